What follows belongs to an exercise in optimizing a design on an open flow for small area, a short achievable clock period and few clock cycles; a production flow would make more cautious choices.
At most, simulation tests tie the RTL to the original design; equivalence was not proved.
Runs are listed by start time; runs that overlapped did not see each other's results, and the first one shown may already differ from the original design.
Some runs may be left out. An edit can pass the tests and still lose a function that they never use.
The RTL of run 4 was laid out without a check of its function.

<file path="flow/design.v">
module rfmp_add12 (
  input  wire [23:0] a,
  input  wire [23:0] b,
  input  wire [1:0]  cin,      
  output reg  [23:0] sum       
);
  integer i;
  reg signed [2:0] s;
  reg signed [2:0] c;
  reg signed [2:0] d;
  function automatic signed [2:0] tval(input [1:0] t);
    tval = t[0] ? 3'sd1 : (t[1] ? -3'sd1 : 3'sd0);
  endfunction
  always @* begin
    c = tval(cin);
    sum = 24'd0;
    for (i = 0; i < 12; i = i + 1) begin
      s = tval(a[2*i +: 2]) + tval(b[2*i +: 2]) + c;    
      if (s >= 3'sd2)       c = 3'sd1;
      else if (s <= -3'sd2) c = -3'sd1;
      else                  c = 3'sd0;
      d = s - 3'sd3 * c;                                  
      sum[2*i +: 2] = (d > 0) ? 2'b01 : ((d < 0) ? 2'b10 : 2'b00);
    end
  end
endmodule
module rfmp_alu (
  input  wire [23:0] a,
  input  wire [23:0] b,
  input  wire [2:0]  fn,       
  output reg  [23:0] y
);
  localparam FN_ADD = 3'd0, FN_SUB = 3'd1, FN_AND = 3'd2, FN_OR = 3'd3, FN_NOT = 3'd4;
  function automatic [23:0] neg_word(input [23:0] w);
    integer k;
    for (k = 0; k < 12; k = k + 1)
      neg_word[2*k +: 2] = {w[2*k], w[2*k+1]};
  endfunction
  function automatic signed [2:0] tval(input [1:0] t);
    tval = t[0] ? 3'sd1 : (t[1] ? -3'sd1 : 3'sd0);
  endfunction
  wire [23:0] b_neg = neg_word(b);
  wire [23:0] add_b = (fn == FN_SUB) ? b_neg : b;
  wire [23:0] sum;
  rfmp_add12 u_add (.a(a), .b(add_b), .cin(2'b00), .sum(sum));
  integer i;
  always @* begin
    y = 24'd0;
    case (fn)
      FN_ADD, FN_SUB: y = sum;
      FN_NOT:         y = neg_word(a);
      FN_AND:
        for (i = 0; i < 12; i = i + 1)
          y[2*i +: 2] = (tval(a[2*i +: 2]) < tval(b[2*i +: 2])) ? a[2*i +: 2] : b[2*i +: 2];
      FN_OR:
        for (i = 0; i < 12; i = i + 1)
          y[2*i +: 2] = (tval(a[2*i +: 2]) > tval(b[2*i +: 2])) ? a[2*i +: 2] : b[2*i +: 2];
      default:        y = 24'd0;
    endcase
  end
endmodule
module rfmp_core #(
  parameter MEM_SIZE = 32
) (
  input  wire        clk,
  input  wire        rst,           
  input  wire        cmd_valid,
  output wire        cmd_ready,
  input  wire [2:0]  cmd_op,
  input  wire [4:0]  cmd_addr,
  input  wire [23:0] cmd_word,
  input  wire [4:0]  dbg_addr,
  output wire [23:0] dbg_word,
  output wire [23:0] reg0,
  output wire [23:0] reg1,
  output wire [23:0] reg2,
  output wire [23:0] reg3,
  output wire [23:0] pc,
  output wire        halted,
  output wire [2:0]  halt_cause
);
  localparam CMD_NOP   = 3'd0,
             CMD_STEP  = 3'd1,
             CMD_LOAD  = 3'd2,
             CMD_START = 3'd3,
             CMD_POKE  = 3'd4,
             CMD_WREG  = 3'd5;
  localparam H_NONE = 3'd0, H_FETCH_OOB = 3'd1, H_UNMAPPED = 3'd2,
             H_ECC = 3'd3, H_CAP = 3'd4, H_DATA_OOB = 3'd5;
  localparam FN_ADD = 3'd0, FN_SUB = 3'd1, FN_AND = 3'd2, FN_OR = 3'd3, FN_NOT = 3'd4;
  function automatic signed [2:0] tval(input [1:0] t);
    tval = t[0] ? 3'sd1 : (t[1] ? -3'sd1 : 3'sd0);
  endfunction
  function automatic signed [19:0] wval(input [23:0] w);
    integer k;
    reg signed [19:0] acc;
    begin
      acc = 20'sd0;
      for (k = 11; k >= 0; k = k - 1)
        acc = acc * 20'sd3 + tval(w[2*k +: 2]);
      wval = acc;
    end
  endfunction
  function automatic [1:0] parity(input [23:0] w);
    integer k;
    reg signed [5:0] s;
    begin
      s = 6'sd0;
      for (k = 0; k < 12; k = k + 1)
        s = s + tval(w[2*k +: 2]);
      s = s + 6'sd12;                
      parity = s % 3;
    end
  endfunction
  reg [23:0] regs [0:3];
  reg [23:0] mem  [0:MEM_SIZE-1];
  reg [1:0]  par  [0:MEM_SIZE-1];
  reg [23:0] pc_q;
  reg        halted_q;
  reg [2:0]  cause_q;
  assign cmd_ready  = 1'b1;
  assign reg0       = regs[0];
  assign reg1       = regs[1];
  assign reg2       = regs[2];
  assign reg3       = regs[3];
  assign pc         = pc_q;
  assign halted     = halted_q;
  assign halt_cause = cause_q;
  assign dbg_word   = mem[dbg_addr];
  wire signed [19:0] pc_int = wval(pc_q);
  wire               pc_inb = (pc_int >= 0) && (pc_int < MEM_SIZE);
  wire [23:0]        iw     = mem[pc_int[4:0]];
  wire               wide   = (iw[5:0] != 6'd0);
  wire signed [19:0] op3    = wval({18'd0, iw[5:0]});
  wire signed [19:0] w_ra   = wval({18'd0, iw[11:6]});
  wire signed [19:0] w_rb   = wval({18'd0, iw[17:12]});
  wire signed [19:0] w_imm  = wval({18'd0, iw[23:18]});
  wire signed [19:0] m_sub  = wval({20'd0, iw[9:6]});
  wire signed [19:0] m_ra   = wval({20'd0, iw[13:10]});
  wire signed [19:0] m_arg  = wval({20'd0, iw[17:14]});
  wire signed [19:0] opv    = wide ? op3 : m_sub;
  wire [1:0]         ra_idx = wide ? w_ra[1:0] : m_ra[1:0];
  wire [1:0]         rb_idx = wide ? w_rb[1:0] : m_arg[1:0];
  wire signed [19:0] ea     = wide ? w_imm : m_arg;
  wire [23:0]        tgt_w  = wide ? {18'd0, iw[23:18]} : {20'd0, iw[17:14]};
  wire [23:0] ra_val = regs[ra_idx];
  wire [23:0] rb_val = regs[rb_idx];
  wire is_add    = (opv == 1);
  wire is_sub    = (opv == 2);
  wire is_and    = (opv == 3);
  wire is_or     = (opv == 4);
  wire is_not    = (opv == -1);
  wire is_ld     = (opv == -2);
  wire is_st     = (opv == -3);
  wire is_jmp    = (opv == -4);
  wire is_jmprel = wide && (opv == -5);
  wire is_cst    = wide && (opv == -6);
  wire is_cld    = wide && (opv == -7);
  wire mapped    = is_add | is_sub | is_and | is_or | is_not | is_ld | is_st |
                   is_jmp | is_jmprel | is_cst | is_cld;
  reg [2:0] alu_fn;
  always @* begin
    alu_fn = FN_ADD;
    if (is_sub) alu_fn = FN_SUB;
    if (is_and) alu_fn = FN_AND;
    if (is_or)  alu_fn = FN_OR;
    if (is_not) alu_fn = FN_NOT;
  end
  wire [23:0] alu_y;
  rfmp_alu u_alu (.a(ra_val), .b(rb_val), .fn(alu_fn), .y(alu_y));
  wire [23:0] pc_plus1;
  wire [23:0] pc_rel;
  rfmp_add12 u_inc (.a(pc_q), .b(24'd0), .cin(2'b01), .sum(pc_plus1));
  rfmp_add12 u_rel (.a(pc_q), .b({18'd0, iw[23:18]}), .cin(2'b01), .sum(pc_rel));
  wire signed [19:0] cap_base = wval({12'd0, rb_val[11:0]});
  wire signed [19:0] cap_len  = wval({16'd0, rb_val[19:12]});
  wire               cap_rd   = (rb_val[21:20] == 2'b01);
  wire               cap_wr   = (rb_val[23:22] == 2'b01);
  wire               in_range = (cap_base <= ea) && (ea < cap_base + cap_len);
  wire               cap_ok   = is_cld ? (cap_rd && in_range) :
                                is_cst ? (cap_wr && in_range) : 1'b1;
  wire        ea_inb   = (ea >= 0) && (ea < MEM_SIZE);
  wire [23:0] ld_word  = mem[ea[4:0]];
  wire        ecc_ok   = (parity(ld_word) == par[ea[4:0]]);
  wire        is_load  = is_ld | is_cld;
  wire        is_store = is_st | is_cst;
  wire        is_alu   = is_add | is_sub | is_and | is_or | is_not;
  reg        s_halt;
  reg [2:0]  s_cause;
  reg        s_reg_we;
  reg [23:0] s_reg_wd;
  reg        s_mem_we;
  reg [23:0] s_pc;
  always @* begin
    s_halt   = 1'b0;
    s_cause  = H_NONE;
    s_reg_we = 1'b0;
    s_reg_wd = alu_y;
    s_mem_we = 1'b0;
    s_pc     = pc_plus1;
    if (!pc_inb) begin
      s_halt = 1'b1; s_cause = H_FETCH_OOB;
    end else if (!mapped) begin
      s_halt = 1'b1; s_cause = H_UNMAPPED;
    end else if (!cap_ok) begin
      s_halt = 1'b1; s_cause = H_CAP;
    end else if ((is_load || is_store) && !ea_inb) begin
      s_halt = 1'b1; s_cause = H_DATA_OOB;
    end else if (is_load && !ecc_ok) begin
      s_halt = 1'b1; s_cause = H_ECC;
    end else begin
      if (is_alu) begin
        s_reg_we = 1'b1;
      end
      if (is_load) begin
        s_reg_we = 1'b1;
        s_reg_wd = ld_word;
      end
      if (is_store)
        s_mem_we = 1'b1;
      if (is_jmp)
        s_pc = tgt_w;
      if (is_jmprel)
        s_pc = pc_rel;
    end
  end
  wire do_cmd  = cmd_valid && cmd_ready;
  wire do_step = do_cmd && (cmd_op == CMD_STEP) && !halted_q;
  integer j;
  always @(posedge clk) begin
    if (rst) begin
      for (j = 0; j < 4; j = j + 1)
        regs[j] <= 24'd0;
      pc_q     <= 24'd0;
      halted_q <= 1'b0;
      cause_q  <= H_NONE;
    end else if (do_cmd) begin
      case (cmd_op)
        CMD_STEP:
          if (!halted_q) begin
            if (s_halt) begin
              halted_q <= 1'b1;
              cause_q  <= s_cause;
            end else begin
              pc_q <= s_pc;
              if (s_reg_we)
                regs[ra_idx] <= s_reg_wd;
            end
          end
        CMD_START: begin
          pc_q     <= 24'd0;
          halted_q <= 1'b0;
          cause_q  <= H_NONE;
        end
        CMD_WREG:
          regs[cmd_addr[1:0]] <= cmd_word;
        default: ;
      endcase
    end
  end
  genvar g;
  generate
    for (g = 0; g < MEM_SIZE; g = g + 1) begin : g_mem
      wire host_wr = do_cmd && ((cmd_op == CMD_LOAD) || (cmd_op == CMD_POKE)) &&
                     (cmd_addr == g);
      wire step_wr = do_step && s_mem_we && (ea[4:0] == g);
      always @(posedge clk) begin
        if (rst) begin
          mem[g] <= 24'd0;
          par[g] <= 2'd0;
        end else if (host_wr) begin
          mem[g] <= cmd_word;
          if (cmd_op == CMD_LOAD)
            par[g] <= parity(cmd_word);
        end else if (step_wr) begin
          mem[g] <= ra_val;
          par[g] <= parity(ra_val);
        end
      end
    end
  endgenerate
endmodule
</file>
<file path="flow/run.sh">
#!/bin/bash
# synth_recipe.tcl (not shown) runs the flow's synth.tcl, then flattens the netlist and writes it again
# the make line also repeats each setting of config.mk as NAME=value (left out here)
make -C /OpenROAD-flow-scripts/flow DESIGN_CONFIG=/design/flow/config.mk WORK_HOME=/design/flow/orfs CLKGATE_MAP_FILE= SYNTH_SCRIPT=/design/flow/synth_recipe.tcl finish
</file>
<file path="flow/config.mk">
export PLATFORM = sky130hd
export DESIGN_NAME = rfmp_core
export DESIGN_NICKNAME = rfmp_core
export VERILOG_FILES = /design/flow/design.v
export SDC_FILE = /design/flow/constraint.sdc
export NUM_CORES = 8
export LEC_CHECK = 0
export CAP_MARGIN = 20
export CORE_MARGIN = 2
export CORE_UTILIZATION = 28
export PLACE_DENSITY = 0.42
export SETUP_SLACK_MARGIN = 2
export SLEW_MARGIN = 20
</file>
<file path="flow/constraint.sdc">
create_clock -name core_clock -period 50.0 [get_ports {clk}]
set_input_delay 10.0000 -clock core_clock [delete_from_list [all_inputs] [get_ports {clk}]]
set_output_delay 10.0000 -clock core_clock [all_outputs]
set_load 0.01 [all_outputs]
</file>
==> summary.txt, run 1 <==
- The standard cell core area is 349000 sq um.
- The count of nets after finishing is 13800.
- The number of DRC violations after detailed routing is 0.
- The capturing instance or port of the critical path is regs[1][22]$_SDFFCE_PN0P_.
- The post-synthesis cell count is 12800.
- The sequential fraction of the synthesis area is 20.5%.
- The number of cells on the worst reg-to-reg path is 200.
- The maximum net fanout on the critical path is 31.
- The required arrival time at the worst endpoint is 50.62 ns.
- Clock tree synthesis found a total of 956 sinks.
- The count of final setup violators is 0.
- Once detailed placement completed, the half-perimeter wirelength came to 427 mm.
- The largest net degree at the start of global routing is 100.
- The antenna violation net count after detailed routing is 0.
- The synthesized design contains 96 enable-type register cells.
- Setup repair after global routing left no endpoint under its margin.
- Measured against the total synthesized area, the mux share comes to 2.78%.
- The maximum clock skew at final layout is 0.0686 ns.
- Of the available clock period, the critical path in the final layout requires 89.8%.
- The final number of max-transition violations was 0.
- The dominant synthesized flop cell is sky130_fd_sc_hd__dfxtp_1.
- Clock latency on the worst-skew pair, taken at its later pin, is 0.89 ns.
- The floorplan die area is 356000 sq um.
- The number of search-and-repair iterations in the first detailed-routing pass is 12.
- Summing the areas of all compound-gate instances in the mapped netlist gives 28.3% of the synthesized area.
- The final number of hold-violating endpoints came to 0.
- The post-cts hold buffer count is 0.
- The final critical path time including I/O delays and setup is 44.90 ns.
- The cell with the largest stage delay on the worst path is sky130_fd_sc_hd__fa_4.
- The all-layer global routing usage is 34.1%.
- In this run the worst hold path is classified as reg -> reg.
- Fill cells in the final layout number 37200.
- In this run the biggest area consumer among cell types represents 17.5% of the synthesized area.
- The path type of the worst setup path is reg -> reg.
- The H-tree was split into 4 levels.
- STA classifies the critical path endpoint as a flop.
- The initial detailed-routing violation count is 16200.
- The synthesis warning total is 5.
- The initial utilization of the core area, before any placement, comes to 28.1%.
- In this design, the stage delay of the slowest critical-path cell is 1.04 ns.
- Ranked by total cell area, the synthesized netlist is headed by sky130_fd_sc_hd__dfxtp_1 18%, sky130_fd_sc_hd__ha_1 10%, sky130_fd_sc_hd__fa_1 8.7%.
- Summed over all layers, the global routing overflow is 0.
- The maximum root-to-sink buffer count is 4.
- In this run the vertical extent of the chip is 596 um.
- The per-instance average area after synthesis is 7.65 sq um.
- After Yosys synthesis, XOR and XNOR cells account for 3.94% of the synthesized area.
- The number of unique standard cell types used by synthesis is 108.
- The transition time at the pin with the least slew margin is 1.32 ns.
- Clock tree synthesis selected as its root buffer the cell sky130_fd_sc_hd__clkbuf_16.
- TritonCTS built the clock tree.
- In this run the horizontal extent of the chip is 596 um.
- After detailed placement, the design holds a cell count of 17000.
- Routability-driven placement finished with a final weighted congestion of 1.06.
- The number of buffers inserted by port buffering is 187.
- Across the run, the number of max-cap violations was 0.
- The clock-pin transition on the worst setup and hold timing paths is 0.06 ns.
- Of the total synthesized cell area, the portion taken by full adders, half adders and majority gates is 19.1%.
- The sequential cells in the finished layout cover a total of 20100 sq um.
- The area growth from synthesis to final layout is 13.0%.
- After synthesis, the largest family of logic cells by area is compound AO/OA/AOI/OAI gates.
- Pin placement for this block handled 189 I/O pins.
- Row generation in the floorplan step produced 217 rows.
- The beginning of the worst register-to-register path is pc_q[20]$_SDFFE_PP0P_.
- Summing the areas of all and, or, nand and nor instances in the mapped netlist gives 15.9% of the synthesized area.
- The synthesized area is 98200 sq um.
- The via count is 109000.
- The capture instance of the worst register-to-register path is regs[1][22]$_SDFFCE_PN0P_.
- The maximum clock rate is 22.3 MHz.
- The first global-routing pass estimated 847 mm of wire.
- The post-detailed-routing wire length is 629 mm.
- The cell accounting for the most synthesized area is sky130_fd_sc_hd__dfxtp_1.
- The setup TNS after final layout is 0 ns.
- The worst setup path is launched from a flop.
- The initial antenna violation count came to 67.
- The flow ran to the end and the layout has no timing, DRC or antenna violations.
- Measured against its own limit, the worst slew margin works out to 12.1%.
- The routed via count divided by cell count is 6.26.
- The critical path's most frequent cell is sky130_fd_sc_hd__inv_1.
- The mean routed wirelength per cell is 36.3 um.
- Tracing the worst setup path back leads to its startpoint at pc_q[20]$_SDFFE_PP0P_.
- The count of cells along the worst hold path is 1.
- The fraction of final layout cells with drive strength greater than 1 is 8.07%.
- The via count of the first global-routing pass is 99900.
- Clock tree synthesis inserted a total of 138 buffers.
- The multi-input combinational cell area is 70500 sq um.
- Once layout is complete, the cells apart from fillers number 17300.
- The share of async-settable or async-resettable flops after synthesis is 0%.
- Data on the critical path arrives at its endpoint at 45.52 ns.
- The share of the core filled with cells in the final layout is 31.8%.
- Across all register-to-register paths, the minimum setup slack is 5.10 ns.
- The post-synthesis sequential element count is 956.
-- sequential cells by signal, summed over array words and instances, names as in the netlist --
name      cells
mem         768
regs         96
par          64
pc_q         24
cause_q       3
halted_q      1
-- critical path, delay by kind of cell (launching register included) --
family	cells	cell delay [ns]
xor+xnor	25	5.21
flops	1	0.37
simple gates	27	3.51
compound gates	29	5.34
buf+inv	53	5.63
fa+ha+maj	65	24.32
mux	1	0.20
-- cell usage in the layout (no fill, tap or decap), drive strengths merged, types with 76 or more instances in the layout --
cell type	count
a211oi	786
a21o	105
a21oi	1252
a221oi	228
a22o	205
a22oi	437
buf	374
clkbuf	190
clkdlybuf4s50	163
dfxtp	860
diode	86
edfxtp	96
fa	426
ha	821
inv	1388
mux2i	133
nand2	515
nand2b	123
nand3	157
nand4	155
nor2	2079
nor2b	85
nor3	129
o21ai	380
or2	76
xnor2	283
xor2	134
-- routing by layer --
metal | wire length, um | GRT usage, %
met1 | 246000 | 42.2
met2 | 257000 | 49.5
met3 | 72000 | 11.2
met4 | 53600 | 24.0
met5 | 141 | 0.446
-- area by class of cell --
cell class	instances	share of cell area (%)
timing repair buffer	540	4.23
tap	4599	5.18
sequential	956	18.1
clock buffer	187	3.57
clock inverter	51	0.565
multi-input combinational	9535	63.5
antenna	86	0.194
inverter	1381	4.67
-- metrics by stage --
step / worst slack, ns / area (sq um) / hold slack, ns
CTS: 3.42 / 111000 / 0.498
finish: 5.10 / 111000 / 0.497
detailed placement: 3.60 / 106000 / 0.486
global placement: 4.23 / 106000 / 0.468
floorplan: 9.08 / 98200 / 0.461
global route: 2.05 / 111000 / 0.520
-- cell usage after synthesis, types with 76 or more instances --
library cell                  n
sky130_fd_sc_hd__a211oi_1   784
sky130_fd_sc_hd__a21o_1     105
sky130_fd_sc_hd__a21oi_1   1250
sky130_fd_sc_hd__a221oi_1   228
sky130_fd_sc_hd__a22o_1     205
sky130_fd_sc_hd__a22oi_1    437
sky130_fd_sc_hd__clkbuf_1   767
sky130_fd_sc_hd__dfxtp_1    860
sky130_fd_sc_hd__edfxtp_1    96
sky130_fd_sc_hd__fa_1       426
sky130_fd_sc_hd__ha_1       821
sky130_fd_sc_hd__inv_1     1377
sky130_fd_sc_hd__mux2i_1    132
sky130_fd_sc_hd__nand2_1    515
sky130_fd_sc_hd__nand2b_1   123
sky130_fd_sc_hd__nand3_1    157
sky130_fd_sc_hd__nand4_1    154
sky130_fd_sc_hd__nor2_1    2078
sky130_fd_sc_hd__nor2b_1     85
sky130_fd_sc_hd__nor3_1     128
sky130_fd_sc_hd__o21ai_0    347
sky130_fd_sc_hd__or2_2       76
sky130_fd_sc_hd__xnor2_1    282
sky130_fd_sc_hd__xor2_1     133
-- repair_timing --
item / CTS / global route
gates resized for setup: 0 / 18
setup buffers: 0 / 4
endpoints found under the setup margin: 0 / 16
-- worst min path at each step --
stage | startpoint | endpoint | slack [ns]
after floorplan | mem[9][22]$_SDFFE_PP0P_ | mem[9][22]$_SDFFE_PP0P_ | 0.46
after global placement | pc_q[20]$_SDFFE_PP0P_ | pc_q[20]$_SDFFE_PP0P_ | 0.47
after detailed placement | pc_q[23]$_SDFFE_PP0P_ | pc_q[23]$_SDFFE_PP0P_ | 0.49
after CTS | pc_q[23]$_SDFFE_PP0P_ | pc_q[23]$_SDFFE_PP0P_ | 0.50
after global routing | pc_q[4]$_SDFFE_PP0P_ | pc_q[4]$_SDFFE_PP0P_ | 0.52
final | pc_q[23]$_SDFFE_PP0P_ | pc_q[23]$_SDFFE_PP0P_ | 0.50
-- cell families (layout without fill, tap and decap cells) --
kind of cell,after synthesis,in the layout
AO/OA/AOI/OAI,4074,4074
AND/OR/NAND/NOR,3557,3557
buffers and inverters,2356,2159
adder cells (fa/ha/maj),1248,1248
flip-flops,956,956
XOR/XNOR,426,426
multiplexers,229,229
other,1,87
Testbench counts, summed over its fixed seeds: cycles 82,053.
Power of run 1 is not shown: default switching activity piles up to over one toggle a cycle in this logic, so the estimate is an artifact.
==> run 2: changes to the inputs <==
==> flow/design.v (replaced) <==
module rfmp_add12 (
  input  wire [23:0] a,
  input  wire [23:0] b,
  output wire [23:0] sum
);
  wire [25:0] c;                        
  assign c[1:0] = 2'b00;
  genvar i;
  generate
    for (i = 0; i < 12; i = i + 1) begin : g_t
      wire ap = a[2*i], an = a[2*i+1];
      wire bp = b[2*i], bn = b[2*i+1];
      wire cp = c[2*i], cn = c[2*i+1];
      wire kp  = ap & bp, kn = an & bn;
      wire hp  = (ap & ~(bp | bn)) | (bp & ~(ap | an)) | kn;
      wire hn  = (an & ~(bp | bn)) | (bn & ~(ap | an)) | kp;
      wire k2p = hp & cp, k2n = hn & cn;
      wire [1:0] d  = {(hn & ~(cp | cn)) | (cn & ~(hp | hn)) | k2p,
                       (hp & ~(cp | cn)) | (cp & ~(hp | hn)) | k2n};
      wire [1:0] co = {(kn & ~k2p) | (k2n & ~kp),
                       (kp & ~k2n) | (k2p & ~kn)};
      assign sum[2*i +: 2]  = d;
      assign c[2*i+2 +: 2]  = co;
    end
  endgenerate
endmodule
module rfmp_alu (
  input  wire [23:0] a,
  input  wire [23:0] b,
  input  wire        sub,      
  input  wire [1:0]  fn,       
  output reg  [23:0] y
);
  wire [23:0] bx;
  wire [23:0] sum;
  genvar k;
  generate
    for (k = 0; k < 12; k = k + 1) begin : g_n
      assign bx[2*k]   = sub ? b[2*k+1] : b[2*k];
      assign bx[2*k+1] = sub ? b[2*k]   : b[2*k+1];
    end
  endgenerate
  rfmp_add12 u_add (.a(a), .b(bx), .sum(sum));
  integer i;
  always @* begin
    for (i = 0; i < 12; i = i + 1) begin
      case (fn)
        2'd0: y[2*i +: 2] = sum[2*i +: 2];
        2'd1: y[2*i +: 2] = {a[2*i+1] | b[2*i+1], a[2*i] & b[2*i]};    
        2'd2: y[2*i +: 2] = {a[2*i+1] & b[2*i+1], a[2*i] | b[2*i]};    
        default: y[2*i +: 2] = {a[2*i], a[2*i+1]};                      
      endcase
    end
  end
endmodule
module rfmp_core #(
  parameter MEM_SIZE = 32
) (
  input  wire        clk,
  input  wire        rst,           
  input  wire        cmd_valid,
  output wire        cmd_ready,
  input  wire [2:0]  cmd_op,
  input  wire [4:0]  cmd_addr,
  input  wire [23:0] cmd_word,
  input  wire [4:0]  dbg_addr,
  output wire [23:0] dbg_word,
  output wire [23:0] reg0,
  output wire [23:0] reg1,
  output wire [23:0] reg2,
  output wire [23:0] reg3,
  output wire [23:0] pc,
  output wire        halted,
  output wire [2:0]  halt_cause
);
  localparam CMD_NOP   = 3'd0,
             CMD_STEP  = 3'd1,
             CMD_LOAD  = 3'd2,
             CMD_START = 3'd3,
             CMD_POKE  = 3'd4,
             CMD_WREG  = 3'd5;
  localparam H_NONE = 3'd0, H_FETCH_OOB = 3'd1, H_UNMAPPED = 3'd2,
             H_ECC = 3'd3, H_CAP = 3'd4, H_DATA_OOB = 3'd5;
  reg [23:0] r0_q, r1_q, r2_q, r3_q;
  reg [6:0]  pc_q;
  reg        halted_q;
  reg [2:0]  cause_q;
  wire [639:0] mem_f;      
  wire [27:0]  par_f;      
  assign cmd_ready  = 1'b1;
  assign reg0       = r0_q;
  assign reg1       = r1_q;
  assign reg2       = r2_q;
  assign reg3       = r3_q;
  assign halted     = halted_q;
  assign halt_cause = cause_q;
  rfmp_pc2t u_pc2t (.v(pc_q), .w(pc));
  wire [31:0] dbg_sel;
  wire [19:0] dbg_e;
  rfmp_onehot32 u_dbg_dec (.a(dbg_addr), .s(dbg_sel));
  rfmp_rd32     u_dbg_rd  (.m(mem_f), .s(dbg_sel), .y(dbg_e));
  rfmp_dec20    u_dbg_w   (.e(dbg_e), .w(dbg_word));
  wire        pc_inb = (pc_q[6:5] == 2'b00);           
  wire [31:0] pc_sel;
  wire [19:0] iw;
  rfmp_onehot32 u_pc_dec (.a(pc_q[4:0]), .s(pc_sel));
  rfmp_rd32     u_pc_rd  (.m(mem_f), .s(pc_sel), .y(iw));
  wire [1:0] ra_idx, rb_idx;
  wire [4:0] ea;                  
  wire is_add, is_sub, is_and, is_or, is_not, is_ld, is_st, is_jmp,
       is_jmprel, is_cst, is_cld, mapped;
  rfmp_idec u_idec (
    .iw(iw), .ra_idx(ra_idx), .rb_idx(rb_idx), .ea(ea),
    .is_add(is_add), .is_sub(is_sub), .is_and(is_and), .is_or(is_or),
    .is_not(is_not), .is_ld(is_ld), .is_st(is_st), .is_jmp(is_jmp),
    .is_jmprel(is_jmprel), .is_cst(is_cst), .is_cld(is_cld), .mapped(mapped));
  reg [23:0] ra_val, rb_val;
  always @* begin
    case (ra_idx)
      2'd0: ra_val = r0_q;
      2'd1: ra_val = r1_q;
      2'd2: ra_val = r2_q;
      default: ra_val = r3_q;
    endcase
    case (rb_idx)
      2'd0: rb_val = r0_q;
      2'd1: rb_val = r1_q;
      2'd2: rb_val = r2_q;
      default: rb_val = r3_q;
    endcase
  end
  wire [1:0]  alu_fn = is_and ? 2'd1 : is_or ? 2'd2 : is_not ? 2'd3 : 2'd0;
  wire [23:0] alu_y;
  rfmp_alu u_alu (.a(ra_val), .b(rb_val), .sub(is_sub), .fn(alu_fn), .y(alu_y));
  wire in_range;
  rfmp_cap u_cap (.c(rb_val[19:0]), .ea(ea), .in_range(in_range));
  wire cap_rd = (rb_val[21:20] == 2'b01);
  wire cap_wr = (rb_val[23:22] == 2'b01);
  wire cap_ok = is_cld ? (cap_rd && in_range) :
                is_cst ? (cap_wr && in_range) : 1'b1;
  wire        ea_inb = !ea[4];
  wire [13:0] ea_sel;
  wire [19:0] ld_e;
  wire [1:0]  ld_par;
  wire [23:0] ld_w;
  wire [1:0]  ld_wpar;
  rfmp_onehot14 u_ea_dec (.a(ea[3:0]), .s(ea_sel));
  rfmp_rd14     u_ea_rd  (.m(mem_f[279:0]), .p(par_f), .s(ea_sel), .y(ld_e), .yp(ld_par));
  rfmp_dec20    u_ld_w   (.e(ld_e), .w(ld_w));
  rfmp_tpar     u_ld_par (.w(ld_w), .p(ld_wpar));
  wire ecc_ok   = (ld_wpar == ld_par);
  wire is_load  = is_ld | is_cld;
  wire is_store = is_st | is_cst;
  wire is_alu   = is_add | is_sub | is_and | is_or | is_not;
  wire [6:0] pc_plus1 = pc_q + 7'd1;
  wire [6:0] pc_rel   = pc_q + 7'd1 + {{2{ea[4]}}, ea};
  wire [6:0] ea_pc    = {{2{ea[4]}}, ea};
  reg        s_halt;
  reg [2:0]  s_cause;
  always @* begin
    s_halt  = 1'b1;
    s_cause = H_NONE;
    if (!pc_inb)                               s_cause = H_FETCH_OOB;
    else if (!mapped)                          s_cause = H_UNMAPPED;
    else if (!cap_ok)                          s_cause = H_CAP;
    else if ((is_load || is_store) && !ea_inb) s_cause = H_DATA_OOB;
    else if (is_load && !ecc_ok)               s_cause = H_ECC;
    else                                       s_halt  = 1'b0;
  end
  wire [6:0] s_pc = is_jmp ? ea_pc : is_jmprel ? pc_rel : pc_plus1;
  wire do_step  = cmd_valid && (cmd_op == CMD_STEP) && !halted_q;
  wire do_wreg  = cmd_valid && (cmd_op == CMD_WREG);
  wire do_start = cmd_valid && (cmd_op == CMD_START);
  wire do_load  = cmd_valid && (cmd_op == CMD_LOAD);
  wire do_poke  = cmd_valid && (cmd_op == CMD_POKE);
  wire commit   = do_step && !s_halt;
  wire [23:0] reg_wd = do_wreg ? cmd_word : is_load ? ld_w : alu_y;
  wire [1:0]  reg_wa = do_wreg ? cmd_addr[1:0] : ra_idx;
  wire        reg_we = do_wreg || (commit && (is_alu || is_load));
  always @(posedge clk) begin
    if (rst) begin
      r0_q     <= 24'd0;
      r1_q     <= 24'd0;
      r2_q     <= 24'd0;
      r3_q     <= 24'd0;
      pc_q     <= 7'd0;
      halted_q <= 1'b0;
      cause_q  <= H_NONE;
    end else begin
      if (reg_we) begin
        case (reg_wa)
          2'd0: r0_q <= reg_wd;
          2'd1: r1_q <= reg_wd;
          2'd2: r2_q <= reg_wd;
          default: r3_q <= reg_wd;
        endcase
      end
      if (do_start) begin
        pc_q     <= 7'd0;
        halted_q <= 1'b0;
        cause_q  <= H_NONE;
      end else if (do_step) begin
        if (s_halt) begin
          halted_q <= 1'b1;
          cause_q  <= s_cause;
        end else begin
          pc_q <= s_pc;
        end
      end
    end
  end
  wire        host_mem = do_load || do_poke;
  wire        step_st  = commit && is_store;
  wire [23:0] mw_src   = host_mem ? cmd_word : ra_val;
  wire [19:0] mw_enc;
  wire [1:0]  mw_tpar;
  rfmp_enc24 u_mw_enc (.w(mw_src), .e(mw_enc));
  rfmp_tpar  u_mw_par (.w(mw_src), .p(mw_tpar));
  wire [19:0] mw_e     = rst ? 20'd0 : mw_enc;
  wire [1:0]  mw_par   = rst ? 2'd0 : mw_tpar;
  wire [4:0]  mw_addr  = host_mem ? cmd_addr : {1'b0, ea[3:0]};
  wire        mw_en    = host_mem || step_st;
  wire        mp_en    = do_load || step_st;
  genvar g;
  generate
    for (g = 0; g < 32; g = g + 1) begin : g_mem
      reg [19:0] w;
      always @(posedge clk)
        if (rst || (mw_en && mw_addr == g))
          w <= mw_e;
      assign mem_f[20*g +: 20] = w;
    end
    for (g = 0; g < 14; g = g + 1) begin : g_par
      reg [1:0] p;
      always @(posedge clk)
        if (rst || (mp_en && mw_addr == g))
          p <= mw_par;
      assign par_f[2*g +: 2] = p;
    end
  endgenerate
endmodule
module rfmp_idec (
  input  wire [19:0] iw,
  output wire [1:0]  ra_idx,
  output wire [1:0]  rb_idx,
  output wire [4:0]  ea,
  output wire is_add, is_sub, is_and, is_or, is_not, is_ld, is_st, is_jmp,
  output wire is_jmprel, is_cst, is_cld, mapped
);
  function automatic [5:0] mini1(input [4:0] v);
    reg [5:0] y;
    begin
      case (v)
        5'd19: y = {2'b10, 4'd12};
        5'd20: y = {2'b10, 4'd13};
        5'd21: y = {2'b10, 4'd14};
        5'd22: y = {2'b10, 4'd15};
        5'd23: y = {2'b10, 4'd0};
        5'd24: y = {2'b10, 4'd1};
        5'd25: y = {2'b10, 4'd2};
        5'd26: y = {2'b10, 4'd3};
        5'd27: y = {2'b10, 4'd4};
        5'd28: y = {2'b00, 4'd12};
        5'd29: y = {2'b00, 4'd13};
        5'd30: y = {2'b00, 4'd14};
        5'd31: y = {2'b00, 4'd15};
        5'd0: y = {2'b00, 4'd0};
        5'd1: y = {2'b00, 4'd1};
        5'd2: y = {2'b00, 4'd2};
        5'd3: y = {2'b00, 4'd3};
        5'd4: y = {2'b00, 4'd4};
        5'd5: y = {2'b01, 4'd12};
        5'd6: y = {2'b01, 4'd13};
        5'd7: y = {2'b01, 4'd14};
        5'd8: y = {2'b01, 4'd15};
        5'd9: y = {2'b01, 4'd0};
        5'd10: y = {2'b01, 4'd1};
        5'd11: y = {2'b01, 4'd2};
        5'd12: y = {2'b01, 4'd3};
        5'd13: y = {2'b01, 4'd4};
        default: y = 6'd0;
      endcase
      mini1 = y;
    end
  endfunction
  function automatic [5:0] mini2(input [4:0] v);
    reg [5:0] y;
    begin
      case (v)
        5'd19: y = {2'b10, 4'd12};
        5'd20: y = {2'b00, 4'd12};
        5'd21: y = {2'b01, 4'd12};
        5'd22: y = {2'b10, 4'd13};
        5'd23: y = {2'b00, 4'd13};
        5'd24: y = {2'b01, 4'd13};
        5'd25: y = {2'b10, 4'd14};
        5'd26: y = {2'b00, 4'd14};
        5'd27: y = {2'b01, 4'd14};
        5'd28: y = {2'b10, 4'd15};
        5'd29: y = {2'b00, 4'd15};
        5'd30: y = {2'b01, 4'd15};
        5'd31: y = {2'b10, 4'd0};
        5'd0: y = {2'b00, 4'd0};
        5'd1: y = {2'b01, 4'd0};
        5'd2: y = {2'b10, 4'd1};
        5'd3: y = {2'b00, 4'd1};
        5'd4: y = {2'b01, 4'd1};
        5'd5: y = {2'b10, 4'd2};
        5'd6: y = {2'b00, 4'd2};
        5'd7: y = {2'b01, 4'd2};
        5'd8: y = {2'b10, 4'd3};
        5'd9: y = {2'b00, 4'd3};
        5'd10: y = {2'b01, 4'd3};
        5'd11: y = {2'b10, 4'd4};
        5'd12: y = {2'b00, 4'd4};
        5'd13: y = {2'b01, 4'd4};
        default: y = 6'd0;
      endcase
      mini2 = y;
    end
  endfunction
  wire [4:0] g0 = iw[4:0], g1 = iw[9:5], g2 = iw[14:10], g3 = iw[19:15];
  wire       wide = (g0 != 5'd0);
  wire [5:0] m1 = mini1(g1);
  wire [5:0] m2 = mini2(g2);
  wire [1:0] t5 = {m1[5], m1[5] | m1[4]};
  wire [1:0] t6 = {m2[5], m2[5] | m2[4]};
  wire [1:0] m_ra = t5 - t6;                  
  wire [4:0] opv = wide ? g0 : {m1[3], m1[3:0]};
  assign ra_idx = wide ? g1[1:0] : m_ra;
  assign rb_idx = wide ? g2[1:0] : m2[1:0];
  assign ea     = wide ? g3 : {m2[3], m2[3:0]};
  assign is_add    = (opv == 5'd1);
  assign is_sub    = (opv == 5'd2);
  assign is_and    = (opv == 5'd3);
  assign is_or     = (opv == 5'd4);
  assign is_not    = (opv == 5'd31);    
  assign is_ld     = (opv == 5'd30);    
  assign is_st     = (opv == 5'd29);    
  assign is_jmp    = (opv == 5'd28);    
  assign is_jmprel = (opv == 5'd27);    
  assign is_cst    = (opv == 5'd26);    
  assign is_cld    = (opv == 5'd25);    
  assign mapped    = is_add | is_sub | is_and | is_or | is_not | is_ld | is_st |
                     is_jmp | is_jmprel | is_cst | is_cld;
endmodule
module rfmp_cap (
  input  wire [19:0] c,
  input  wire [4:0]  ea,
  output wire        in_range
);
  function automatic [4:0] enc3(input [5:0] t);
    reg [4:0] y;
    begin
      case (t)
        6'b101010: y = 5'd19;
        6'b101000: y = 5'd20;
        6'b101001: y = 5'd21;
        6'b100010: y = 5'd22;
        6'b100000: y = 5'd23;
        6'b100001: y = 5'd24;
        6'b100110: y = 5'd25;
        6'b100100: y = 5'd26;
        6'b100101: y = 5'd27;
        6'b001010: y = 5'd28;
        6'b001000: y = 5'd29;
        6'b001001: y = 5'd30;
        6'b000010: y = 5'd31;
        6'b000000: y = 5'd0;
        6'b000001: y = 5'd1;
        6'b000110: y = 5'd2;
        6'b000100: y = 5'd3;
        6'b000101: y = 5'd4;
        6'b011010: y = 5'd5;
        6'b011000: y = 5'd6;
        6'b011001: y = 5'd7;
        6'b010010: y = 5'd8;
        6'b010000: y = 5'd9;
        6'b010001: y = 5'd10;
        6'b010110: y = 5'd11;
        6'b010100: y = 5'd12;
        6'b010101: y = 5'd13;
        default: y = 5'd0;
      endcase
      enc3 = y;
    end
  endfunction
  function automatic signed [2:0] tval(input [1:0] t);
    tval = t[0] ? 3'sd1 : (t[1] ? -3'sd1 : 3'sd0);
  endfunction
  wire signed [4:0] ea_s  = ea;
  wire signed [4:0] b_lo  = enc3(c[5:0]);
  wire signed [4:0] l_lo  = enc3(c[17:12]);
  wire signed [6:0] y     = ea_s - b_lo;
  wire signed [6:0] z     = y - l_lo;
  wire signed [3:0] v     = tval(c[7:6]) + 4'sd3 * tval(c[9:8]);
  wire signed [3:0] w     = v + tval(c[19:18]);
  wire lo_ok = (c[11:10] == 2'b00) && ((v < 0) || (v == 0 && y >= 0));
  wire hi_ok = (w >= 2) || (w == 1 && z < 27) || (w == 0 && z < 0) || (w == -1 && z < -27);
  assign in_range = lo_ok && hi_ok;
endmodule
module rfmp_dec20 (
  input  wire [19:0] e,
  output wire [23:0] w
);
  function automatic [5:0] dec3(input [4:0] v);
    reg [5:0] y;
    begin
      case (v)
        5'd19: y = 6'b101010;
        5'd20: y = 6'b101000;
        5'd21: y = 6'b101001;
        5'd22: y = 6'b100010;
        5'd23: y = 6'b100000;
        5'd24: y = 6'b100001;
        5'd25: y = 6'b100110;
        5'd26: y = 6'b100100;
        5'd27: y = 6'b100101;
        5'd28: y = 6'b001010;
        5'd29: y = 6'b001000;
        5'd30: y = 6'b001001;
        5'd31: y = 6'b000010;
        5'd0: y = 6'b000000;
        5'd1: y = 6'b000001;
        5'd2: y = 6'b000110;
        5'd3: y = 6'b000100;
        5'd4: y = 6'b000101;
        5'd5: y = 6'b011010;
        5'd6: y = 6'b011000;
        5'd7: y = 6'b011001;
        5'd8: y = 6'b010010;
        5'd9: y = 6'b010000;
        5'd10: y = 6'b010001;
        5'd11: y = 6'b010110;
        5'd12: y = 6'b010100;
        5'd13: y = 6'b010101;
        default: y = 6'd0;
      endcase
      dec3 = y;
    end
  endfunction
  assign w = {dec3(e[19:15]), dec3(e[14:10]), dec3(e[9:5]), dec3(e[4:0])};
endmodule
module rfmp_enc24 (
  input  wire [23:0] w,
  output wire [19:0] e
);
  function automatic [4:0] enc3(input [5:0] t);
    reg [4:0] y;
    begin
      case (t)
        6'b101010: y = 5'd19;
        6'b101000: y = 5'd20;
        6'b101001: y = 5'd21;
        6'b100010: y = 5'd22;
        6'b100000: y = 5'd23;
        6'b100001: y = 5'd24;
        6'b100110: y = 5'd25;
        6'b100100: y = 5'd26;
        6'b100101: y = 5'd27;
        6'b001010: y = 5'd28;
        6'b001000: y = 5'd29;
        6'b001001: y = 5'd30;
        6'b000010: y = 5'd31;
        6'b000000: y = 5'd0;
        6'b000001: y = 5'd1;
        6'b000110: y = 5'd2;
        6'b000100: y = 5'd3;
        6'b000101: y = 5'd4;
        6'b011010: y = 5'd5;
        6'b011000: y = 5'd6;
        6'b011001: y = 5'd7;
        6'b010010: y = 5'd8;
        6'b010000: y = 5'd9;
        6'b010001: y = 5'd10;
        6'b010110: y = 5'd11;
        6'b010100: y = 5'd12;
        6'b010101: y = 5'd13;
        default: y = 5'd0;
      endcase
      enc3 = y;
    end
  endfunction
  assign e = {enc3(w[23:18]), enc3(w[17:12]), enc3(w[11:6]), enc3(w[5:0])};
endmodule
module rfmp_tpar (
  input  wire [23:0] w,
  output wire [1:0]  p
);
  function automatic [1:0] madd3(input [1:0] x, input [1:0] y);
    madd3 = (x + y >= 3) ? x + y - 2'd3 : x + y;
  endfunction
  wire [1:0] s0 = madd3(madd3(w[1:0],   w[3:2]),   madd3(w[5:4],   w[7:6]));
  wire [1:0] s1 = madd3(madd3(w[9:8],   w[11:10]), madd3(w[13:12], w[15:14]));
  wire [1:0] s2 = madd3(madd3(w[17:16], w[19:18]), madd3(w[21:20], w[23:22]));
  assign p = madd3(madd3(s0, s1), s2);
endmodule
module rfmp_pc2t (
  input  wire [6:0]  v,
  output wire [23:0] w
);
  reg [9:0] y;
  always @* begin
    case (v)
      7'd115: y = 10'b0000101010;
      7'd116: y = 10'b0000101000;
      7'd117: y = 10'b0000101001;
      7'd118: y = 10'b0000100010;
      7'd119: y = 10'b0000100000;
      7'd120: y = 10'b0000100001;
      7'd121: y = 10'b0000100110;
      7'd122: y = 10'b0000100100;
      7'd123: y = 10'b0000100101;
      7'd124: y = 10'b0000001010;
      7'd125: y = 10'b0000001000;
      7'd126: y = 10'b0000001001;
      7'd127: y = 10'b0000000010;
      7'd0: y = 10'b0000000000;
      7'd1: y = 10'b0000000001;
      7'd2: y = 10'b0000000110;
      7'd3: y = 10'b0000000100;
      7'd4: y = 10'b0000000101;
      7'd5: y = 10'b0000011010;
      7'd6: y = 10'b0000011000;
      7'd7: y = 10'b0000011001;
      7'd8: y = 10'b0000010010;
      7'd9: y = 10'b0000010000;
      7'd10: y = 10'b0000010001;
      7'd11: y = 10'b0000010110;
      7'd12: y = 10'b0000010100;
      7'd13: y = 10'b0000010101;
      7'd14: y = 10'b0001101010;
      7'd15: y = 10'b0001101000;
      7'd16: y = 10'b0001101001;
      7'd17: y = 10'b0001100010;
      7'd18: y = 10'b0001100000;
      7'd19: y = 10'b0001100001;
      7'd20: y = 10'b0001100110;
      7'd21: y = 10'b0001100100;
      7'd22: y = 10'b0001100101;
      7'd23: y = 10'b0001001010;
      7'd24: y = 10'b0001001000;
      7'd25: y = 10'b0001001001;
      7'd26: y = 10'b0001000010;
      7'd27: y = 10'b0001000000;
      7'd28: y = 10'b0001000001;
      7'd29: y = 10'b0001000110;
      7'd30: y = 10'b0001000100;
      7'd31: y = 10'b0001000101;
      7'd32: y = 10'b0001011010;
      7'd33: y = 10'b0001011000;
      7'd34: y = 10'b0001011001;
      7'd35: y = 10'b0001010010;
      7'd36: y = 10'b0001010000;
      7'd37: y = 10'b0001010001;
      7'd38: y = 10'b0001010110;
      7'd39: y = 10'b0001010100;
      7'd40: y = 10'b0001010101;
      7'd41: y = 10'b0110101010;
      7'd42: y = 10'b0110101000;
      7'd43: y = 10'b0110101001;
      7'd44: y = 10'b0110100010;
      7'd45: y = 10'b0110100000;
      default: y = 10'd0;
    endcase
  end
  assign w = {14'd0, y};
endmodule
module rfmp_onehot32 (
  input  wire [4:0]  a,
  output wire [31:0] s
);
  genvar k;
  generate
    for (k = 0; k < 32; k = k + 1) begin : g_s
      assign s[k] = (a == k);
    end
  endgenerate
endmodule
module rfmp_onehot14 (
  input  wire [3:0]  a,
  output wire [13:0] s
);
  genvar k;
  generate
    for (k = 0; k < 14; k = k + 1) begin : g_s
      assign s[k] = (a == k);
    end
  endgenerate
endmodule
module rfmp_rd32 (
  input  wire [639:0] m,
  input  wire [31:0]  s,
  output reg  [19:0]  y
);
  integer k;
  always @* begin
    y = 20'd0;
    for (k = 0; k < 32; k = k + 1)
      y = y | (m[20*k +: 20] & {20{s[k]}});
  end
endmodule
module rfmp_rd14 (
  input  wire [279:0] m,
  input  wire [27:0]  p,
  input  wire [13:0]  s,
  output reg  [19:0]  y,
  output reg  [1:0]   yp
);
  integer k;
  always @* begin
    y  = 20'd0;
    yp = 2'd0;
    for (k = 0; k < 14; k = k + 1) begin
      y  = y  | (m[20*k +: 20] & {20{s[k]}});
      yp = yp | (p[2*k +: 2] & {2{s[k]}});
    end
  end
endmodule
==> run 2 against run 1 <==
- clock skew increased by 0.011 ns
- die area shrank 49%
- worst setup slack better by 20 ns
- global-route usage fell by 4.3 points
- final cell count shrank 57%
- critical path depth is 183 lower
- via count down 56%
- synthesized cell count fell by 62%
- sequential cell count decreased by 173
- first-iteration DRC count is 57% lower
- wire length is 56% lower
- non-clock buffer count shrank 149
- critical path type is now in -> out
==> summary.txt, run 2 <==
- The cell accounting for the most synthesized area is sky130_fd_sc_hd__edfxtp_1.
- The setup TNS after final layout is 0 ns.
- The number of buffers inserted by port buffering is 172.
- The post-route clock period utilization is 48.9%.
- The top cell type by area accounts for 40.4% of the synthesized area.
- The share of async-settable or async-resettable flops after synthesis is 0%.
- The clock-pin transition on the worst setup and hold timing paths is 0.06 ns.
- Wires add up to 279 mm.
- The floorplan die area is 181000 sq um.
- The final number of max-transition violations came to 0.
- The detail route stage leaves a number of antenna-violating nets equal to 0.
- The all-layer global routing usage is 29.8%.
- Synthesis handed over a netlist of 4933 instances.
- The initial antenna violation count is 12.
- The reg-to-reg setup timing slack is 31.56 ns.
- The most used flip-flop cell after synthesis is sky130_fd_sc_hd__edfxtp_1.
- The initial utilization of the core area, before any placement, comes to 28.2%.
- During I/O placement, the number of pins put on the boundary was 189.
- After the last flow step, the layout net total stands at 5295.
- For this run, design rule violations remaining after detail routing come to 0.
- After synthesis the netlist holds a flip-flop and latch count of 783.
- The path type of the worst setup path is in -> out.
- The maximum clock skew at final layout is 0.0792 ns.
- The required arrival time at the worst endpoint is 40.00 ns.
- The width of the die is 425 um.
- Entering global routing, the biggest net connects 106 pins.
- The placer congestion estimate is 0.949.
- The final number of hold-violating endpoints is 0.
- Of the cells placed in the final design, the portion with a size suffix greater than 1 is 12.7%.
- The flip-flop count of the largest register after layout is 640.
- In this run the number of H-tree levels came out at 3.
- The first detailed-routing pass ran for 8 iterations.
- The run finished with no timing, DRC or antenna violations.
- The worst register-to-register path begins at pc_q[3]$_SDFFE_PP0N_.
- The first global-routing pass estimated 376 mm of wire.
- The leading cell type by number of instances after synthesis is sky130_fd_sc_hd__edfxtp_1.
- In the synthesized netlist, the cells that appear most often are 668 x sky130_fd_sc_hd__edfxtp_1, 455 x sky130_fd_sc_hd__nand2_1, 418 x sky130_fd_sc_hd__nor2_1, 380 x sky130_fd_sc_hd__a22oi_1, 256 x sky130_fd_sc_hd__clkbuf_1.
- The number of maximum-capacitance constraint violations is 0.
- In this run the vertical extent of the chip is 425 um.
- The post-cts hold buffer count is 0.
- The register with the highest flop count is g_mem.w.
- Setup repair after global routing left no endpoint under its margin.
- The sequential fraction of the synthesis area is 45.0%.
- No sink is reached through more buffers than the 3 on the longest clock path.
- The Yosys step of the flow raised 10 warnings.
- Post-CTS repair changed the size of 0 cells.
- The largest registers in the layout are g_mem.w: 640 flops, g_par.p: 28 flops.
- The CTS sink count is 783.
- The via count of the first global-routing pass is 44100.
- The synthesized area is 49700 sq um.
- Setup violations remaining at the end of the flow were counted as 0.
- The clock latency reported for the late side of the worst-skew pair is 0.79 ns.
- The critical path arrival is 14.47 ns.
- The maximum clock rate is 40.9 MHz.
- Headroom to the max-slew limit came out at 11.9%.
- Leaving out fill and tap cells, the most frequent cells in the layout are 668 x sky130_fd_sc_hd__edfxtp_1, 429 x sky130_fd_sc_hd__nand2_1, 380 x sky130_fd_sc_hd__a22oi_1, 378 x sky130_fd_sc_hd__nor2_1, 218 x sky130_fd_sc_hd__buf_4.
- In the routed layout, each cell is associated on average with a via count of 6.35.
- The detailed placement HPWL is 183 mm.
- The number of rows in the core area is 154.
- TritonCTS built the clock tree.
- The most common cell after layout, fill and taps aside is sky130_fd_sc_hd__edfxtp_1.
- The worst setup path is launched from an input pin.
- The area growth from synthesis to final layout is 17.5%.
- STA classifies the critical path endpoint as an output port.
- The length in cells of the worst reg-to-reg path is 54.
- The maximum net fanout on the critical path is 20.
- For this block, the initial DRC count from the detailed router was 6930.
- The post-CTS setup repair buffer count is 0.
- The worst hold path passes through 2 cells.
- The capturing instance or port of the critical path is dbg_word[13].
- Dividing the detail-routed wire length by the instance count gives 37.2 um.
- The via count is 47600.
- The standard cell core area is 176000 sq um.
- In this run the critical register-to-register path is captured at g_mem[7].w[9]$_DFFE_PP_.
- The per-instance average area after synthesis is 10.1 sq um.
- The number of enable flip-flop cells after synthesis is 668.
- The number of buffers inserted during clock tree synthesis is 95.
- The transition time at the pin with the least slew margin is 1.32 ns.
- The final critical path time including I/O delays and setup is 24.47 ns.
- The class of the tightest hold or removal check is reg -> reg.
- After global routing the overflow that remains totals 0.
- Ranked by total cell area, the synthesized netlist is headed by sky130_fd_sc_hd__edfxtp_1 40%, sky130_fd_sc_hd__a22oi_1 5.7%, sky130_fd_sc_hd__dfxtp_1 4.6%.
- The most critical setup path has its startpoint at dbg_addr[0].
- The netlist uses 113 different library cells.
- In this run the clock root is driven by a sky130_fd_sc_hd__clkbuf_16.
run 2: cell types whose count changed after synthesis, moves of 511 or more:
cell | before | now
sky130_fd_sc_hd__clkbuf_1 | 767 | 256
sky130_fd_sc_hd__a211oi_1 | 784 | 63
sky130_fd_sc_hd__nor2_1 | 2078 | 418
sky130_fd_sc_hd__dfxtp_1 | 860 | 115
sky130_fd_sc_hd__ha_1 | 821 | 162
sky130_fd_sc_hd__a21oi_1 | 1250 | 206
sky130_fd_sc_hd__edfxtp_1 | 96 | 668
sky130_fd_sc_hd__inv_1 | 1377 | 153
run 2: cell type report:
class | count | area (sq um)
fillers | 17800 | 118000
multi-input cells | 3637 | 25700
clock buffers | 108 | 2450
diodes | 11 | 27.5
clock inverters | 69 | 913
inverters | 159 | 597
flip-flops and latches | 783 | 22400
repair buffers | 391 | 3380
well taps | 2340 | 2930
run 2: kinds of logic after synthesis:
group                    count (synthesis)  share of synthesized area (%)
AND/OR/NAND/NOR                       1537                           15.2
multiplexers                           247                           5.46
flip-flops                             783                           45.0
other                                    2                         0.0151
XOR/XNOR                                57                           1.03
adder cells (fa/ha/maj)                188                           5.13
buffers and inverters                  527                           4.55
AO/OA/AOI/OAI                         1592                           23.6
run 2: metal layers:
metal,up-vias,GRT usage (%),share of wire [%]
met5,-,0.185,0.053
met4,16,14.5,5.8
met3,906,9.63,12
met2,3513,44.2,43
met1,23600,38.9,40
li1,19600,-,-
run 2: how the worst min path moves through the flow:
stage / startpoint / endpoint / slack [ns]
after floorplan: r0_q[16]$_SDFFE_PP0P_ / r0_q[16]$_SDFFE_PP0P_ / 0.50
after global placement: r1_q[16]$_SDFFE_PP0P_ / r1_q[16]$_SDFFE_PP0P_ / 0.48
after detailed placement: r1_q[16]$_SDFFE_PP0P_ / r1_q[16]$_SDFFE_PP0P_ / 0.49
after CTS: r1_q[16]$_SDFFE_PP0P_ / r1_q[16]$_SDFFE_PP0P_ / 0.50
after global routing: r2_q[16]$_SDFFE_PP0P_ / r2_q[16]$_SDFFE_PP0P_ / 0.52
final: r1_q[16]$_SDFFE_PP0P_ / r1_q[16]$_SDFFE_PP0P_ / 0.50
run 2: worst max-delay path, cell delays in order:
cell and delay [ns]:
sky130_fd_sc_hd__clkdlybuf4s50_1 0.50, sky130_fd_sc_hd__nand2b_1 0.45, sky130_fd_sc_hd__nor2_2 0.07, sky130_fd_sc_hd__buf_4 0.33, sky130_fd_sc_hd__a22o_1 0.32, sky130_fd_sc_hd__a221oi_1 0.21, sky130_fd_sc_hd__nand3_1 0.09, sky130_fd_sc_hd__or4_1 0.79
sky130_fd_sc_hd__inv_1 0.21, sky130_fd_sc_hd__ha_1 0.19, sky130_fd_sc_hd__nor2_1 0.05, sky130_fd_sc_hd__a21oi_1 0.18, sky130_fd_sc_hd__nand2_1 0.07, sky130_fd_sc_hd__o21ai_0 0.10, sky130_fd_sc_hd__nand2_1 0.07, sky130_fd_sc_hd__o221ai_1 0.17
sky130_fd_sc_hd__clkdlybuf4s50_1 0.61
run 2: metrics by stage:
step / setup slack [ns] / instance area, sq um / cells / hold slack [ns] / util [%]
floorplan: 27.28 / 49700 / 4947 / 0.504 / -
global placement: 25.48 / 54900 / 7308 / 0.483 / 31.2
detailed placement: 25.54 / 55000 / 7309 / 0.489 / 31.2
CTS: 25.54 / 58300 / 7486 / 0.498 / 33.1
global route: 25.36 / 58400 / 7489 / 0.521 / 33.1
finish: 25.53 / 58400 / 7498 / 0.498 / 33.1
Testbench counts for the RTL of run 2, summed over its fixed seeds: cycles 82,053.
Power of run 2 is left out for the same reason.
==> run 3: changes to the inputs <==
==> flow/design.v (replaced) <==
module rfmp_add12 (
  input  wire [23:0] a,
  input  wire [23:0] b,
  output wire [23:0] sum
);
  wire [25:0] c;                        
  assign c[1:0] = 2'b00;
  genvar i;
  generate
    for (i = 0; i < 12; i = i + 1) begin : g_t
      wire ap = a[2*i], an = a[2*i+1];
      wire bp = b[2*i], bn = b[2*i+1];
      wire cp = c[2*i], cn = c[2*i+1];
      wire kp  = ap & bp, kn = an & bn;
      wire hp  = (ap & ~(bp | bn)) | (bp & ~(ap | an)) | kn;
      wire hn  = (an & ~(bp | bn)) | (bn & ~(ap | an)) | kp;
      wire k2p = hp & cp, k2n = hn & cn;
      wire [1:0] d  = {(hn & ~(cp | cn)) | (cn & ~(hp | hn)) | k2p,
                       (hp & ~(cp | cn)) | (cp & ~(hp | hn)) | k2n};
      wire [1:0] co = {(kn & ~k2p) | (k2n & ~kp),
                       (kp & ~k2n) | (k2p & ~kn)};
      assign sum[2*i +: 2]  = d;
      assign c[2*i+2 +: 2]  = co;
    end
  endgenerate
endmodule
module rfmp_alu (
  input  wire [23:0] a,
  input  wire [23:0] b,
  input  wire        sub,      
  input  wire [1:0]  fn,       
  output reg  [23:0] y
);
  wire [23:0] bx;
  wire [23:0] sum;
  genvar k;
  generate
    for (k = 0; k < 12; k = k + 1) begin : g_n
      assign bx[2*k]   = sub ? b[2*k+1] : b[2*k];
      assign bx[2*k+1] = sub ? b[2*k]   : b[2*k+1];
    end
  endgenerate
  rfmp_add12 u_add (.a(a), .b(bx), .sum(sum));
  integer i;
  always @* begin
    for (i = 0; i < 12; i = i + 1) begin
      case (fn)
        2'd0: y[2*i +: 2] = sum[2*i +: 2];
        2'd1: y[2*i +: 2] = {a[2*i+1] | b[2*i+1], a[2*i] & b[2*i]};    
        2'd2: y[2*i +: 2] = {a[2*i+1] & b[2*i+1], a[2*i] | b[2*i]};    
        default: y[2*i +: 2] = {a[2*i], a[2*i+1]};                      
      endcase
    end
  end
endmodule
module rfmp_core #(
  parameter MEM_SIZE = 32
) (
  input  wire        clk,
  input  wire        rst,           
  input  wire        cmd_valid,
  output wire        cmd_ready,
  input  wire [2:0]  cmd_op,
  input  wire [4:0]  cmd_addr,
  input  wire [23:0] cmd_word,
  input  wire [4:0]  dbg_addr,
  output wire [23:0] dbg_word,
  output wire [23:0] reg0,
  output wire [23:0] reg1,
  output wire [23:0] reg2,
  output wire [23:0] reg3,
  output wire [23:0] pc,
  output wire        halted,
  output wire [2:0]  halt_cause
);
  localparam CMD_NOP   = 3'd0,
             CMD_STEP  = 3'd1,
             CMD_LOAD  = 3'd2,
             CMD_START = 3'd3,
             CMD_POKE  = 3'd4,
             CMD_WREG  = 3'd5;
  localparam H_NONE = 3'd0, H_FETCH_OOB = 3'd1, H_UNMAPPED = 3'd2,
             H_ECC = 3'd3, H_CAP = 3'd4, H_DATA_OOB = 3'd5;
  reg [23:0] r0_q, r1_q, r2_q, r3_q;
  reg [9:0]  pc_q;
  reg        halted_q;
  reg [2:0]  cause_q;
  wire [639:0] mem_f;      
  wire [27:0]  par_f;      
  assign cmd_ready  = 1'b1;
  assign reg0       = r0_q;
  assign reg1       = r1_q;
  assign reg2       = r2_q;
  assign reg3       = r3_q;
  assign pc         = {14'd0, pc_q};
  assign halted     = halted_q;
  assign halt_cause = cause_q;
  wire [31:0] dbg_sel;
  wire [19:0] dbg_e;
  rfmp_onehot32 u_dbg_dec (.a(dbg_addr), .s(dbg_sel));
  rfmp_rd32     u_dbg_rd  (.m(mem_f), .s(dbg_sel), .y(dbg_e));
  rfmp_dec20    u_dbg_w   (.e(dbg_e), .w(dbg_word));
  wire [31:0] pc_sel;
  wire [19:0] iw_e;
  wire [23:0] iw;
  rfmp_tsel32 u_pc_dec (.t(pc_q), .s(pc_sel));
  rfmp_rd32   u_pc_rd  (.m(mem_f), .s(pc_sel), .y(iw_e));
  rfmp_dec20  u_pc_w   (.e(iw_e), .w(iw));
  wire pc_inb = |pc_sel;                               
  wire [1:0] ra_idx, rb_idx;
  wire [5:0] ea_t;                
  wire [4:0] ea;                  
  wire is_add, is_sub, is_and, is_or, is_not, is_ld, is_st, is_jmp,
       is_jmprel, is_cst, is_cld, mapped;
  rfmp_idec u_idec (
    .iw(iw), .ra_idx(ra_idx), .rb_idx(rb_idx), .ea_t(ea_t), .ea(ea),
    .is_add(is_add), .is_sub(is_sub), .is_and(is_and), .is_or(is_or),
    .is_not(is_not), .is_ld(is_ld), .is_st(is_st), .is_jmp(is_jmp),
    .is_jmprel(is_jmprel), .is_cst(is_cst), .is_cld(is_cld), .mapped(mapped));
  reg [23:0] ra_val, rb_val;
  always @* begin
    case (ra_idx)
      2'd0: ra_val = r0_q;
      2'd1: ra_val = r1_q;
      2'd2: ra_val = r2_q;
      default: ra_val = r3_q;
    endcase
    case (rb_idx)
      2'd0: rb_val = r0_q;
      2'd1: rb_val = r1_q;
      2'd2: rb_val = r2_q;
      default: rb_val = r3_q;
    endcase
  end
  wire [1:0]  alu_fn = is_and ? 2'd1 : is_or ? 2'd2 : is_not ? 2'd3 : 2'd0;
  wire [23:0] alu_y;
  rfmp_alu u_alu (.a(ra_val), .b(rb_val), .sub(is_sub), .fn(alu_fn), .y(alu_y));
  wire in_range;
  rfmp_cap u_cap (.c(rb_val[19:0]), .ea(ea), .in_range(in_range));
  wire cap_rd = (rb_val[21:20] == 2'b01);
  wire cap_wr = (rb_val[23:22] == 2'b01);
  wire cap_ok = is_cld ? (cap_rd && in_range) :
                is_cst ? (cap_wr && in_range) : 1'b1;
  wire        ea_inb = !ea[4];
  wire [13:0] ea_sel;
  wire [19:0] ld_e;
  wire [1:0]  ld_par;
  wire [23:0] ld_w;
  wire [1:0]  ld_wpar;
  rfmp_onehot14 u_ea_dec (.a(ea[3:0]), .s(ea_sel));
  rfmp_rd14     u_ea_rd  (.m(mem_f[279:0]), .p(par_f), .s(ea_sel), .y(ld_e), .yp(ld_par));
  rfmp_dec20    u_ld_w   (.e(ld_e), .w(ld_w));
  rfmp_tpar     u_ld_par (.w(ld_w), .p(ld_wpar));
  wire ecc_ok   = (ld_wpar == ld_par);
  wire is_load  = is_ld | is_cld;
  wire is_store = is_st | is_cst;
  wire is_alu   = is_add | is_sub | is_and | is_or | is_not;
  wire [9:0] pc_next;
  rfmp_pcadd u_pcadd (.pc(pc_q), .imm(is_jmprel ? ea_t : 6'd0), .y(pc_next));
  wire [9:0] s_pc = is_jmp ? {4'd0, ea_t} : pc_next;
  reg        s_halt;
  reg [2:0]  s_cause;
  always @* begin
    s_halt  = 1'b1;
    s_cause = H_NONE;
    if (!pc_inb)                               s_cause = H_FETCH_OOB;
    else if (!mapped)                          s_cause = H_UNMAPPED;
    else if (!cap_ok)                          s_cause = H_CAP;
    else if ((is_load || is_store) && !ea_inb) s_cause = H_DATA_OOB;
    else if (is_load && !ecc_ok)               s_cause = H_ECC;
    else                                       s_halt  = 1'b0;
  end
  wire do_step  = cmd_valid && (cmd_op == CMD_STEP) && !halted_q;
  wire do_wreg  = cmd_valid && (cmd_op == CMD_WREG);
  wire do_start = cmd_valid && (cmd_op == CMD_START);
  wire do_load  = cmd_valid && (cmd_op == CMD_LOAD);
  wire do_poke  = cmd_valid && (cmd_op == CMD_POKE);
  wire commit   = do_step && !s_halt;
  wire [23:0] reg_wd = do_wreg ? cmd_word : is_load ? ld_w : alu_y;
  wire [1:0]  reg_wa = do_wreg ? cmd_addr[1:0] : ra_idx;
  wire        reg_we = do_wreg || (commit && (is_alu || is_load));
  always @(posedge clk) begin
    if (rst) begin
      r0_q     <= 24'd0;
      r1_q     <= 24'd0;
      r2_q     <= 24'd0;
      r3_q     <= 24'd0;
      pc_q     <= 10'd0;
      halted_q <= 1'b0;
      cause_q  <= H_NONE;
    end else begin
      if (reg_we) begin
        case (reg_wa)
          2'd0: r0_q <= reg_wd;
          2'd1: r1_q <= reg_wd;
          2'd2: r2_q <= reg_wd;
          default: r3_q <= reg_wd;
        endcase
      end
      if (do_start) begin
        pc_q     <= 10'd0;
        halted_q <= 1'b0;
        cause_q  <= H_NONE;
      end else if (do_step) begin
        if (s_halt) begin
          halted_q <= 1'b1;
          cause_q  <= s_cause;
        end else begin
          pc_q <= s_pc;
        end
      end
    end
  end
  wire        host_mem = do_load || do_poke;
  wire        step_st  = commit && is_store;
  wire [23:0] mw_src   = host_mem ? cmd_word : ra_val;
  wire [19:0] mw_enc;
  wire [1:0]  mw_tpar;
  rfmp_enc24 u_mw_enc (.w(mw_src), .e(mw_enc));
  rfmp_tpar  u_mw_par (.w(mw_src), .p(mw_tpar));
  wire [19:0] mw_e     = rst ? 20'd0 : mw_enc;
  wire [1:0]  mw_par   = rst ? 2'd0 : mw_tpar;
  wire [4:0]  mw_addr  = host_mem ? cmd_addr : {1'b0, ea[3:0]};
  wire        mw_en    = host_mem || step_st;
  wire        mp_en    = do_load || step_st;
  genvar g;
  generate
    for (g = 0; g < 32; g = g + 1) begin : g_mem
      reg [19:0] w;
      always @(posedge clk)
        if (rst || (mw_en && mw_addr == g))
          w <= mw_e;
      assign mem_f[20*g +: 20] = w;
    end
    for (g = 0; g < 14; g = g + 1) begin : g_par
      reg [1:0] p;
      always @(posedge clk)
        if (rst || (mp_en && mw_addr == g))
          p <= mw_par;
      assign par_f[2*g +: 2] = p;
    end
  endgenerate
endmodule
module rfmp_idec (
  input  wire [23:0] iw,
  output wire [1:0]  ra_idx,
  output wire [1:0]  rb_idx,
  output wire [5:0]  ea_t,
  output wire [4:0]  ea,
  output wire is_add, is_sub, is_and, is_or, is_not, is_ld, is_st, is_jmp,
  output wire is_jmprel, is_cst, is_cld, mapped
);
  function automatic [1:0] tv2(input [1:0] t);
    tv2 = {t[1], t[1] | t[0]};
  endfunction
  function automatic signed [2:0] tval(input [1:0] t);
    tval = t[0] ? 3'sd1 : (t[1] ? -3'sd1 : 3'sd0);
  endfunction
  localparam [1:0] Z = 2'b00, P = 2'b01, N = 2'b10;
  wire       wide = |iw[5:0];
  wire [5:0] op_t = wide ? iw[5:0]   : {2'b00, iw[9:6]};
  wire [5:0] ra_t = wide ? iw[11:6]  : {2'b00, iw[13:10]};
  wire [5:0] rb_t = wide ? iw[17:12] : {2'b00, iw[17:14]};
  assign     ea_t = wide ? iw[23:18] : {2'b00, iw[17:14]};
  assign ra_idx = tv2(ra_t[1:0]) - tv2(ra_t[3:2]) + tv2(ra_t[5:4]);
  assign rb_idx = tv2(rb_t[1:0]) - tv2(rb_t[3:2]) + tv2(rb_t[5:4]);
  wire signed [4:0] ea_s = tval(ea_t[1:0]) + 5'sd3 * tval(ea_t[3:2]) + 5'sd9 * tval(ea_t[5:4]);
  assign ea = ea_s;
  assign is_add    = (op_t == {Z, Z, P});    
  assign is_sub    = (op_t == {Z, P, N});    
  assign is_and    = (op_t == {Z, P, Z});    
  assign is_or     = (op_t == {Z, P, P});    
  assign is_not    = (op_t == {Z, Z, N});    
  assign is_ld     = (op_t == {Z, N, P});    
  assign is_st     = (op_t == {Z, N, Z});    
  assign is_jmp    = (op_t == {Z, N, N});    
  assign is_jmprel = (op_t == {N, P, P});    
  assign is_cst    = (op_t == {N, P, Z});    
  assign is_cld    = (op_t == {N, P, N});    
  assign mapped    = is_add | is_sub | is_and | is_or | is_not | is_ld | is_st |
                     is_jmp | is_jmprel | is_cst | is_cld;
endmodule
module rfmp_pcadd (
  input  wire [9:0] pc,
  input  wire [5:0] imm,
  output wire [9:0] y
);
  wire [11:0] c;                        
  wire [9:0]  b = {4'd0, imm};
  assign c[1:0] = 2'b01;
  genvar i;
  generate
    for (i = 0; i < 5; i = i + 1) begin : g_t
      wire ap = pc[2*i], an = pc[2*i+1];
      wire bp = b[2*i],  bn = b[2*i+1];
      wire cp = c[2*i],  cn = c[2*i+1];
      wire kp  = ap & bp, kn = an & bn;
      wire hp  = (ap & ~(bp | bn)) | (bp & ~(ap | an)) | kn;
      wire hn  = (an & ~(bp | bn)) | (bn & ~(ap | an)) | kp;
      wire k2p = hp & cp, k2n = hn & cn;
      assign y[2*i]     = (hp & ~(cp | cn)) | (cp & ~(hp | hn)) | k2n;
      assign y[2*i+1]   = (hn & ~(cp | cn)) | (cn & ~(hp | hn)) | k2p;
      assign c[2*i+2]   = (kp & ~k2n) | (k2p & ~kn);
      assign c[2*i+3]   = (kn & ~k2p) | (k2n & ~kp);
    end
  endgenerate
endmodule
module rfmp_cap (
  input  wire [19:0] c,
  input  wire [4:0]  ea,
  output wire        in_range
);
  function automatic signed [2:0] tval(input [1:0] t);
    tval = t[0] ? 3'sd1 : (t[1] ? -3'sd1 : 3'sd0);
  endfunction
  wire signed [4:0] ea_s  = ea;
  wire signed [4:0] b_lo  = tval(c[1:0]) + 5'sd3 * tval(c[3:2]) + 5'sd9 * tval(c[5:4]);
  wire signed [4:0] l_lo  = tval(c[13:12]) + 5'sd3 * tval(c[15:14]) + 5'sd9 * tval(c[17:16]);
  wire signed [6:0] y     = ea_s - b_lo;
  wire signed [6:0] z     = y - l_lo;
  wire signed [3:0] v     = tval(c[7:6]) + 4'sd3 * tval(c[9:8]);
  wire signed [3:0] w     = v + tval(c[19:18]);
  wire lo_ok = (c[11:10] == 2'b00) && ((v < 0) || (v == 0 && y >= 0));
  wire hi_ok = (w >= 2) || (w == 1 && z < 27) || (w == 0 && z < 0) || (w == -1 && z < -27);
  assign in_range = lo_ok && hi_ok;
endmodule
module rfmp_enc24 (
  input  wire [23:0] w,
  output wire [19:0] e
);
  genvar k;
  generate
    for (k = 0; k < 4; k = k + 1) begin : g_g
      wire [1:0] t0 = w[6*k +: 2], t1 = w[6*k+2 +: 2], t2 = w[6*k+4 +: 2];
      assign e[5*k+4]   = t2[0] | (t2[1] & t1[0]);
      assign e[5*k+2 +: 2] = t2[1] ? (t1[1] ? t0 : 2'b11) : t1;
      assign e[5*k +: 2]   = (t2[1] & t1[1]) ? 2'b11 : t0;
    end
  endgenerate
endmodule
module rfmp_dec20 (
  input  wire [19:0] e,
  output wire [23:0] w
);
  genvar k;
  generate
    for (k = 0; k < 4; k = k + 1) begin : g_g
      wire       x  = e[5*k+4];
      wire [1:0] f1 = e[5*k+2 +: 2], f0 = e[5*k +: 2];
      wire       e1 = &f1, e0 = &f0;
      assign w[6*k +: 2]   = e0 ? f1 : f0;
      assign w[6*k+2 +: 2] = e1 ? {1'b0, x} : e0 ? 2'b10 : f1;
      assign w[6*k+4 +: 2] = (e0 | e1) ? 2'b10 : {1'b0, x};
    end
  endgenerate
endmodule
module rfmp_tpar (
  input  wire [23:0] w,
  output wire [1:0]  p
);
  function automatic [1:0] madd3(input [1:0] x, input [1:0] y);
    madd3 = {(x[1] & ~(y[1] | y[0])) | (y[1] & ~(x[1] | x[0])) | (x[0] & y[0]),
             (x[0] & ~(y[1] | y[0])) | (y[0] & ~(x[1] | x[0])) | (x[1] & y[1])};
  endfunction
  wire [1:0] s0 = madd3(madd3(w[1:0],   w[3:2]),   madd3(w[5:4],   w[7:6]));
  wire [1:0] s1 = madd3(madd3(w[9:8],   w[11:10]), madd3(w[13:12], w[15:14]));
  wire [1:0] s2 = madd3(madd3(w[17:16], w[19:18]), madd3(w[21:20], w[23:22]));
  assign p = madd3(madd3(s0, s1), s2);
endmodule
module rfmp_tsel32 (
  input  wire [9:0]  t,
  output wire [31:0] s
);
  function automatic [9:0] tw(input integer v);    
    integer k, r;
    begin
      tw = 10'd0;
      for (k = 0; k < 5; k = k + 1) begin
        r = v % 3;
        if (r == 2) begin tw[2*k +: 2] = 2'b10; v = (v + 1) / 3; end
        else begin tw[2*k +: 2] = (r == 1) ? 2'b01 : 2'b00; v = (v - r) / 3; end
      end
    end
  endfunction
  genvar k;
  generate
    for (k = 0; k < 32; k = k + 1) begin : g_s
      assign s[k] = (t == tw(k));
    end
  endgenerate
endmodule
module rfmp_onehot32 (
  input  wire [4:0]  a,
  output wire [31:0] s
);
  genvar k;
  generate
    for (k = 0; k < 32; k = k + 1) begin : g_s
      assign s[k] = (a == k);
    end
  endgenerate
endmodule
module rfmp_onehot14 (
  input  wire [3:0]  a,
  output wire [13:0] s
);
  genvar k;
  generate
    for (k = 0; k < 14; k = k + 1) begin : g_s
      assign s[k] = (a == k);
    end
  endgenerate
endmodule
module rfmp_rd32 (
  input  wire [639:0] m,
  input  wire [31:0]  s,
  output reg  [19:0]  y
);
  integer k;
  always @* begin
    y = 20'd0;
    for (k = 0; k < 32; k = k + 1)
      y = y | (m[20*k +: 20] & {20{s[k]}});
  end
endmodule
module rfmp_rd14 (
  input  wire [279:0] m,
  input  wire [27:0]  p,
  input  wire [13:0]  s,
  output reg  [19:0]  y,
  output reg  [1:0]   yp
);
  integer k;
  always @* begin
    y  = 20'd0;
    yp = 2'd0;
    for (k = 0; k < 14; k = k + 1) begin
      y  = y  | (m[20*k +: 20] & {20{s[k]}});
      yp = yp | (p[2*k +: 2] & {2{s[k]}});
    end
  end
endmodule
==> run 3 against run 2 <==
- critical path depth down 7
- worst setup slack better by 0.53 ns
- maximum frequency up 2.2%
- die area down 7.9%
- critical path type unchanged
- core utilization up 0.22 points
- sequential cell count down 5
- synthesized cell count down 10%
==> summary.txt, run 3 <==
- In the final timing run, aggregate negative setup slack is 0 ns.
- The largest registers in the layout are g_mem.w: 640 flops, g_par.p: 28 flops.
- The post-detailed-placement cell area is 51100 sq um.
- The largest net degree at the start of global routing is 64.
- On the worst path, the slowest cell contributes a delay of 0.93 ns.
- Wire segments on met2 add up to 113 mm in the final route.
- The die is 408 um tall.
- The signal on the critical path passes through clkdlybuf4s50_1 > or3_1 > nor2_2 > buf_4 > a22oi_1 > nand3_1 > or4_1 > inv_1 > o21ai_0 > clkdlybuf4s50_1.
- Input and output buffers added on the ports amount to 173.
- The detailed placement HPWL is 171 mm.
- For this run, asynchronously set or reset flops after synthesis account for 0%.
- The cell that appears most often on the critical path is sky130_fd_sc_hd__clkdlybuf4s50_1.
- The maximum net fanout on the critical path is 11.
- The length of routed met3 wiring is 34.1 mm.
- The slowest stage of the critical path is the sky130_fd_sc_hd__nor2_2 cell.
- The length in cells of the worst reg-to-reg path is 49.
- Row generation in the floorplan step produced 148 rows.
- Counting along the longest clock path gives a buffer depth of 3.
- The final number of hold-violating endpoints is 0.
- The number of unique standard cell types used by synthesis is 114.
- The critical path runs through a total of 10 cells.
- The effective utilization at floorplan is 28.2%.
- Static timing analysis puts the maximum clock frequency at 41.8 MHz.
- The core region is 162000 sq um.
- Global routing used 31.1% of the available tracks across all layers.
- The worst setup path is captured at an output port.
- Before antenna repair, the detailed router went through 8 iterations.
- The CTS sink count is 778.
- In this run the tightest slew margin relative to its limit is 18.8%.
- In this run the remaining antenna-violating nets after routing total 0.
- The register with the most flip-flops in the layout has 640 of them.
- After detailed routing, the number of remaining DRC violations is 0.
- The per-instance average area after synthesis is 10.3 sq um.
- The count of nets after finishing is 4682.
- The filler cells instantiated in the layout total 16400.
- Setup repair after global routing left no endpoint under its margin.
- The detailed router used layers up to and including met5.
- TritonCTS created 92 clock buffers.
- The post-synthesis sequential element count is 778.
- The fraction of final layout cells with drive strength greater than 1 is 13.9%.
- The clock-pin transition on the worst setup and hold timing paths is 0.06 ns.
- The die covers 167000 sq um.
- Counting flops with a built-in enable in the synthesized netlist gives 668.
- The routed via count divided by cell count is 6.52.
- Once the clock tree was built, the setup fixing pass inserted 0 buffers.
- The maximum clock skew at final layout is 0.0805 ns.
- The post-synthesis cell count is 4430.
- Compared with the post-synthesis result, the final layout area differs by 18.3%.
- The congestion estimate from routability-driven global placement came to 0.967.
- In this run the worst hold path is classified as reg -> reg.
- The path type of the worst setup path is in -> out.
- CTS built an H-tree with a depth of 3.
- Leaving out fill and tap cells, the most frequent cell in the layout is sky130_fd_sc_hd__edfxtp_1.
- The final worst slack is 26.07 ns.
- Ranked by flip-flop count, first place goes to g_mem.w.
- Data on the critical path arrives at its endpoint at 13.93 ns.
- Summed over its instances, the top area cell type makes up 43.9% of the synthesized netlist area.
- The post-cts hold buffer count is 0.
- Sequential cells were found to cover 48.7% of the synthesized design area.
- The count of cells along the worst hold path is 2.
- The count of buffering cells on the critical path with inverters included is 4.
- The final number of max-transition violations came to 0.
- Counting instances in the post-synthesis netlist gives the leading cell types as 668 x sky130_fd_sc_hd__edfxtp_1, 525 x sky130_fd_sc_hd__a22oi_1, 458 x sky130_fd_sc_hd__nand2_1, 292 x sky130_fd_sc_hd__nor2_1, 213 x sky130_fd_sc_hd__clkbuf_1.
- The nature of the critical path startpoint is an input pin.
- Counting I/O delays and the setup requirement, the final critical path takes 23.93 ns.
- The total global routing overflow is 0.
- Across the run, the number of max-cap violations was 0.
- At the placement stage, the worst setup path has a slack of 26.21 ns.
- The initial antenna violation count is 8.
- The number of placed I/O pins is 189.
- The floorplan step set the die width to 408 um.
- The dominant synthesized flop cell is sky130_fd_sc_hd__edfxtp_1.
- The cell accounting for the most synthesized area is sky130_fd_sc_hd__edfxtp_1.
- Ranked by total cell area, the synthesized netlist is headed by sky130_fd_sc_hd__edfxtp_1 44%, sky130_fd_sc_hd__a22oi_1 8.6%, sky130_fd_sc_hd__dfxtp_1 4.8%.
- The required arrival time at the worst endpoint is 40.00 ns.
- The via count of the first global-routing pass was 41400.
- TritonCTS built the clock tree.
- The library cells used most frequently in the layout, excluding fill and tap cells, are 668 x sky130_fd_sc_hd__edfxtp_1, 525 x sky130_fd_sc_hd__a22oi_1, 448 x sky130_fd_sc_hd__nand2_1, 249 x sky130_fd_sc_hd__nor2_1, 205 x sky130_fd_sc_hd__buf_4.
- The leading cell type by number of instances after synthesis is sky130_fd_sc_hd__edfxtp_1.
- The count of final setup violators is 0.
- The transition time at the pin with the least slew margin is 1.22 ns.
- The CTS root buffer is sky130_fd_sc_hd__clkbuf_16.
- Dividing the final minimum period by the clock period gives 47.9%.
- The synthesized area is 45700 sq um.
- The initial detailed-routing violation count is 7784.
- The final standard cell area without fillers is 54100 sq um.
- The routed layout has 44500 vias.
- Gates resized during post-CTS repair numbered 0.
- Yosys printed 7 warnings.
- The clock latency reported for the late side of the worst-skew pair is 0.75 ns.
- Dividing the detail-routed wire length by the instance count gives 39.6 um.
- After detailed routing, the wire length on met1 is 106 mm.
- The run finished with no timing, DRC or antenna violations.
- The cell type group with the largest total delay on the critical path is simple AND/OR/NAND/NOR gates.
- The post-detailed-routing wire length is 270 mm.
- The first global-routing pass estimated 361 mm of wire.
-- run 3: worst reg2reg max path, delay by kind of cell, from the launching register on --
kind	cells	cell delay, ns
and+or+nand+nor	15	4.89
buffers and inverters	10	3.19
AOI/OAI and AO/OA	16	5.65
DFF	1	0.52
adders and majority gates	5	1.73
muxes	3	0.76
-- run 3: final timing paths --
path	start	to	slack, ns
worst max-delay path	dbg_addr[4]	dbg_word[11]	26.07
worst min-delay path	r1_q[3]$_SDFFE_PP0P_	r1_q[3]$_SDFFE_PP0P_	0.49
worst max register to register	pc_q[5]$_SDFFE_PP0P_	g_mem[11].w[19]$_DFFE_PP_	32.82
worst min register to register	r1_q[3]$_SDFFE_PP0P_	r1_q[3]$_SDFFE_PP0P_	0.49
-- run 3: final cells by class --
type	count	area (sq um)	share of cell area, %
Timing Repair Buffer	377	3260	6.02
Inverter	103	389	0.719
Sequential cell	778	22300	41.1
Clock inverter	59	556	1.03
Antenna cell	7	17.5	0.0324
Multi-Input combinational cell	3227	22500	41.5
Tap cell	2175	2720	5.03
Clock buffer	108	2420	4.48
-- run 3: logic make-up after synthesis --
| group | synth area share [%] |
|---|---|
| AO/OA/AOI/OAI | 23.6 |
| AND/OR/NAND/NOR | 15.2 |
| flip-flops | 48.7 |
| buffers and inverters | 4.10 |
| multiplexers | 5.43 |
| adder cells (fa/ha/maj) | 2.00 |
| XOR/XNOR | 0.955 |
| other | 0.0164 |
-- run 3: through the flow --
step	cells	hold WS [ns]	util [%]
finish	6834	0.487	33.3
floorplan	4443	0.495	-
global route	6829	0.509	33.3
global placement	6660	0.474	31.5
detailed placement	6660	0.477	31.5
CTS	6827	0.486	33.3
-- run 3: layer usage --
| metal | global-route usage [%] | vias up |
|---|---|---|
| met1 | 40.3 | 22100 |
| met5 | 0.201 | - |
| met3 | 10.0 | 948 |
| met4 | 16.8 | 6 |
| li1 | - | 17800 |
| met2 | 45.6 | 3657 |
Testbench counts for the RTL of run 3, summed over its fixed seeds: cycles 82,053.
Power of run 3 is left out for the same reason.
==> run 4: changes to the inputs <==
--- a/flow/design.v
+++ b/flow/design.v
@@ -27,31 +27,28 @@
 module rfmp_alu (
   input  wire [23:0] a,
   input  wire [23:0] b,
+  input  wire [23:0] ld,
+  input  wire [23:0] cw,
   input  wire        sub,      
-  input  wire [1:0]  fn,       
-  output reg  [23:0] y
+  input  wire [5:0]  sel,      
+  output wire [23:0] y
 );
   wire [23:0] bx;
   wire [23:0] sum;
   genvar k;
   generate
-    for (k = 0; k < 12; k = k + 1) begin : g_n
+    for (k = 0; k < 12; k = k + 1) begin : g_t
       assign bx[2*k]   = sub ? b[2*k+1] : b[2*k];
       assign bx[2*k+1] = sub ? b[2*k]   : b[2*k+1];
+      wire [1:0] mn = {a[2*k+1] | b[2*k+1], a[2*k] & b[2*k]};    
+      wire [1:0] mx = {a[2*k+1] & b[2*k+1], a[2*k] | b[2*k]};    
+      wire [1:0] ng = {a[2*k], a[2*k+1]};                        
+      assign y[2*k +: 2] = ({2{sel[0]}} & sum[2*k +: 2]) | ({2{sel[1]}} & mn) |
+                           ({2{sel[2]}} & mx)            | ({2{sel[3]}} & ng) |
+                           ({2{sel[4]}} & ld[2*k +: 2])  | ({2{sel[5]}} & cw[2*k +: 2]);
     end
   endgenerate
   rfmp_add12 u_add (.a(a), .b(bx), .sum(sum));
-  integer i;
-  always @* begin
-    for (i = 0; i < 12; i = i + 1) begin
-      case (fn)
-        2'd0: y[2*i +: 2] = sum[2*i +: 2];
-        2'd1: y[2*i +: 2] = {a[2*i+1] | b[2*i+1], a[2*i] & b[2*i]};    
-        2'd2: y[2*i +: 2] = {a[2*i+1] & b[2*i+1], a[2*i] | b[2*i]};    
-        default: y[2*i +: 2] = {a[2*i], a[2*i+1]};                      
-      endcase
-    end
-  end
 endmodule
 module rfmp_core #(
   parameter MEM_SIZE = 32
@@ -95,6 +92,11 @@
   assign pc         = {14'd0, pc_q};
   assign halted     = halted_q;
   assign halt_cause = cause_q;
+  wire do_step  = cmd_valid && (cmd_op == CMD_STEP) && !halted_q;
+  wire do_wreg  = cmd_valid && (cmd_op == CMD_WREG);
+  wire do_start = cmd_valid && (cmd_op == CMD_START);
+  wire do_load  = cmd_valid && (cmd_op == CMD_LOAD);
+  wire do_poke  = cmd_valid && (cmd_op == CMD_POKE);
   wire [31:0] dbg_sel;
   wire [19:0] dbg_e;
   rfmp_onehot32 u_dbg_dec (.a(dbg_addr), .s(dbg_sel));
@@ -109,11 +111,10 @@
   wire pc_inb = |pc_sel;                               
   wire [1:0] ra_idx, rb_idx;
   wire [5:0] ea_t;                
-  wire [4:0] ea;                  
   wire is_add, is_sub, is_and, is_or, is_not, is_ld, is_st, is_jmp,
        is_jmprel, is_cst, is_cld, mapped;
   rfmp_idec u_idec (
-    .iw(iw), .ra_idx(ra_idx), .rb_idx(rb_idx), .ea_t(ea_t), .ea(ea),
+    .iw(iw), .ra_idx(ra_idx), .rb_idx(rb_idx), .ea_t(ea_t),
     .is_add(is_add), .is_sub(is_sub), .is_and(is_and), .is_or(is_or),
     .is_not(is_not), .is_ld(is_ld), .is_st(is_st), .is_jmp(is_jmp),
     .is_jmprel(is_jmprel), .is_cst(is_cst), .is_cld(is_cld), .mapped(mapped));
@@ -132,29 +133,35 @@
       default: rb_val = r3_q;
     endcase
   end
-  wire [1:0]  alu_fn = is_and ? 2'd1 : is_or ? 2'd2 : is_not ? 2'd3 : 2'd0;
-  wire [23:0] alu_y;
-  rfmp_alu u_alu (.a(ra_val), .b(rb_val), .sub(is_sub), .fn(alu_fn), .y(alu_y));
+  wire [23:0] reg_wd;
+  wire [23:0] ld_w;
+  wire        is_load = is_ld | is_cld;
+  wire        sel_x   = !do_wreg && !is_load;
+  rfmp_alu u_alu (.a(ra_val), .b(rb_val), .ld(ld_w), .cw(cmd_word), .sub(is_sub),
+                  .sel({do_wreg, !do_wreg && is_load, sel_x && is_not, sel_x && is_or,
+                        sel_x && is_and, sel_x && (is_add || is_sub)}),
+                  .y(reg_wd));
   wire in_range;
-  rfmp_cap u_cap (.c(rb_val[19:0]), .ea(ea), .in_range(in_range));
+  rfmp_cap u_cap (.c(rb_val[19:0]), .ea(ea_t), .in_range(in_range));
   wire cap_rd = (rb_val[21:20] == 2'b01);
   wire cap_wr = (rb_val[23:22] == 2'b01);
   wire cap_ok = is_cld ? (cap_rd && in_range) :
                 is_cst ? (cap_wr && in_range) : 1'b1;
-  wire        ea_inb = !ea[4];
+  wire        ea_neg = ea_t[5] | (~ea_t[4] & ea_t[3]) | (~ea_t[4] & ~ea_t[2] & ea_t[1]);
+  wire        ea_inb = !ea_neg;
   wire [13:0] ea_sel;
   wire [19:0] ld_e;
   wire [1:0]  ld_par;
-  wire [23:0] ld_w;
-  wire [1:0]  ld_wpar;
-  rfmp_onehot14 u_ea_dec (.a(ea[3:0]), .s(ea_sel));
-  rfmp_rd14     u_ea_rd  (.m(mem_f[279:0]), .p(par_f), .s(ea_sel), .y(ld_e), .yp(ld_par));
-  rfmp_dec20    u_ld_w   (.e(ld_e), .w(ld_w));
-  rfmp_tpar     u_ld_par (.w(ld_w), .p(ld_wpar));
-  wire ecc_ok   = (ld_wpar == ld_par);
-  wire is_load  = is_ld | is_cld;
+  rfmp_tsel14 u_ea_dec (.t(ea_t), .s(ea_sel));
+  rfmp_rd14   u_ea_rd  (.m(mem_f[279:0]), .p(par_f), .s(ea_sel), .y(ld_e), .yp(ld_par));
+  rfmp_dec20  u_ld_w   (.e(ld_e), .w(ld_w));
   wire is_store = is_st | is_cst;
   wire is_alu   = is_add | is_sub | is_and | is_or | is_not;
+  wire        host_mem = do_load || do_poke;
+  wire [23:0] mw_src   = host_mem ? cmd_word : ra_val;
+  wire [1:0]  tpar;
+  rfmp_tpar u_tpar (.w((is_load && !host_mem) ? ld_w : mw_src), .p(tpar));
+  wire ecc_ok = (tpar == ld_par);
   wire [9:0] pc_next;
   rfmp_pcadd u_pcadd (.pc(pc_q), .imm(is_jmprel ? ea_t : 6'd0), .y(pc_next));
   wire [9:0] s_pc = is_jmp ? {4'd0, ea_t} : pc_next;
@@ -170,72 +177,55 @@
     else if (is_load && !ecc_ok)               s_cause = H_ECC;
     else                                       s_halt  = 1'b0;
   end
-  wire do_step  = cmd_valid && (cmd_op == CMD_STEP) && !halted_q;
-  wire do_wreg  = cmd_valid && (cmd_op == CMD_WREG);
-  wire do_start = cmd_valid && (cmd_op == CMD_START);
-  wire do_load  = cmd_valid && (cmd_op == CMD_LOAD);
-  wire do_poke  = cmd_valid && (cmd_op == CMD_POKE);
-  wire commit   = do_step && !s_halt;
-  wire [23:0] reg_wd = do_wreg ? cmd_word : is_load ? ld_w : alu_y;
+  wire commit = do_step && !s_halt;
   wire [1:0]  reg_wa = do_wreg ? cmd_addr[1:0] : ra_idx;
   wire        reg_we = do_wreg || (commit && (is_alu || is_load));
+  wire [23:0] rwd = rst ? 24'd0 : reg_wd;
+  always @(posedge clk) begin
+    if (rst || (reg_we && reg_wa == 2'd0)) r0_q <= rwd;
+    if (rst || (reg_we && reg_wa == 2'd1)) r1_q <= rwd;
+    if (rst || (reg_we && reg_wa == 2'd2)) r2_q <= rwd;
+    if (rst || (reg_we && reg_wa == 2'd3)) r3_q <= rwd;
+  end
   always @(posedge clk) begin
     if (rst) begin
-      r0_q     <= 24'd0;
-      r1_q     <= 24'd0;
-      r2_q     <= 24'd0;
-      r3_q     <= 24'd0;
       pc_q     <= 10'd0;
       halted_q <= 1'b0;
       cause_q  <= H_NONE;
-    end else begin
-      if (reg_we) begin
-        case (reg_wa)
-          2'd0: r0_q <= reg_wd;
-          2'd1: r1_q <= reg_wd;
-          2'd2: r2_q <= reg_wd;
-          default: r3_q <= reg_wd;
-        endcase
-      end
-      if (do_start) begin
-        pc_q     <= 10'd0;
-        halted_q <= 1'b0;
-        cause_q  <= H_NONE;
-      end else if (do_step) begin
-        if (s_halt) begin
-          halted_q <= 1'b1;
-          cause_q  <= s_cause;
-        end else begin
-          pc_q <= s_pc;
-        end
+    end else if (do_start) begin
+      pc_q     <= 10'd0;
+      halted_q <= 1'b0;
+      cause_q  <= H_NONE;
+    end else if (do_step) begin
+      if (s_halt) begin
+        halted_q <= 1'b1;
+        cause_q  <= s_cause;
+      end else begin
+        pc_q <= s_pc;
       end
     end
   end
-  wire        host_mem = do_load || do_poke;
   wire        step_st  = commit && is_store;
-  wire [23:0] mw_src   = host_mem ? cmd_word : ra_val;
   wire [19:0] mw_enc;
-  wire [1:0]  mw_tpar;
   rfmp_enc24 u_mw_enc (.w(mw_src), .e(mw_enc));
-  rfmp_tpar  u_mw_par (.w(mw_src), .p(mw_tpar));
   wire [19:0] mw_e     = rst ? 20'd0 : mw_enc;
-  wire [1:0]  mw_par   = rst ? 2'd0 : mw_tpar;
-  wire [4:0]  mw_addr  = host_mem ? cmd_addr : {1'b0, ea[3:0]};
-  wire        mw_en    = host_mem || step_st;
-  wire        mp_en    = do_load || step_st;
+  wire [1:0]  mw_par   = rst ? 2'd0 : tpar;
+  wire [31:0] cmd_sel;
+  rfmp_onehot32 u_cmd_dec (.a(cmd_addr), .s(cmd_sel));
   genvar g;
   generate
     for (g = 0; g < 32; g = g + 1) begin : g_mem
       reg [19:0] w;
+      wire st_here = (g < 14) ? ea_sel[g % 14] : 1'b0;
       always @(posedge clk)
-        if (rst || (mw_en && mw_addr == g))
+        if (rst || (host_mem && cmd_sel[g]) || (step_st && st_here))
           w <= mw_e;
       assign mem_f[20*g +: 20] = w;
     end
     for (g = 0; g < 14; g = g + 1) begin : g_par
       reg [1:0] p;
       always @(posedge clk)
-        if (rst || (mp_en && mw_addr == g))
+        if (rst || (do_load && cmd_sel[g]) || (step_st && ea_sel[g]))
           p <= mw_par;
       assign par_f[2*g +: 2] = p;
     end
@@ -246,16 +236,12 @@
   output wire [1:0]  ra_idx,
   output wire [1:0]  rb_idx,
   output wire [5:0]  ea_t,
-  output wire [4:0]  ea,
   output wire is_add, is_sub, is_and, is_or, is_not, is_ld, is_st, is_jmp,
   output wire is_jmprel, is_cst, is_cld, mapped
 );
   function automatic [1:0] tv2(input [1:0] t);
     tv2 = {t[1], t[1] | t[0]};
   endfunction
-  function automatic signed [2:0] tval(input [1:0] t);
-    tval = t[0] ? 3'sd1 : (t[1] ? -3'sd1 : 3'sd0);
-  endfunction
   localparam [1:0] Z = 2'b00, P = 2'b01, N = 2'b10;
   wire       wide = |iw[5:0];
   wire [5:0] op_t = wide ? iw[5:0]   : {2'b00, iw[9:6]};
@@ -264,8 +250,6 @@
   assign     ea_t = wide ? iw[23:18] : {2'b00, iw[17:14]};
   assign ra_idx = tv2(ra_t[1:0]) - tv2(ra_t[3:2]) + tv2(ra_t[5:4]);
   assign rb_idx = tv2(rb_t[1:0]) - tv2(rb_t[3:2]) + tv2(rb_t[5:4]);
-  wire signed [4:0] ea_s = tval(ea_t[1:0]) + 5'sd3 * tval(ea_t[3:2]) + 5'sd9 * tval(ea_t[5:4]);
-  assign ea = ea_s;
   assign is_add    = (op_t == {Z, Z, P});    
   assign is_sub    = (op_t == {Z, P, N});    
   assign is_and    = (op_t == {Z, P, Z});    
@@ -307,22 +291,53 @@
 endmodule
 module rfmp_cap (
   input  wire [19:0] c,
-  input  wire [4:0]  ea,
+  input  wire [5:0]  ea,
   output wire        in_range
 );
-  function automatic signed [2:0] tval(input [1:0] t);
-    tval = t[0] ? 3'sd1 : (t[1] ? -3'sd1 : 3'sd0);
+  function automatic tlt(input [1:0] d, input [1:0] l);
+    tlt = (d[1] & ~l[1]) | (~d[1] & ~d[0] & l[0]);
   endfunction
-  wire signed [4:0] ea_s  = ea;
-  wire signed [4:0] b_lo  = tval(c[1:0]) + 5'sd3 * tval(c[3:2]) + 5'sd9 * tval(c[5:4]);
-  wire signed [4:0] l_lo  = tval(c[13:12]) + 5'sd3 * tval(c[15:14]) + 5'sd9 * tval(c[17:16]);
-  wire signed [6:0] y     = ea_s - b_lo;
-  wire signed [6:0] z     = y - l_lo;
-  wire signed [3:0] v     = tval(c[7:6]) + 4'sd3 * tval(c[9:8]);
-  wire signed [3:0] w     = v + tval(c[19:18]);
-  wire lo_ok = (c[11:10] == 2'b00) && ((v < 0) || (v == 0 && y >= 0));
-  wire hi_ok = (w >= 2) || (w == 1 && z < 27) || (w == 0 && z < 0) || (w == -1 && z < -27);
-  assign in_range = lo_ok && hi_ok;
+  wire [11:0] a = {6'd0, ea};
+  wire [11:0] b;                        
+  wire [13:0] k;                        
+  wire [13:0] dd;                       
+  assign k[1:0] = 2'b00;
+  genvar i;
+  generate
+    for (i = 0; i < 6; i = i + 1) begin : g_t
+      assign b[2*i +: 2] = {c[2*i], c[2*i+1]};
+      wire ap = a[2*i], an = a[2*i+1];
+      wire bp = b[2*i], bn = b[2*i+1];
+      wire cp = k[2*i], cn = k[2*i+1];
+      wire kp  = ap & bp, kn = an & bn;
+      wire hp  = (ap & ~(bp | bn)) | (bp & ~(ap | an)) | kn;
+      wire hn  = (an & ~(bp | bn)) | (bn & ~(ap | an)) | kp;
+      wire k2p = hp & cp, k2n = hn & cn;
+      assign dd[2*i]     = (hp & ~(cp | cn)) | (cp & ~(hp | hn)) | k2n;
+      assign dd[2*i+1]   = (hn & ~(cp | cn)) | (cn & ~(hp | hn)) | k2p;
+      assign k[2*i+2]    = (kp & ~k2n) | (k2p & ~kn);
+      assign k[2*i+3]    = (kn & ~k2p) | (k2n & ~kp);
+    end
+  endgenerate
+  assign dd[13:12] = k[13:12];
+  wire [13:0] len = {6'd0, c[19:12]};
+  reg lt_len, neg, done_l, done_z;
+  integer j;
+  always @* begin
+    lt_len = 1'b0; done_l = 1'b0;
+    neg    = 1'b0; done_z = 1'b0;
+    for (j = 6; j >= 0; j = j - 1) begin
+      if (!done_l && (dd[2*j +: 2] != len[2*j +: 2])) begin
+        done_l = 1'b1;
+        lt_len = tlt(dd[2*j +: 2], len[2*j +: 2]);
+      end
+      if (!done_z && (dd[2*j +: 2] != 2'b00)) begin
+        done_z = 1'b1;
+        neg    = dd[2*j+1];
+      end
+    end
+  end
+  assign in_range = !neg && lt_len;
 endmodule
 module rfmp_enc24 (
   input  wire [23:0] w,
@@ -389,24 +404,35 @@
     end
   endgenerate
 endmodule
-module rfmp_onehot32 (
-  input  wire [4:0]  a,
-  output wire [31:0] s
+module rfmp_tsel14 (
+  input  wire [5:0]  t,
+  output wire [13:0] s
 );
+  function automatic [5:0] tw(input integer v);    
+    integer k, r;
+    begin
+      tw = 6'd0;
+      for (k = 0; k < 3; k = k + 1) begin
+        r = v % 3;
+        if (r == 2) begin tw[2*k +: 2] = 2'b10; v = (v + 1) / 3; end
+        else begin tw[2*k +: 2] = (r == 1) ? 2'b01 : 2'b00; v = (v - r) / 3; end
+      end
+    end
+  endfunction
   genvar k;
   generate
-    for (k = 0; k < 32; k = k + 1) begin : g_s
-      assign s[k] = (a == k);
+    for (k = 0; k < 14; k = k + 1) begin : g_s
+      assign s[k] = (t == tw(k));
     end
   endgenerate
 endmodule
-module rfmp_onehot14 (
-  input  wire [3:0]  a,
-  output wire [13:0] s
+module rfmp_onehot32 (
+  input  wire [4:0]  a,
+  output wire [31:0] s
 );
   genvar k;
   generate
-    for (k = 0; k < 14; k = k + 1) begin : g_s
+    for (k = 0; k < 32; k = k + 1) begin : g_s
       assign s[k] = (a == k);
     end
   endgenerate
--- a/flow/config.mk
+++ b/flow/config.mk
@@ -8,6 +8,8 @@
 export CAP_MARGIN = 20
 export CORE_MARGIN = 2
 export CORE_UTILIZATION = 28
+export CTS_BUF_LIST = sky130_fd_sc_hd__clkbuf_8
+export CTS_CLUSTER_SIZE = 30
 export PLACE_DENSITY = 0.42
 export SETUP_SLACK_MARGIN = 2
 export SLEW_MARGIN = 20
==> run 4 against run 3 <==
- sequential share of layout area increased by 1.5 points
- worst setup slack got worse by 0.19 ns
- maximum frequency shrank 0.78%
- core utilization decreased by 0.18 points
- first-iteration DRC count rose by 2.5%
- final area increased by 0.69%
- final cell count fell by 1.4%
- synthesized cell count decreased by 5.4%
- global-route usage is 3.0 points higher
- still clean
- via count increased by 2.9%
- non-clock buffer count increased by 21
- clock skew is 0.029 ns lower
==> summary.txt, run 4 <==
- The largest net degree at the start of global routing is 102.
- Ranked by flip-flop count, first place goes to g_mem.w.
- The number of unique standard cell types used by synthesis is 128.
- The synthesized design contains 764 enable-type register cells.
- The synthesized area is 46200 sq um.
- The worst setup path is launched from an input pin.
- Once the floorplan was initialized, standard cells occupied 28.1% of the core.
- The number of placed cells counting well taps is 6448.
- The synthesis warning total is 6.
- Summed over all layers, the routed wires come to 297 mm.
- The critical path's most frequent cell is sky130_fd_sc_hd__clkdlybuf4s50_1.
- By area the synthesized netlist is led by sky130_fd_sc_hd__edfxtp_1 50%, sky130_fd_sc_hd__a22oi_1 5.5%, sky130_fd_sc_hd__nand2_1 2.8%.
- The maximum clock rate is 41.5 MHz.
- The clock reaches the later pin of the worst-skew pair after 0.94 ns.
- The top cell types in the final layout, fill and taps aside, are 764 x sky130_fd_sc_hd__edfxtp_1, 341 x sky130_fd_sc_hd__nand2_1, 340 x sky130_fd_sc_hd__a22oi_1, 225 x sky130_fd_sc_hd__buf_4, 203 x sky130_fd_sc_hd__nor2_1.
- The placer congestion estimate is 1.01.
- The most used flip-flop cell after synthesis is sky130_fd_sc_hd__edfxtp_1.
- The class of the tightest hold or removal check is reg -> reg.
- On the worst path, the slowest cell contributes a delay of 0.72 ns.
- The register with the most flip-flops in the layout has 640 of them.
- Traced cell by cell, the critical path runs through clkdlybuf4s50_1 > or3b_2 > nor2_2 > buf_4 > a22o_1 > a221oi_1 > nand4_1 > or3_1 > inv_1 > a21boi_0 > clkdlybuf4s50_1.
- The final critical path time including I/O delays and setup is 24.12 ns.
- For this run, the number of standard cells in the final layout without fillers is 6741.
- 189 I/O pins were placed.
- The detailed placement HPWL is 195 mm.
- The count of nets after finishing is 4455.
- The sequential fraction of the synthesis area is 50.2%.
- The initial detailed-routing violation count is 7980.
- Together, buffers and inverters on the worst path number 4.
- A synthesized cell averages 11.0 sq um.
- The required arrival time at the worst endpoint is 40.00 ns.
- The die is 410 um wide.
- In the finished design, the share of the clock period the worst path needs comes to 48.2%.
- The setup TNS after final layout is 0 ns.
- Grouping stages by cell kind, the critical path spends the most delay in simple AND/OR/NAND/NOR gates.
- The number of DRC violations after detailed routing is 0.
- The clock-pin transition on the worst setup and hold timing paths is 0.05 ns.
- The cell with the largest stage delay on the worst path is sky130_fd_sc_hd__nor2_2.
- The via count of the first global-routing pass is 42300.
- The wire length of the first global-routing pass is 389 mm.
- The via count is 45800.
- The layout has 16600 filler cells.
- Counting flops with an async set or reset pin after synthesis yields a share of 0%.
- TritonCTS built the clock tree.
- The final number of max-transition violations came to 0.
- The clock tree synthesis step divided the H-tree into 4 levels.
- The largest registers in the layout are g_mem.w: 640 flops, g_par.p: 28 flops.
- The endpoint class of the critical path is an output port.
- The transition time at the pin with the least slew margin is 1.30 ns.
- The fraction of final layout cells with drive strength greater than 1 is 16.2%.
- The post-CTS setup repair buffer count is 0.
- The setup path with the least slack is of type in -> out.
- Hold repair after CTS inserted 0 buffers.
- From synthesis to final layout, the design area changed by 17.8%.
- Setup violations remaining at the end of the flow were counted as 0.
- Buffers inserted during clock tree synthesis total 145.
- The library cell used most frequently in the layout, excluding fill and tap cells, is sky130_fd_sc_hd__edfxtp_1.
- In the routed layout, each cell is associated on average with a via count of 6.80.
- The critical path arrival is 14.12 ns.
- Counting instances in the post-synthesis netlist gives the leading cell types as 764 x sky130_fd_sc_hd__edfxtp_1, 342 x sky130_fd_sc_hd__nand2_1, 340 x sky130_fd_sc_hd__a22oi_1, 246 x sky130_fd_sc_hd__nor2_1, 196 x sky130_fd_sc_hd__clkbuf_1.
- Summed over all layers, the global routing overflow is 0.
- The mean routed wirelength per cell is 44.0 um.
- The antenna violation net count after detailed routing is 0.
- The synthesized design contains 778 register bits.
- Post-CTS repair changed the size of 0 cells.
- Setup repair after global routing left no endpoint under its margin.
- The first detailed-routing pass ran for 9 iterations.
- The standard cell core area is 164000 sq um.
- The CTS root buffer is sky130_fd_sc_hd__clkbuf_8.
- The relative max-transition margin is 12.9%.
- sky130_fd_sc_hd__edfxtp_1 takes more of the synthesized area than any other cell.
- Summed over its instances, the top area cell type makes up 49.6% of the synthesized netlist area.
- The die outline height is 410 um.
- Row generation in the floorplan step produced 149 rows.
- The post-synthesis cell count is 4190.
- Of all nets on the critical path, the largest fanout is 13.
- The final number of hold-violating endpoints came to 0.
- Global routing used 34.1% of the available tracks across all layers.
- The number of maximum-capacitance constraint violations is 0.
- The run finished with no timing, DRC or antenna violations.
- The maximum clock skew at final layout is 0.0511 ns.
- The die covers 168000 sq um.
- The CTS sink count is 778.
- No sink is reached through more buffers than the 3 on the longest clock path.
- Input and output buffers added on the ports amount to 173.
- The most common cell in the synthesized netlist is sky130_fd_sc_hd__edfxtp_1.
- The initial antenna violation count is 22.
run 4: changes by cell type in the layout (fill, tap and decap cells not counted), moves of 39 or more:
cell	delta
sky130_fd_sc_hd__nand2_1	-107
sky130_fd_sc_hd__edfxtp_1	+96
sky130_fd_sc_hd__dfxtp_1	-95
sky130_fd_sc_hd__clkbuf_16	-93
sky130_fd_sc_hd__a22oi_1	-185
sky130_fd_sc_hd__nor2_1	-46
sky130_fd_sc_hd__ha_1	-39
sky130_fd_sc_hd__clkbuf_8	+145
sky130_fd_sc_hd__a22o_1	+39
run 4: cells by family after synthesis:
logic type	synth area share (%)
compound gates	24.5
simple gates	14.7
flops	50.2
buf+inv	4.16
mux	5.86
xor+xnor	0.265
fa+ha+maj	0.216
other cells	0.0162
run 4: path summary, 6_finish.rpt:
kind / from / end / slack [ns] / cells past startpoint
worst max-delay path: dbg_addr[1] / dbg_word[1] / 25.88 / 11
worst min-delay path: cause_q[2]$_SDFFE_PP0P_ / cause_q[2]$_SDFFE_PP0P_ / 0.46 / 2
worst max register to register: pc_q[3]$_SDFFE_PP0P_ / g_mem[2].w[4]$_DFFE_PP_ / 35.99 / 28
worst min register to register: cause_q[2]$_SDFFE_PP0P_ / cause_q[2]$_SDFFE_PP0P_ / 0.46 / 2
run 4: area by class of cell:
type | instances | area [sq um] | share of cell area, %
flip-flops and latches | 778 | 23200 | 42.6
multi-input cells | 3042 | 22100 | 40.5
repair buffers | 398 | 3430 | 6.30
well taps | 2189 | 2740 | 5.03
clock buffers | 149 | 2050 | 3.76
clock inverters | 113 | 718 | 1.32
inverters | 42 | 158 | 0.289
diodes | 30 | 75.1 | 0.138
run 4: metal layers:
layer | GRT usage (%) | share of wire (%) | wire length [um]
met3 | 11.0 | 12 | 35300
met4 | 23.6 | 8.2 | 24500
met2 | 50.3 | 43 | 126000
met1 | 42.1 | 37 | 111000
met5 | 0 | 0.062 | 185
run 4: tightest hold or removal path, cell delays in order (launching register included):
cell	delay (ns)
sky130_fd_sc_hd__dfxtp_1	0.31
sky130_fd_sc_hd__nand2_1	0.05
sky130_fd_sc_hd__o21ai_1	0.05
run 4: metrics by stage:
stage          worst slack (ns)  cell area (sq um)  hold WS [ns]  util [%]
2_1_floorplan             27.93              46300         0.473         -
3_3_place_gp              26.04              51600         0.452      31.4
3_5_place_dp              26.05              51600         0.454      31.4
4_1_cts                   26.02              54400         0.461      33.1
5_1_grt                   25.89              54400         0.477      33.1
6_report                  25.88              54500         0.457      33.1
Power of run 4 is left out for the same reason.

[re-timing with driven ports]
How much do the figures lean on ideal ports? The routed layouts below were timed once more, with nothing changed but the port constraints. Step 1 (the two cells are an assumption about what drives the block):
set clk [get_ports {clk}]
set_driving_cell -lib_cell sky130_fd_sc_hd__clkbuf_16 $clk
set_driving_cell -lib_cell sky130_fd_sc_hd__buf_2 [delete_from_list [all_inputs] $clk]
Step 2, shift: input delay + t, output delay - t, t = (earliest + latest rising clock arrival at the registers) / 2. This alone moves slack from input paths to output paths. a / b / c = ideal ports / drivers / drivers and shift; a / b = the first two.
| run | t, ns | setup WS [ns] | worst hold slack (ns) | worst setup path after step 2 | worst slew at a driven data input, ns |
|---|---|---|---|---|---|
| run 1 | 0.967 | 5.102 / 5.102 / 5.102 | 0.497 / 0.497 / 0.497 | register to register | 0.17 |
| run 2 | 0.841 | 25.533 / 25.497 / 25.497 | 0.498 / 0.498 / 0.498 | input to output | 0.14 |
| run 3 | 0.793 | 26.065 / 26.037 / 26.037 | 0.487 / 0.487 / 0.487 | input to output | 0.09 |
| run 4 | 0.996 | 25.877 / 25.851 / 25.851 | 0.457 / 0.457 / 0.457 | input to output | 0.07 |
After both steps every run listed still meets setup and hold. For run 2, which loses most, drivers alone change the setup slack by -0.036 ns; drivers and shift together by -0.036 ns.
